This is an optimization exercise on Yosys and OpenROAD, whose aim is a short achievable clock period and few clock cycles, not a production implementation.
RTL that was checked went through simulation tests only; none was proved equivalent to the original.
Order is by start time. A run may have started before the one above it ended, and the first run may already hold edits.
The series may have gaps, and a smaller design here may also do less where the tests do not look.
For run 2, only the layout was checked, not whether the RTL still works.
Power figures rest on the tool's default switching activity, not on a simulated workload.

===== design.v =====
module k1_crc_step (
    input  wire [15:0] acc,
    input  wire [7:0]  b,
    output reg  [15:0] nxt
);
    integer k;
    always @(*) begin
        nxt = acc ^ {b, 8'h00};
        for (k = 0; k < 8; k = k + 1)
            nxt = nxt[15] ? ((nxt << 1) ^ 16'h1021) : (nxt << 1);
    end
endmodule
module k1fcb #(
    parameter [127:0] KEY = 128'h80E9_0313_40D5_3521_400D_912E_E614_6C16
) (
    input  wire        clk,
    input  wire        rst,
    input  wire        in_valid,
    input  wire [7:0]  in_byte,
    output wire        in_ready,
    output reg         ob_valid,
    output reg  [7:0]  ob_byte,
    output reg         rsp_valid,
    output reg  [7:0]  rsp_op,
    output reg  [7:0]  rsp_status,
    output reg  [15:0] rsp_acc,
    output reg  [7:0]  rsp_out,
    output reg  [3:0]  rsp_xpos,
    output reg  [1:0]  rsp_sflags,
    output reg  [6:0]  rsp_rxn,
    output reg  [6:0]  rsp_consumed,
    output reg         rsp_has_start,
    output reg  [6:0]  rsp_start,
    output reg         rsp_ovf,
    output reg  [15:0] rsp_len,
    output reg  [15:0] rsp_type,
    output reg  [15:0] rsp_dlen,
    output reg  [15:0] rsp_crc_rx,
    output reg  [15:0] rsp_crc_calc,
    output reg         rsp_crc_ok,
    output reg         rsp_dlen_ok,
    output reg         rsp_runt,
    output reg  [6:0]  rsp_passes
);
    localparam BUF_CAP = 64;
    localparam [7:0] OP_NOP = 8'h00, OP_RST = 8'h01, OP_STAT = 8'h02,
                     OP_CRC_INIT = 8'h10, OP_CRC_BYTE = 8'h11, OP_CRC_RD = 8'h12,
                     OP_XOR_SEEK = 8'h18, OP_XOR_BYTE = 8'h19,
                     OP_RX_PUSH = 8'h20, OP_RX_DEC = 8'h21, OP_RX_DECL = 8'h22,
                     OP_RX_FLUSH = 8'h23, OP_TX_ENC = 8'h30;
    localparam [7:0] ST_OK = 8'h00, ST_ILLEGAL = 8'h01, ST_FULL = 8'h02, ST_TOOLONG = 8'h03,
                     ST_WAIT = 8'h10, ST_DISCARD = 8'h11, ST_RESYNC = 8'h12,
                     ST_COMPACT = 8'h13, ST_MSG = 8'h15;
    localparam [4:0] S_OP      = 5'd0,    
                     S_ARG     = 5'd1,    
                     S_TX_T0   = 5'd2,    
                     S_TX_T1   = 5'd3,    
                     S_TX_N0   = 5'd4,    
                     S_TX_N1   = 5'd5,    
                     S_TX_HDR  = 5'd6,    
                     S_TX_DATA = 5'd7,    
                     S_TX_TAIL = 5'd8,    
                     S_TX_SKIP = 5'd9,    
                     P_BEGIN   = 5'd10,   
                     P_SCAN    = 5'd11,   
                     P_LEN     = 5'd12,   
                     P_END     = 5'd13,   
                     P_RAW     = 5'd14,   
                     P_MSG     = 5'd15;   
    reg [4:0] state;
    reg [15:0] acc;
    reg [3:0]  xpos;
    reg [1:0]  sflags;           
    reg [7:0]  mem [0:BUF_CAP-1];
    reg [5:0]  head;             
    reg [6:0]  rxn;              
    reg [7:0]  op;
    reg [7:0]  t_lo, t_hi, n_lo;
    reg [15:0] t_len;            
    reg [15:0] t_cnt;            
    reg        t_odd;            
    reg [2:0]  t_step;
    reg [3:0]  t_pos;            
    reg [15:0] t_crc;
    reg [6:0]  p_n;              
    reg [6:0]  p_k;              
    reg [5:0]  p_i;              
    reg [15:0] p_len;
    reg [6:0]  p_j;              
    reg [15:0] p_crc;
    reg [15:0] p_type, p_dlen, p_crc_rx;
    reg [6:0]  p_total;          
    reg [6:0]  p_passes;         
    assign in_ready = (state == S_OP) || (state == S_ARG) || (state == S_TX_T0) ||
                      (state == S_TX_T1) || (state == S_TX_N0) || (state == S_TX_N1) ||
                      (state == S_TX_DATA) || (state == S_TX_SKIP);
    wire take = in_valid && in_ready;
    wire [7:0] key_xpos = KEY[xpos*8 +: 8];
    wire [7:0] key_tpos = KEY[t_pos*8 +: 8];
    wire [7:0] key_pj   = KEY[p_j[3:0]*8 +: 8];
    wire [15:0] t_len_d = t_len - {15'd0, t_odd};
    wire [5:0] addr_a = head + p_k[5:0];
    wire [5:0] addr_b = addr_a + 6'd1;
    wire [7:0] rd_a = mem[addr_a];
    wire [7:0] rd_b = mem[addr_b];
    wire [15:0] acc_next;
    k1_crc_step u_acc_crc (.acc(acc), .b(in_byte), .nxt(acc_next));
    reg  [7:0]  t_plain;         
    wire [15:0] t_crc_next;
    k1_crc_step u_tx_crc (.acc(t_crc), .b(t_plain), .nxt(t_crc_next));
    wire [7:0]  p_raw = rd_a ^ key_pj;
    wire [15:0] p_crc_next;
    k1_crc_step u_rx_crc (.acc(p_crc), .b(p_raw), .nxt(p_crc_next));
    always @(*) begin
        case (t_step)
            3'd4:    t_plain = t_lo;
            3'd5:    t_plain = t_hi;
            3'd6:    t_plain = t_len_d[7:0];
            3'd7:    t_plain = t_len_d[15:8];
            default: t_plain = 8'h00;
        endcase
        if (state == S_TX_DATA)
            t_plain = in_byte;
        else if (state == S_TX_TAIL)
            t_plain = 8'h00;     
    end
    reg        pr_done;
    reg [7:0]  pr_status;
    reg [6:0]  pr_cons;
    reg        pr_has_start;
    reg        pr_set_ovf;
    wire [15:0] p_len_rd = {rd_b, rd_a};
    wire [17:0] p_need = {12'd0, p_i} + 18'd8 + {2'd0, p_len_rd};    
    wire        p_hdr_short = ({1'b0, p_i} + 7'd4) > p_n;
    wire        p_frame_short = p_need > {11'd0, p_n};
    always @(*) begin
        pr_done = 1'b0;
        pr_status = ST_WAIT;
        pr_cons = 7'd0;
        pr_has_start = 1'b0;
        pr_set_ovf = 1'b0;
        case (state)
            P_BEGIN:
                if (rxn < 7'd8) pr_done = 1'b1;
            P_SCAN:
                if (p_k + 7'd1 >= p_n) begin
                    pr_done = 1'b1;
                    pr_status = ST_DISCARD;
                    pr_cons = (rd_a == 8'hAB) ? p_n - 7'd1 : p_n;
                end
            P_LEN:
                if (p_hdr_short || p_frame_short) begin
                    pr_done = 1'b1;
                    pr_has_start = 1'b1;
                    if (p_n < BUF_CAP) begin
                        pr_status = ST_WAIT;
                    end else if (p_i != 6'd0) begin
                        pr_status = ST_COMPACT;
                        pr_cons = {1'b0, p_i};
                    end else begin
                        pr_status = ST_RESYNC;
                        pr_cons = 7'd2;
                        pr_set_ovf = 1'b1;
                    end
                end
            P_END:
                if (!(rd_a == 8'hDC && rd_b == 8'hBA)) begin
                    pr_done = 1'b1;
                    pr_has_start = 1'b1;
                    pr_status = ST_RESYNC;
                    pr_cons = {1'b0, p_i} + 7'd2;
                end
            P_MSG: begin
                pr_done = 1'b1;
                pr_has_start = 1'b1;
                pr_status = ST_MSG;
                pr_cons = {1'b0, p_i} + 7'd8 + p_len[6:0];
            end
            default: ;
        endcase
    end
    wire [6:0] pr_total = p_total + pr_cons;
    wire       pr_again = (op == OP_RX_DECL) &&
                          (pr_status == ST_RESYNC || pr_status == ST_COMPACT);
    wire [15:0] p_dlen_v = (p_len >= 16'd2) ? p_dlen : 16'd0;
    wire push_we = !rst && take && state == S_ARG && op == OP_RX_PUSH && rxn < BUF_CAP;
    always @(posedge clk)
        if (push_we) mem[head + rxn[5:0]] <= in_byte;
    always @(posedge clk) begin
        if (rst) begin
            state <= S_OP;
            acc <= 16'd0;
            xpos <= 4'd0;
            sflags <= 2'd0;
            head <= 6'd0;
            rxn <= 7'd0;
            op <= 8'd0;
            t_lo <= 8'd0; t_hi <= 8'd0; n_lo <= 8'd0;
            t_len <= 16'd0; t_cnt <= 16'd0; t_odd <= 1'b0;
            t_step <= 3'd0; t_pos <= 4'd0; t_crc <= 16'd0;
            p_n <= 7'd0; p_k <= 7'd0; p_i <= 6'd0; p_len <= 16'd0; p_j <= 7'd0;
            p_crc <= 16'd0; p_type <= 16'd0; p_dlen <= 16'd0; p_crc_rx <= 16'd0;
            p_total <= 7'd0; p_passes <= 7'd0;
            ob_valid <= 1'b0; ob_byte <= 8'd0;
            rsp_valid <= 1'b0; rsp_op <= 8'd0; rsp_status <= 8'd0;
            rsp_acc <= 16'd0; rsp_out <= 8'd0; rsp_xpos <= 4'd0; rsp_sflags <= 2'd0;
            rsp_rxn <= 7'd0; rsp_consumed <= 7'd0; rsp_has_start <= 1'b0;
            rsp_start <= 7'd0; rsp_ovf <= 1'b0; rsp_len <= 16'd0; rsp_type <= 16'd0;
            rsp_dlen <= 16'd0; rsp_crc_rx <= 16'd0; rsp_crc_calc <= 16'd0;
            rsp_crc_ok <= 1'b0; rsp_dlen_ok <= 1'b0; rsp_runt <= 1'b0; rsp_passes <= 7'd0;
        end else begin
            rsp_valid <= 1'b0;
            ob_valid <= 1'b0;
            case (state)
                S_OP: if (take) begin
                    op <= in_byte;
                    rsp_op <= in_byte;
                    rsp_status <= ST_OK;
                    case (in_byte)
                        OP_NOP: rsp_valid <= 1'b1;
                        OP_RST: begin
                            acc <= 16'd0;
                            xpos <= 4'd0;
                            sflags <= 2'd0;
                            head <= 6'd0;
                            rxn <= 7'd0;
                            rsp_valid <= 1'b1;
                        end
                        OP_STAT: begin
                            rsp_acc <= acc;
                            rsp_xpos <= xpos;
                            rsp_sflags <= sflags;
                            rsp_rxn <= rxn;
                            rsp_valid <= 1'b1;
                        end
                        OP_CRC_INIT: begin
                            acc <= 16'd0;
                            rsp_valid <= 1'b1;
                        end
                        OP_CRC_RD: begin
                            rsp_acc <= acc;
                            rsp_valid <= 1'b1;
                        end
                        OP_CRC_BYTE, OP_XOR_SEEK, OP_XOR_BYTE, OP_RX_PUSH:
                            state <= S_ARG;
                        OP_RX_DEC, OP_RX_DECL: begin
                            p_total <= 7'd0;
                            p_passes <= 7'd0;
                            state <= P_BEGIN;
                        end
                        OP_RX_FLUSH: begin
                            rsp_consumed <= rxn;
                            head <= head + rxn[5:0];
                            rxn <= 7'd0;
                            rsp_valid <= 1'b1;
                        end
                        OP_TX_ENC:
                            state <= S_TX_T0;
                        default: begin
                            rsp_status <= ST_ILLEGAL;
                            rsp_out <= in_byte;
                            rsp_valid <= 1'b1;
                        end
                    endcase
                end
                S_ARG: if (take) begin
                    rsp_valid <= 1'b1;
                    state <= S_OP;
                    case (op)
                        OP_CRC_BYTE: acc <= acc_next;
                        OP_XOR_SEEK: xpos <= in_byte[3:0];
                        OP_XOR_BYTE: begin
                            rsp_out <= in_byte ^ key_xpos;
                            xpos <= xpos + 4'd1;
                        end
                        default: begin  
                            if (rxn < BUF_CAP) begin
                                rxn <= rxn + 7'd1;
                            end else begin
                                sflags[1] <= 1'b1;
                                rsp_status <= ST_FULL;
                            end
                        end
                    endcase
                end
                S_TX_T0: if (take) begin t_lo <= in_byte; state <= S_TX_T1; end
                S_TX_T1: if (take) begin t_hi <= in_byte; state <= S_TX_N0; end
                S_TX_N0: if (take) begin n_lo <= in_byte; state <= S_TX_N1; end
                S_TX_N1: if (take) begin
                    t_cnt <= {in_byte, n_lo};
                    if ({in_byte, n_lo} > 16'd65530) begin
                        state <= S_TX_SKIP;
                    end else begin
                        t_odd <= n_lo[0];
                        t_len <= {in_byte, n_lo} + 16'd4 + {15'd0, n_lo[0]};
                        t_step <= 3'd0;
                        t_pos <= 4'd0;
                        t_crc <= 16'd0;
                        state <= S_TX_HDR;
                    end
                end
                S_TX_SKIP: if (take) begin
                    t_cnt <= t_cnt - 16'd1;
                    if (t_cnt == 16'd1) begin
                        rsp_status <= ST_TOOLONG;
                        rsp_valid <= 1'b1;
                        state <= S_OP;
                    end
                end
                S_TX_HDR: begin
                    ob_valid <= 1'b1;
                    t_step <= t_step + 3'd1;
                    case (t_step)
                        3'd0: ob_byte <= 8'hAB;
                        3'd1: ob_byte <= 8'hCD;
                        3'd2: ob_byte <= t_len[7:0];
                        3'd3: ob_byte <= t_len[15:8];
                        default: begin
                            ob_byte <= t_plain ^ key_tpos;
                            t_crc <= t_crc_next;
                            t_pos <= t_pos + 4'd1;
                        end
                    endcase
                    if (t_step == 3'd7) begin
                        if (t_cnt == 16'd0) begin
                            t_step <= t_odd ? 3'd0 : 3'd1;
                            state <= S_TX_TAIL;
                        end else begin
                            state <= S_TX_DATA;
                        end
                    end
                end
                S_TX_DATA: if (take) begin
                    ob_valid <= 1'b1;
                    ob_byte <= t_plain ^ key_tpos;
                    t_crc <= t_crc_next;
                    t_pos <= t_pos + 4'd1;
                    t_cnt <= t_cnt - 16'd1;
                    if (t_cnt == 16'd1) begin
                        t_step <= t_odd ? 3'd0 : 3'd1;
                        state <= S_TX_TAIL;
                    end
                end
                S_TX_TAIL: begin
                    ob_valid <= 1'b1;
                    t_step <= t_step + 3'd1;
                    t_pos <= t_pos + 4'd1;
                    case (t_step)
                        3'd0: begin                  
                            ob_byte <= t_plain ^ key_tpos;
                            t_crc <= t_crc_next;
                        end
                        3'd1: ob_byte <= t_crc[7:0] ^ key_tpos;
                        3'd2: ob_byte <= t_crc[15:8] ^ key_tpos;
                        3'd3: ob_byte <= 8'hDC;
                        default: begin
                            ob_byte <= 8'hBA;
                            rsp_status <= ST_OK;
                            rsp_valid <= 1'b1;
                            state <= S_OP;
                        end
                    endcase
                end
                P_BEGIN: if (!pr_done) begin
                    p_n <= rxn;
                    p_k <= 7'd0;
                    state <= P_SCAN;
                end
                P_SCAN: if (!pr_done) begin
                    if (rd_a == 8'hAB && rd_b == 8'hCD) begin
                        p_i <= p_k[5:0];
                        p_k <= p_k + 7'd2;
                        state <= P_LEN;
                    end else begin
                        p_k <= p_k + 7'd1;
                    end
                end
                P_LEN: if (!pr_done) begin
                    p_len <= p_len_rd;
                    p_k <= p_need[6:0] - 7'd2;       
                    state <= P_END;
                end
                P_END: if (!pr_done) begin
                    p_k <= {1'b0, p_i} + 7'd4;
                    p_j <= 7'd0;
                    p_crc <= 16'd0;
                    state <= P_RAW;
                end
                P_RAW: begin
                    ob_valid <= 1'b1;
                    ob_byte <= p_raw;
                    if ({9'd0, p_j} < p_len) p_crc <= p_crc_next;
                    case (p_j)
                        7'd0: p_type[7:0] <= p_raw;
                        7'd1: p_type[15:8] <= p_raw;
                        7'd2: p_dlen[7:0] <= p_raw;
                        7'd3: p_dlen[15:8] <= p_raw;
                        default: ;
                    endcase
                    if ({9'd0, p_j} == p_len) p_crc_rx[7:0] <= p_raw;
                    if ({9'd0, p_j} == p_len + 16'd1) begin
                        p_crc_rx[15:8] <= p_raw;
                        state <= P_MSG;
                    end
                    p_k <= p_k + 7'd1;
                    p_j <= p_j + 7'd1;
                end
                default: ;
            endcase
            if (pr_done) begin
                head <= head + pr_cons[5:0];
                rxn <= rxn - pr_cons;
                if (pr_set_ovf) sflags[0] <= 1'b1;
                if (pr_again) begin
                    p_total <= pr_total;
                    p_passes <= p_passes + 7'd1;
                    state <= P_BEGIN;
                end else begin
                    rsp_valid <= 1'b1;
                    rsp_status <= pr_status;
                    rsp_consumed <= pr_total;
                    rsp_passes <= p_passes + 7'd1;
                    rsp_has_start <= pr_has_start;
                    rsp_start <= {1'b0, p_i};
                    rsp_ovf <= pr_set_ovf;
                    rsp_len <= p_len;
                    rsp_type <= p_type;
                    rsp_dlen <= p_dlen_v;
                    rsp_crc_rx <= p_crc_rx;
                    rsp_crc_calc <= p_crc;
                    rsp_crc_ok <= (p_crc_rx == p_crc);
                    rsp_dlen_ok <= (p_dlen_v >= 16'd4) && (p_dlen_v <= p_len);
                    rsp_runt <= (p_len < 16'd4);
                    state <= S_OP;
                end
            end
        end
    end
endmodule

===== run.sh =====
#!/bin/bash
# synth_recipe.tcl (not shown) runs the flow's synth.tcl, then flattens the netlist and writes it again
# the make line also repeats each setting of config.mk as NAME=value (left out here)
make -C /OpenROAD-flow-scripts/flow DESIGN_CONFIG=/design/flow/config.mk WORK_HOME=/design/flow/orfs CLKGATE_MAP_FILE= SYNTH_SCRIPT=/design/flow/synth_recipe.tcl finish

===== config.mk =====
export PLATFORM = sky130hd
export DESIGN_NAME = k1fcb
export DESIGN_NICKNAME = k1fcb
export VERILOG_FILES = /design/flow/design.v
export SDC_FILE = /design/flow/constraint.sdc
export NUM_CORES = 4
export LEC_CHECK = 0
export CAP_MARGIN = 20
export CORE_MARGIN = 2
export CORE_UTILIZATION = 40
export PLACE_DENSITY = 0.6
export SLEW_MARGIN = 20

===== constraint.sdc =====
create_clock -name core_clock -period 11.0 [get_ports {clk}]
set_input_delay 2.2000 -clock core_clock [delete_from_list [all_inputs] [get_ports {clk}]]
set_output_delay 2.2000 -clock core_clock [all_outputs]
set_load 0.01 [all_outputs]

==> results of run 1 <==
[critical path: cells and delay by family (launching register included)]
kind	cells	cell delay (ps)
buffers and inverters	5	760
muxes	6	1800
DFF	1	550
xor gates and xnor gates	2	330
adders and majority gates	6	2820
and+or+nand+nor	5	1200
AOI/OAI and AO/OA	11	1990
[worst max-delay path by stage]
stage,start,end
6_report,p_k[0],rsp_consumed[6]
3_3_place_gp,p_k[0],rsp_consumed[6]
2_1_floorplan,p_k[0],rxn[6]
4_1_cts,p_k[0],rxn[6]
5_1_grt,p_k[0],rxn[6]
3_5_place_dp,p_k[0],rxn[6]
[sequential cells by signal, indices dropped and copies added, names as in the netlist, 16 cells and up]
register	cells
mem	512
acc	16
p_crc	16
p_crc_rx	16
p_dlen	16
p_len	16
p_type	16
rsp_acc	16
rsp_crc_calc	16
rsp_crc_rx	16
rsp_dlen	16
rsp_len	16
rsp_type	16
t_cnt	16
t_crc	16
[cells in the final DEF (no fill, tap or decap), drive strengths merged, types with 32 or more instances in the layout]
cell type        n
edfxtp         512
nand2          413
dfxtp          407
nor2           398
a21oi          370
mux4           258
o21ai          208
nand3          177
mux2i          177
clkdlybuf4s50  170
xnor2          152
clkbuf         147
ha             130
buf            103
inv             97
nor3            87
xor2            84
a211oi          55
nand4           52
and3            50
and2            35
a22oi           34
a31oi           32
[cells by family after synthesis]
logic type	count (synthesis)
compound gates	927
xor+xnor	238
fa+ha+maj	139
buf+inv	402
flops	919
mux	463
other cells	1
simple gates	1364
[through the flow]
stage / hold WS (ps) / cells / power [mW] / utilization
after detailed placement: 439 / 6041 / 4.66 / 0.431
final: 446 / 6229 / 8.06 / 0.459
after global placement: 433 / 6041 / 4.66 / 0.431
after floorplan: 427 / 4453 / 4.32 / -
after global routing: 462 / 6229 / 8.33 / 0.459
after CTS: 447 / 6223 / 8.10 / 0.458
[routing by layer]
layer / part of all wire / GRT usage
met5: 0 / 0
met4: 0.040 / 0.0930
met3: 0.076 / 0.0433
met2: 0.46 / 0.392
met1: 0.42 / 0.335
[power breakdown]
group | internal [mW] | switching (mW)
logic | 0.309 | 0.587
clock network | 2.00 | 1.46
registers | 3.67 | 0.0429
[final cells by class]
class,count,area (um^2)
tap,1625,2030
timing repair buffer,273,2600
sequential,919,23500
inverter,98,368
multi-input combinational,3132,24000
fill,11168,65900
clock inverter,35,414
clock buffer,147,2950
==> impl_metrics.toml, run 1 <==
[status]
status = "complete, no violations"

[critical_path]
r2r-start = "p_k[0]"
path_common_cell = "mux2i_1"
cp_data_arrival_time_ps = 10230
critical_path_required_ps = 11620
worstPathMaxFanout = 47
critPathMaxStageDelay_ps = 1000
critPathLaunchType = "flop"
cpMaxStageDelayCell = "fa_4"
rr_endpoint = "rsp_consumed[6]"
path_class = "reg -> reg"
end_kind = "flop"
r2r_setup_slack_ps = 1400
reg2regPathDepth = 35

[clock_network]
cts_buffers = 99
cts_tree = "built"
clockBufferDepth = 3
cts_root_buf = "clkbuf_16"
postCtsSetupBuffers = 0
clkLatencyLatePin_ps = 750
hold_buffers = 0
post_cts_resized = 0
cts.sinks = 919
clkTransAtPathRegs_ps = 60
h-tree-depth = 3

[sta]
maxSlewViolCount = 0
rsz0062_at_grt = "no"
fin_ws_ps = 1400
finalCritPeriodShare = 0.873
setup_violations = 0
tightest_slew_ps = 1160
finalHoldViolCount = 0
fin_crit_ps = 9600
fmax_ghz = 0.104
tns_ps = 0
maxSlewHeadroom = 0.222
skew_ps = 43.1

[floorplan]
pin_count = 181
dieWidth_um = 355
rows = 128
fp.dieH_um = 355
core_mm2 = 0.122
dieArea_mm2 = 0.126
initial_core_util = 0.404

[power]
ir_drop_mv = 0.160
p_leak_nw = 18.7
power_density_mw_per_mm2 = 144

[min_path]
hold_class = "reg -> reg"
hold_start = "p_dlen[9]"
hold_path_end = "p_dlen[9]"
hold_depth = 2

[cells_and_area]
final_nets = 4671
area_delta_synth_final_pct = 13.6
diodes = 0
drive_gt1_frac = 0.133
fin_area_mm2 = 0.0559

[synth]
synthFlopType = "edfxtp_1"
synth.cell_area_mm2 = 0.0492
synth-edff-count = 512
synth_comb_area_leader = "multiplexers"
synth.cells.most_frequent = "edfxtp_1 (512), nand2_1 (413), dfxtp_1 (407), nor2_1 (395), a21oi_1 (366)"
yosys_warnings = 2
syn_area_per_cell_um2 = 11.1
synth.distinct_cells = 98
syn_inst = 4453
async_flop_share = 0
synth-seq-cells = 919
muxShareOfSynthArea = 0.161
synth_adder_area_share = 0.0363
yosysSeqAreaShare = 0.478
synth_xor_area_frac = 0.0442
synth_compound_area_frac = 0.115
netlist_top_cells_area = "edfxtp_1 (31%), dfxtp_1 (17%), mux4_2 (12%), a21oi_1 (3.7%), mux2i_1 (3.6%)"
yosys.cell_count.top_type = "edfxtp_1"
yosys.area.top_type = "edfxtp_1"
yosys.area.top_type_share = 0.312
synthSimpleGateAreaFrac = 0.128

[route]
ant_nets = 0
drc = 0
finalWirelength_um = 158000
routedWlPerCell_um = 25.3
via_per_inst = 5.99
drt_iter0_drc = 4318
via_count = 37336
drt_pass1_iterations = 6

[global_routing]
grt_use_total = 0.246
antenna_found_initial = 0
grt_pass1_vias = 35896
grt_max_degree = 172
grt-ovfl-total = 0
grt_pass1_wl_um = 234000

[flow_run]
drv_cap = 0

[placed_design]
dp_slack_ps = 1650
dp_hpwl_um = 108000
port_buffers = 179
place_congestion = 0.983
dpl-instance-area_mm2 = 0.0525
Testbench counts, summed over its fixed seeds: cycles 54,355.
==> inputs of run 2 (changes only) <==
==> design.v (replaced) <==
module k1_crc_step (
    input  wire [15:0] acc,
    input  wire [7:0]  b,
    output reg  [15:0] nxt
);
    integer k;
    always @(*) begin
        nxt = acc ^ {b, 8'h00};
        for (k = 0; k < 8; k = k + 1)
            nxt = nxt[15] ? ((nxt << 1) ^ 16'h1021) : (nxt << 1);
    end
endmodule
module k1fcb #(
    parameter [127:0] KEY = 128'h80E9_0313_40D5_3521_400D_912E_E614_6C16
) (
    input  wire        clk,
    input  wire        rst,
    input  wire        in_valid,
    input  wire [7:0]  in_byte,
    output wire        in_ready,
    output reg         ob_valid,
    output reg  [7:0]  ob_byte,
    output reg         rsp_valid,
    output reg  [7:0]  rsp_op,
    output reg  [7:0]  rsp_status,
    output reg  [15:0] rsp_acc,
    output reg  [7:0]  rsp_out,
    output reg  [3:0]  rsp_xpos,
    output reg  [1:0]  rsp_sflags,
    output reg  [6:0]  rsp_rxn,
    output reg  [6:0]  rsp_consumed,
    output reg         rsp_has_start,
    output reg  [6:0]  rsp_start,
    output reg         rsp_ovf,
    output reg  [15:0] rsp_len,
    output reg  [15:0] rsp_type,
    output reg  [15:0] rsp_dlen,
    output reg  [15:0] rsp_crc_rx,
    output reg  [15:0] rsp_crc_calc,
    output reg         rsp_crc_ok,
    output reg         rsp_dlen_ok,
    output reg         rsp_runt,
    output reg  [6:0]  rsp_passes
);
    localparam AW  = 6;                  
    localparam PB  = 1 << AW;            
    localparam IFD = 8;                  
    localparam TQW = 5;                 
    localparam TQD = 1 << TQW;                 
    localparam PW  = 32;                 
    localparam DQW = 2;                  
    localparam DQD = 4;
    localparam [7:0] OP_NOP = 8'h00, OP_RST = 8'h01, OP_STAT = 8'h02,
                     OP_CRC_INIT = 8'h10, OP_CRC_BYTE = 8'h11, OP_CRC_RD = 8'h12,
                     OP_XOR_SEEK = 8'h18, OP_XOR_BYTE = 8'h19,
                     OP_RX_PUSH = 8'h20, OP_RX_DEC = 8'h21, OP_RX_DECL = 8'h22,
                     OP_RX_FLUSH = 8'h23, OP_TX_ENC = 8'h30;
    localparam [7:0] ST_OK = 8'h00, ST_ILLEGAL = 8'h01, ST_FULL = 8'h02, ST_TOOLONG = 8'h03,
                     ST_WAIT = 8'h10, ST_DISCARD = 8'h11, ST_RESYNC = 8'h12,
                     ST_COMPACT = 8'h13, ST_MSG = 8'h15;
    localparam [1:0] K_RESP = 2'd0,      
                     K_DEC  = 2'd1,      
                     K_TXH  = 2'd2,      
                     K_TXD  = 2'd3;      
    function [7:0] keyb(input [3:0] k);
        keyb = KEY[k*8 +: 8];
    endfunction
    reg        rst_r;
    always @(posedge clk) rst_r <= rst;
    reg        in_ready_r;
    assign in_ready = in_ready_r;
    reg [7:0]  ib;
    reg        ibv;
    reg [7:0]  ifm [0:IFD-1];
    reg [2:0]  if_wp, if_rp;
    reg [3:0]  if_cnt;
    reg [7:0]  eb;
    reg        ev;
    reg        pd_nop, pd_rst, pd_stat, pd_init, pd_crc, pd_rd, pd_seek, pd_xor,
               pd_push, pd_dec, pd_decl, pd_flush, pd_tx, pd_ill;
    wire       e_go;
    wire       e1_load = (!ev || e_go) && (if_cnt != 4'd0);
    wire [7:0] fb = ifm[if_rp];
    always @(posedge clk) begin
        ib <= in_byte;
        if (ibv) ifm[if_wp] <= ib;
        if (e1_load) begin
            eb <= fb;
            pd_nop   <= (fb == OP_NOP);
            pd_rst   <= (fb == OP_RST);
            pd_stat  <= (fb == OP_STAT);
            pd_init  <= (fb == OP_CRC_INIT);
            pd_crc   <= (fb == OP_CRC_BYTE);
            pd_rd    <= (fb == OP_CRC_RD);
            pd_seek  <= (fb == OP_XOR_SEEK);
            pd_xor   <= (fb == OP_XOR_BYTE);
            pd_push  <= (fb == OP_RX_PUSH);
            pd_dec   <= (fb == OP_RX_DEC) || (fb == OP_RX_DECL);
            pd_decl  <= (fb == OP_RX_DECL);
            pd_flush <= (fb == OP_RX_FLUSH);
            pd_tx    <= (fb == OP_TX_ENC);
            pd_ill   <= !(fb == OP_NOP || fb == OP_RST || fb == OP_STAT ||
                          fb == OP_CRC_INIT || fb == OP_CRC_BYTE || fb == OP_CRC_RD ||
                          fb == OP_XOR_SEEK || fb == OP_XOR_BYTE || fb == OP_RX_PUSH ||
                          fb == OP_RX_DEC || fb == OP_RX_DECL || fb == OP_RX_FLUSH ||
                          fb == OP_TX_ENC);
        end
        ibv <= in_valid && in_ready_r && !rst;
        if (rst_r) begin
            if_wp <= 3'd0;
            if_rp <= 3'd0;
            if_cnt <= 4'd0;
            ev <= 1'b0;
            in_ready_r <= 1'b1;
        end else begin
            if (ibv) if_wp <= if_wp + 3'd1;
            if (e1_load) if_rp <= if_rp + 3'd1;
            if_cnt <= if_cnt + {3'd0, ibv} - {3'd0, e1_load};
            if (e1_load) ev <= 1'b1;
            else if (e_go) ev <= 1'b0;
            in_ready_r <= ({1'b0, if_cnt} + {4'd0, ibv}) <= IFD - 2;
        end
    end
    reg [15:0] acc;
    reg [3:0]  xpos;
    reg [1:0]  sflags;                   
    reg [7:0]  head, tail;               
    reg [6:0]  rxn;
    reg        last_ab, last_dc;         
    reg [7:0]    rb [0:PB-1];            
    reg [PB-1:0] pr_se;                  
    reg [PB-1:0] pr_ed;                  
    reg [1:0]    tq_kind [0:TQD-1];
    reg [3:0]    tq_code [0:TQD-1];
    reg [4:0]    tq_rep  [0:TQD-1];      
    reg [PW-1:0] tq_p    [0:TQD-1];
    reg [TQW-1:0] tq_wp, tq_rp;
    reg [TQW:0]   tq_cnt;
    reg           tq_afull;
    reg [5:0]  msg_cnt;                  
    reg [7:0]  lw;                       
    reg        ilk;                      
    wire [7:0] tail_lw = tail - lw;
    reg        d_busy;                   
    localparam PQD = 3;                  
    reg [9:0]  pq [0:PQD-1];             
    reg [1:0]  pq_cnt;
    wire       pq_v = (pq_cnt != 2'd0);
    wire       pq_full = (pq_cnt == PQD);
    wire       dec_any = d_busy || pq_v;
    localparam [2:0] ES_OP = 3'd0, ES_ARG = 3'd1, ES_T0 = 3'd2, ES_T1 = 3'd3,
                     ES_N0 = 3'd4, ES_N1 = 3'd5, ES_DATA = 3'd6, ES_SKIP = 3'd7;
    reg [2:0]  es;
    reg [7:0]  eop;
    reg        eo_crc, eo_seek, eo_xor, eo_push;
    reg [15:0] t_type;
    reg [7:0]  t_nlo;
    reg [15:0] t_cnt;
    wire        rx_full = rxn[6];        
    wire [15:0] acc_next;
    k1_crc_step u_acc_crc (.acc(acc), .b(eb), .nxt(acc_next));
    wire [15:0] e_n = {eb, t_nlo};
    wire        e_toolong = (eb == 8'hFF) && (t_nlo > 8'hFA);
    wire        t_last = (t_cnt == 16'd1);
    wire e_stall = tq_afull ||
                   (es == ES_OP && ((pd_dec && pq_full) ||
                                    ((pd_rst || pd_stat || pd_flush) && dec_any))) ||
                   (es == ES_ARG && eo_push && (rx_full ? dec_any : ilk));
    assign e_go = ev && !e_stall;
    localparam [3:0] C_NOP = 4'd0, C_RST = 4'd1, C_STAT = 4'd2, C_INIT = 4'd3, C_CRC = 4'd4,
                     C_RD = 4'd5, C_SEEK = 4'd6, C_XOR = 4'd7, C_PUSH = 4'd8, C_FULL = 4'd9,
                     C_FLUSH = 4'd10, C_LONG = 4'd11, C_ILL = 4'd12;
    reg          e_tw;
    reg [1:0]    e_tkind;
    reg [3:0]    e_tcode;
    reg [PW-1:0] e_tp;
    always @(*) begin
        e_tw = 1'b0;
        e_tkind = K_RESP;
        e_tcode = C_NOP;
        e_tp = {3'd0, rxn, sflags, xpos, acc};
        case (es)
            ES_OP: begin
                e_tw = !(pd_crc || pd_seek || pd_xor || pd_push || pd_tx);
                if (pd_rst) e_tcode = C_RST;
                if (pd_stat) e_tcode = C_STAT;
                if (pd_init) e_tcode = C_INIT;
                if (pd_rd) e_tcode = C_RD;
                if (pd_flush) e_tcode = C_FLUSH;
                if (pd_dec) begin
                    e_tkind = K_DEC;
                    e_tcode = {3'd0, pd_decl};
                end
                if (pd_ill) begin
                    e_tcode = C_ILL;
                    e_tp[7:0] = eb;
                end
            end
            ES_ARG: begin
                e_tw = 1'b1;
                e_tp[7:0] = eb ^ keyb(xpos);
                if (eo_crc) e_tcode = C_CRC;
                if (eo_seek) e_tcode = C_SEEK;
                if (eo_xor) e_tcode = C_XOR;
                if (eo_push) e_tcode = rx_full ? C_FULL : C_PUSH;
            end
            ES_N1: begin
                e_tw = !e_toolong;
                e_tkind = K_TXH;
                e_tp = {e_n, t_type};
            end
            ES_DATA: begin
                e_tw = 1'b1;
                e_tkind = K_TXD;
                e_tp[8:0] = {t_last, eb};
            end
            ES_SKIP: begin
                e_tw = t_last;
                e_tcode = C_LONG;
            end
            default: ;
        endcase
    end
    wire e_tw_go = e_go && e_tw;
    reg          last_push;              
    reg [4:0]    run_c;                  
    reg [TQW-1:0] tq_lp;                 
    wire e_merge = e_go && es == ES_ARG && eo_push && !rx_full && last_push &&
                   (tq_cnt >= 2) && (run_c != 5'd31);
    wire e_app = e_tw_go && !e_merge;
    wire e_push  = e_go && es == ES_ARG && eo_push && !rx_full;
    wire e_rbw   = ev && es == ES_ARG && eo_push && !rx_full && !ilk;
    wire e_dec   = e_go && es == ES_OP && pd_dec;
    wire e_empty = e_go && es == ES_OP && (pd_rst || pd_flush);
    reg [2:0]  d_st;
    reg        d_decl;
    reg [7:0]  d_end;                    
    reg        d_lab;                    
    reg [6:0]  d_total, d_passes;
    reg [PB-1:0] c_hi, c_lo;             
    reg [6:0]  d_n;
    reg [PB-1:0] d_oh;
    reg [AW-1:0] d_pb;
    reg [15:0] d_len;
    reg [6:0]  d_i;
    reg [AW-1:0] d_e;
    reg        d_short;
    reg [6:0]  d_cmsg, d_crs;
    reg [7:0]  r_st;
    reg [6:0]  r_cons;
    reg        r_hs, r_ovf, r_msg, r_again;
    wire [AW-1:0] hp = head[AW-1:0];
    wire [AW-1:0] ep = d_end[AW-1:0];
    wire [7:0] n8 = d_end - head;
    wire       n_all = (n8 == PB);
    reg [PB-1:0] ge_h, inr, cand;
    integer q;
    always @(*) begin
        for (q = 0; q < PB; q = q + 1) begin
            ge_h[q] = (q >= hp);
            inr[q] = n_all || ((ep < hp) ? ((q >= hp) || (q < ep)) : ((q >= hp) && (q < ep)));
        end
        for (q = 0; q < PB; q = q + 1)
            cand[q] = pr_se[q] & inr[q] & inr[(q + 1) % PB] & !(n_all && ((q + 1) % PB) == hp);
    end
    function [PB-1:0] first1(input [PB-1:0] x);
        reg [PB-1:0] p;
        begin
            p = x;
            p = p | (p << 1);
            p = p | (p << 2);
            p = p | (p << 4);
            p = p | (p << 8);
            p = p | (p << 16);
            p = p | (p << 32);
            p = p | (p << 64);
            first1 = x & ~(p << 1);
        end
    endfunction
    wire          any_hi = |c_hi;
    wire          any_c  = any_hi || (|c_lo);
    wire [PB-1:0] s1_oh  = any_hi ? first1(c_hi) : first1(c_lo);
    reg [7:0] len_lo, len_hi;
    reg [AW-1:0] oh_b;
    reg [PB-1:0] tmp;
    integer b;
    always @(*) begin
        for (b = 0; b < 8; b = b + 1) begin
            for (q = 0; q < PB; q = q + 1) tmp[q] = d_oh[q] & rb[(q + 2) % PB][b];
            len_lo[b] = |tmp;
            for (q = 0; q < PB; q = q + 1) tmp[q] = d_oh[q] & rb[(q + 3) % PB][b];
            len_hi[b] = |tmp;
        end
        for (b = 0; b < AW; b = b + 1) begin
            for (q = 0; q < PB; q = q + 1) tmp[q] = d_oh[q] & ((q >> b) & 1);
            oh_b[b] = |tmp;
        end
    end
    wire [AW-1:0] s3_iw = d_pb - hp;
    wire [6:0]  s3_i = s3_iw;
    wire [16:0] s3_need = {1'b0, d_len} + {10'd0, s3_i} + 17'd8;
    wire        s3_short = ({1'b0, s3_i} + 8'd4 > {1'b0, d_n}) || (s3_need > {10'd0, d_n});
    wire d_endok = pr_ed[d_e];
    localparam [2:0] D_S0 = 3'd0, D_S1 = 3'd1, D_S2 = 3'd2, D_S3 = 3'd3, D_S4 = 3'd4,
                     D_S5 = 3'd5;
    reg [45:0] dqe [0:DQD-1];
    reg [DQW:0]   dq_cnt;
    wire       dq_take;
    wire d_fin  = d_busy && d_st == D_S5 && !r_again;
    wire d_hold = d_fin && (dq_cnt == DQD);
    wire dq_w   = d_fin && !d_hold;
    wire d_free = !d_busy || dq_w;       
    wire [6:0] r_total = d_total + r_cons;
    wire [7:0] r_p8 = head + {1'b0, d_i};
    wire pq_push = e_dec && (d_busy || pq_v);
    wire pq_pop  = d_free && pq_v;
    integer m;
    always @(posedge clk) begin
        for (m = 0; m < PQD; m = m + 1) begin
            if (pq_pop) begin
                if (pq_push && m == pq_cnt - 1) pq[m] <= {pd_decl, tail, last_ab};
                else if (m < PQD - 1) pq[m] <= pq[m + 1];
            end else if (pq_push && m == pq_cnt) begin
                pq[m] <= {pd_decl, tail, last_ab};
            end
        end
    end
    always @(posedge clk) begin
        if (rst_r) begin
            d_busy <= 1'b0;
            pq_cnt <= 2'd0;
            d_st <= D_S0;
        end else begin
            pq_cnt <= pq_cnt + {1'b0, pq_push} - {1'b0, pq_pop};
            if (pq_pop) begin
                d_busy <= 1'b1;
                d_st <= D_S0;
                d_decl <= pq[0][9];
                d_end <= pq[0][8:1];
                d_lab <= pq[0][0];
                d_total <= 7'd0;
                d_passes <= 7'd0;
            end else if (e_dec && !d_busy && !pq_v) begin
                d_busy <= 1'b1;
                d_st <= D_S0;
                d_decl <= pd_decl;
                d_end <= tail;
                d_lab <= last_ab;
                d_total <= 7'd0;
                d_passes <= 7'd0;
            end else if (d_busy) begin
                case (d_st)
                    D_S0: d_st <= (n8 < 8'd8) ? D_S5 : D_S1;
                    D_S1: d_st <= any_c ? D_S2 : D_S5;
                    D_S2: d_st <= D_S3;
                    D_S3: d_st <= D_S4;
                    D_S4: d_st <= D_S5;
                    default: begin       
                        if (!d_hold) begin
                            d_st <= D_S0;
                            d_total <= r_total;
                            d_passes <= d_passes + 7'd1;
                            if (d_fin) d_busy <= 1'b0;
                        end
                    end
                endcase
            end
        end
    end
    always @(posedge clk) begin
        case (d_st)
            D_S0: begin
                c_hi <= cand & ge_h;
                c_lo <= cand & ~ge_h;
                d_n <= n8[6:0];
                r_st <= ST_WAIT;
                r_cons <= 7'd0;
                r_hs <= 1'b0;
                r_ovf <= 1'b0;
                r_msg <= 1'b0;
                r_again <= 1'b0;
            end
            D_S1: begin
                d_oh <= s1_oh;
                if (!any_c) begin
                    r_st <= ST_DISCARD;
                    r_cons <= d_lab ? d_n - 7'd1 : d_n;
                end
            end
            D_S2: begin
                d_len <= {len_hi, len_lo};
                d_pb <= oh_b;
            end
            D_S3: begin
                d_i <= s3_i;
                d_short <= s3_short;
                d_e <= d_pb + 7'd6 + d_len[AW-1:0];
                d_cmsg <= s3_i + 7'd8 + d_len[6:0];
                d_crs <= s3_i + 7'd2;
            end
            D_S4: begin
                r_hs <= 1'b1;
                if (d_short) begin
                    if (!d_n[6]) begin
                        r_st <= ST_WAIT;
                    end else if (d_i != 7'd0) begin
                        r_st <= ST_COMPACT;
                        r_cons <= d_i;
                        r_again <= d_decl;
                    end else begin
                        r_st <= ST_RESYNC;
                        r_cons <= 7'd2;
                        r_ovf <= 1'b1;
                        r_again <= d_decl;
                    end
                end else if (!d_endok) begin
                    r_st <= ST_RESYNC;
                    r_cons <= d_crs;
                    r_again <= d_decl;
                end else begin
                    r_st <= ST_MSG;
                    r_cons <= d_cmsg;
                    r_msg <= 1'b1;
                end
            end
            default: ;
        endcase
    end
    wire [45:0] dq_new = {r_msg, r_st, r_total, d_i, d_passes + 7'd1, r_hs, r_ovf,
                          r_p8 + 8'd4, d_len[5:0]};
    integer k;
    always @(posedge clk) begin
        for (k = 0; k < DQD; k = k + 1) begin
            if (dq_take) begin
                if (dq_w && k == dq_cnt - 1) dqe[k] <= dq_new;
                else if (k < DQD - 1) dqe[k] <= dqe[k + 1];
            end else if (dq_w && k == dq_cnt) begin
                dqe[k] <= dq_new;
            end
        end
        if (rst_r) begin
            dq_cnt <= {(DQW+1){1'b0}};
        end else begin
            dq_cnt <= dq_cnt + {{DQW{1'b0}}, dq_w} - {{DQW{1'b0}}, dq_take};
        end
    end
    wire d_apply = d_busy && d_st == D_S5 && !d_hold;    
    localparam [2:0] O_IDLE = 3'd0, O_HDR = 3'd1, O_DATA = 3'd2, O_TAIL = 3'd3,
                     O_STRM = 3'd4;
    reg [2:0]  os;
    reg          ot_v;
    reg [1:0]    ot_kind;
    reg [3:0]    ot_code;
    reg [4:0]    ot_rep;
    reg [7:0]    ot_op, ot_st;                  
    always @(*) begin
        ot_st = ST_OK;
        case (ot_code)
            C_NOP:   ot_op = OP_NOP;
            C_RST:   ot_op = OP_RST;
            C_STAT:  ot_op = OP_STAT;
            C_INIT:  ot_op = OP_CRC_INIT;
            C_CRC:   ot_op = OP_CRC_BYTE;
            C_RD:    ot_op = OP_CRC_RD;
            C_SEEK:  ot_op = OP_XOR_SEEK;
            C_XOR:   ot_op = OP_XOR_BYTE;
            C_PUSH:  ot_op = OP_RX_PUSH;
            C_FULL:  begin ot_op = OP_RX_PUSH; ot_st = ST_FULL; end
            C_FLUSH: ot_op = OP_RX_FLUSH;
            C_LONG:  begin ot_op = OP_TX_ENC; ot_st = ST_TOOLONG; end
            default: begin ot_op = ot_p[7:0]; ot_st = ST_ILLEGAL; end
        endcase
    end
    wire [7:0]   ot_dop = ot_code[0] ? OP_RX_DECL : OP_RX_DEC;
    reg [PW-1:0] ot_p;
    wire       dq_v    = (dq_cnt != 0);
    wire [45:0] dq0 = dqe[0];
    wire       dq_msg0 = dq0[45];
    wire [7:0] dq_addr0 = dq0[13:6];
    reg [15:0] x_type, x_len;
    reg        x_odd, x_nz;
    reg [2:0]  x_step;
    reg [3:0]  x_pos;
    reg [15:0] x_crc;
    reg [7:0]  x_plain;
    wire [15:0] x_dlen = x_len - {15'd0, x_odd};
    wire [15:0] x_crc_next;
    k1_crc_step u_tx_crc (.acc(x_crc), .b(x_plain), .nxt(x_crc_next));
    reg [7:0]  s_ptr;                    
    reg [7:0]  s_rd;                     
    reg [6:0]  s_k, s_rem;               
    reg [5:0]  s_len;
    reg [7:0]  s_op;
    reg [6:0]  s_cons, s_start, s_passes;
    reg [15:0] s_crc, s_type, s_dlen;
    reg [7:0]  s_crx_lo;
    wire [7:0] s_raw = s_rd ^ keyb(s_k[3:0]);
    wire [15:0] s_crc_next;
    k1_crc_step u_rx_crc (.acc(s_crc), .b(s_raw), .nxt(s_crc_next));
    wire        s_last = (s_rem == 7'd0);
    wire [15:0] s_type_n = (s_k == 7'd0) ? {s_type[15:8], s_raw} :
                           (s_k == 7'd1) ? {s_raw, s_type[7:0]} : s_type;
    wire [15:0] s_dlen_n = (s_k == 7'd2) ? {s_dlen[15:8], s_raw} :
                           (s_k == 7'd3) ? {s_raw, s_dlen[7:0]} : s_dlen;
    wire [7:0]  s_rd_s = rb[s_ptr[AW-1:0]];
    wire [7:0]  s_rd_q = rb[dq_addr0[AW-1:0]];
    always @(*) begin
        case (os)
            O_HDR:
                case (x_step[1:0])
                    2'd0: x_plain = x_type[7:0];
                    2'd1: x_plain = x_type[15:8];
                    2'd2: x_plain = x_dlen[7:0];
                    default: x_plain = x_dlen[15:8];
                endcase
            O_DATA: x_plain = ot_p[7:0];
            default: x_plain = 8'h00;
        endcase
    end
    wire o_dec_go = ot_kind == K_DEC && dq_v;
    wire ot_take = ot_v && ((os == O_IDLE && (ot_kind != K_TXD) && (ot_kind != K_DEC || dq_v) &&
                             (ot_kind != K_RESP || ot_rep == 5'd0)) ||
                            (os == O_DATA && ot_kind == K_TXD));
    assign dq_take = ot_v && os == O_IDLE && o_dec_go;
    wire ot_load = (!ot_v || ot_take) && (tq_cnt != 0);
    wire s_done = (os == O_STRM) && s_last;
    always @(posedge clk) begin
        s_rd <= (os == O_STRM) ? s_rd_s : s_rd_q;
        if (ot_load) begin
            ot_kind <= tq_kind[tq_rp];
            ot_code <= tq_code[tq_rp];
            ot_p <= tq_p[tq_rp];
            ot_rep <= tq_rep[tq_rp];
        end
        ob_valid <= 1'b0;
        rsp_valid <= 1'b0;
        if (rst_r) begin
            os <= O_IDLE;
            ot_v <= 1'b0;
        end else begin
            if (ot_load) ot_v <= 1'b1;
            else if (ot_take) ot_v <= 1'b0;
            case (os)
                O_IDLE: if (ot_v) begin
                    case (ot_kind)
                        K_DEC: if (dq_v) begin
                            if (dq_msg0) begin
                                s_ptr <= dq_addr0 + 8'd1;
                                s_k <= 7'd0;
                                s_rem <= {1'b0, dq0[5:0]} + 7'd1;
                                s_len <= dq0[5:0];
                                s_op <= ot_dop;
                                s_cons <= dq0[36:30];
                                s_start <= dq0[29:23];
                                s_passes <= dq0[22:16];
                                s_crc <= 16'd0;
                                os <= O_STRM;
                            end else begin
                                rsp_valid <= 1'b1;
                                rsp_op <= ot_dop;
                                rsp_status <= dq0[44:37];
                                rsp_consumed <= dq0[36:30];
                                rsp_start <= dq0[29:23];
                                rsp_has_start <= dq0[15];
                                rsp_ovf <= dq0[14];
                                rsp_passes <= dq0[22:16];
                            end
                        end
                        K_TXH: begin
                            ob_valid <= 1'b1;
                            ob_byte <= 8'hAB;
                            x_type <= ot_p[15:0];
                            x_len <= ot_p[31:16] + {13'd0, 2'b10, ot_p[16]};
                            x_odd <= ot_p[16];
                            x_nz <= (ot_p[31:16] == 16'd0);
                            x_step <= 3'd1;
                            x_crc <= 16'd0;
                            os <= O_HDR;
                        end
                        K_TXD: ;
                        default: begin
                            if (ot_rep != 5'd0) ot_rep <= ot_rep - 5'd1;
                            rsp_valid <= 1'b1;
                            rsp_op <= ot_op;
                            rsp_status <= ot_st;
                            rsp_acc <= ot_p[15:0];
                            rsp_out <= ot_p[7:0];
                            rsp_xpos <= ot_p[19:16];
                            rsp_sflags <= ot_p[21:20];
                            rsp_rxn <= ot_p[28:22];
                            rsp_consumed <= ot_p[28:22];
                        end
                    endcase
                end
                O_HDR: begin
                    ob_valid <= 1'b1;
                    x_step <= x_step + 3'd1;
                    case (x_step)
                        3'd1: ob_byte <= 8'hCD;
                        3'd2: ob_byte <= x_len[7:0];
                        3'd3: ob_byte <= x_len[15:8];
                        default: begin
                            ob_byte <= x_plain ^ keyb({2'd0, x_step[1:0]});
                            x_crc <= x_crc_next;
                        end
                    endcase
                    if (x_step == 3'd7) begin
                        x_pos <= 4'd4;
                        if (x_nz) begin
                            x_step <= x_odd ? 3'd0 : 3'd1;
                            os <= O_TAIL;
                        end else begin
                            os <= O_DATA;
                        end
                    end
                end
                O_DATA: if (ot_v && ot_kind == K_TXD) begin
                    ob_valid <= 1'b1;
                    ob_byte <= x_plain ^ keyb(x_pos);
                    x_crc <= x_crc_next;
                    x_pos <= x_pos + 4'd1;
                    if (ot_p[8]) begin
                        x_step <= x_odd ? 3'd0 : 3'd1;
                        os <= O_TAIL;
                    end
                end
                O_TAIL: begin
                    ob_valid <= 1'b1;
                    x_step <= x_step + 3'd1;
                    x_pos <= x_pos + 4'd1;
                    case (x_step)
                        3'd0: begin
                            ob_byte <= keyb(x_pos);          
                            x_crc <= x_crc_next;
                        end
                        3'd1: ob_byte <= x_crc[7:0] ^ keyb(x_pos);
                        3'd2: ob_byte <= x_crc[15:8] ^ keyb(x_pos);
                        3'd3: ob_byte <= 8'hDC;
                        default: begin
                            ob_byte <= 8'hBA;
                            rsp_valid <= 1'b1;
                            rsp_op <= OP_TX_ENC;
                            rsp_status <= ST_OK;
                            os <= O_IDLE;
                        end
                    endcase
                end
                O_STRM: begin
                    ob_valid <= 1'b1;
                    ob_byte <= s_raw;
                    s_ptr <= s_ptr + 8'd1;
                    s_k <= s_k + 7'd1;
                    s_rem <= s_rem - 7'd1;
                    if (s_rem >= 7'd2) s_crc <= s_crc_next;
                    s_type <= s_type_n;
                    s_dlen <= s_dlen_n;
                    if (s_rem == 7'd1) s_crx_lo <= s_raw;
                    if (s_last) begin
                        rsp_valid <= 1'b1;
                        rsp_op <= s_op;
                        rsp_status <= ST_MSG;
                        rsp_consumed <= s_cons;
                        rsp_has_start <= 1'b1;
                        rsp_start <= s_start;
                        rsp_ovf <= 1'b0;
                        rsp_passes <= s_passes;
                        rsp_len <= {10'd0, s_len};
                        rsp_type <= s_type_n;
                        rsp_dlen <= (s_len >= 6'd2) ? s_dlen_n : 16'd0;
                        rsp_crc_rx <= {s_raw, s_crx_lo};
                        rsp_crc_calc <= s_crc;
                        rsp_crc_ok <= ({s_raw, s_crx_lo} == s_crc);
                        rsp_dlen_ok <= (s_len >= 6'd4) && (s_dlen >= 16'd4) &&
                                       (s_dlen <= {10'd0, s_len});
                        rsp_runt <= (s_len < 6'd4);
                        os <= O_IDLE;
                    end
                end
                default: os <= O_IDLE;
            endcase
        end
        if (rst || rst_r) begin
            ob_valid <= 1'b0;
            rsp_valid <= 1'b0;
        end
    end
    always @(posedge clk) begin
        if (ev && e_tw) begin
            tq_kind[tq_wp] <= e_tkind;
            tq_code[tq_wp] <= e_tcode;
            tq_p[tq_wp] <= e_tp;
            tq_rep[tq_wp] <= 5'd0;
        end
        if (e_app) begin
            tq_lp <= tq_wp;
            run_c <= 5'd0;
        end
        if (e_merge) begin
            tq_rep[tq_lp] <= run_c + 5'd1;
            run_c <= run_c + 5'd1;
        end
        if (rst_r) begin
            tq_wp <= {TQW{1'b0}};
            tq_rp <= {TQW{1'b0}};
            tq_cnt <= {(TQW+1){1'b0}};
            tq_afull <= 1'b0;
            last_push <= 1'b0;
        end else begin
            if (e_app) last_push <= (es == ES_ARG) && eo_push && !rx_full;
            if (e_app) tq_wp <= tq_wp + 1'b1;
            if (ot_load) tq_rp <= tq_rp + 1'b1;
            tq_cnt <= tq_cnt + {{TQW{1'b0}}, e_app} - {{TQW{1'b0}}, ot_load};
            tq_afull <= tq_cnt >= TQD - 2;
        end
    end
    integer j;
    always @(posedge clk) begin
        if (e_rbw) rb[tail[AW-1:0]] <= eb;
        for (j = 0; j < PB; j = j + 1) begin
            if (e_rbw && tail[AW-1:0] == j) begin
                pr_se[j] <= 1'b0;
                pr_ed[j] <= 1'b0;
            end
            if (e_rbw && tail[AW-1:0] == (j + 1) % PB) begin
                pr_se[j] <= last_ab && (eb == 8'hCD);
                pr_ed[j] <= last_dc && (eb == 8'hBA);
            end
        end
        if (rst_r) begin
            es <= ES_OP;
            acc <= 16'd0;
            xpos <= 4'd0;
            sflags <= 2'd0;
            head <= 8'd0;
            tail <= 8'd0;
            rxn <= 7'd0;
            last_ab <= 1'b0;
            last_dc <= 1'b0;
            msg_cnt <= 6'd0;
            lw <= 8'd0;
            ilk <= 1'b0;
        end else begin
            if (e_go) begin
                case (es)
                    ES_OP: begin
                        eop <= eb;
                        eo_crc <= pd_crc;
                        eo_seek <= pd_seek;
                        eo_xor <= pd_xor;
                        eo_push <= pd_push;
                        if (pd_rst || pd_init) acc <= 16'd0;
                        if (pd_rst) begin
                            xpos <= 4'd0;
                            sflags <= 2'd0;
                        end
                        if (pd_crc || pd_seek || pd_xor || pd_push) es <= ES_ARG;
                        if (pd_tx) es <= ES_T0;
                    end
                    ES_ARG: begin
                        es <= ES_OP;
                        if (eo_crc) acc <= acc_next;
                        if (eo_seek) xpos <= eb[3:0];
                        if (eo_xor) xpos <= xpos + 4'd1;
                        if (eo_push) begin
                            if (rx_full) begin
                                sflags[1] <= 1'b1;
                            end else begin
                                last_ab <= (eb == 8'hAB);
                                last_dc <= (eb == 8'hDC);
                            end
                        end
                    end
                    ES_T0: begin t_type[7:0] <= eb; es <= ES_T1; end
                    ES_T1: begin t_type[15:8] <= eb; es <= ES_N0; end
                    ES_N0: begin t_nlo <= eb; es <= ES_N1; end
                    ES_N1: begin
                        t_cnt <= e_n;
                        if (e_toolong) es <= ES_SKIP;
                        else if (e_n == 16'd0) es <= ES_OP;
                        else es <= ES_DATA;
                    end
                    default: begin       
                        t_cnt <= t_cnt - 16'd1;
                        if (t_last) es <= ES_OP;
                    end
                endcase
            end
            if (e_empty) begin
                head <= tail;
                rxn <= 7'd0;
            end else begin
                if (e_push) tail <= tail + 8'd1;
                if (d_apply) head <= head + {1'b0, r_cons};
                rxn <= rxn + {6'd0, e_push} - (d_apply ? r_cons : 7'd0);
            end
            if (d_apply && r_ovf) sflags[0] <= 1'b1;
            msg_cnt <= msg_cnt + {5'd0, dq_w && r_msg} - {5'd0, s_done};
            if (os == O_STRM) lw <= s_ptr - 8'd1;
            else if (dq_w && r_msg && msg_cnt == 6'd0) lw <= r_p8;
            ilk <= (msg_cnt != 6'd0) && (tail_lw >= PB - 4);
        end
    end
endmodule
==> flow/run.sh (new file) <==
#!/bin/bash
set -euo pipefail
export SETUP_SLACK_MARGIN=7
bash standard.sh > standard_flow.log 2>&1
==> standard.sh (new file) <==
#!/bin/bash
# synth_recipe.tcl (not shown) runs the flow's synth.tcl, then flattens the netlist and writes it again
# the make line also repeats each setting of config.mk as NAME=value (left out here)
make -C /OpenROAD-flow-scripts/flow DESIGN_CONFIG=/design/flow/config.mk WORK_HOME=/design/flow/orfs CLKGATE_MAP_FILE= SYNTH_SCRIPT=/design/flow/synth_recipe.tcl "${@:-finish}"
--- a/config.mk
+++ b/config.mk
@@ -8,5 +8,6 @@
 export CAP_MARGIN = 20
 export CORE_MARGIN = 2
 export CORE_UTILIZATION = 40
-export PLACE_DENSITY = 0.6
+export PLACE_DENSITY = 0.55
 export SLEW_MARGIN = 20
+export TNS_END_PERCENT = 100
removed: run.sh
==> run 2 against run 1 <==
  * Still clean on timing, DRC and antenna
  * Clock power increased to 3.3 times the previous value
  * Cell area rose to 2.9 times the previous value
  * Register-to-register slack improved by 5500 ps
  * Synthesized cell count increased by 110%
  * Critical path type unchanged
  * Largest cell class is now flip-flops and latches
==> impl_metrics.toml, run 2 <==
[status]
status = "complete, no violations"

[synth]
synth.cells.most_frequent = "edfxtp_1 (2973), nor2_1 (897), mux4_2 (804), nand2_1 (607), clkbuf_1 (484)"
synth.distinct_cells = 104
synth_xor_area_frac = 0.0169
syn_area_per_cell_um2 = 15.3
synth_compound_area_frac = 0.0741
synth_comb_area_leader = "multiplexers"
yosysSeqAreaShare = 0.646
synth_adder_area_share = 0.0186
synthSimpleGateAreaFrac = 0.0781
synthFlopType = "edfxtp_1"
yosys.cell_count.top_type = "edfxtp_1"
synth-edff-count = 2973
synth.cell_area_mm2 = 0.143
synth-seq-cells = 3126
yosys.area.top_type = "edfxtp_1"
muxShareOfSynthArea = 0.143
yosys_warnings = 4
syn_inst = 9336
netlist_top_cells_area = "edfxtp_1 (62%), mux4_2 (13%), nor2_1 (2.4%), dfxtp_1 (2.1%), a22o_1 (1.7%)"
yosys.area.top_type_share = 0.624
async_flop_share = 0

[clock_network]
hold_buffers = 0
cts.sinks = 3126
clockBufferDepth = 4
clkLatencyLatePin_ps = 970
clkTransAtPathRegs_ps = 60
cts_buffers = 347
h-tree-depth = 5
cts_root_buf = "clkbuf_16"
cts_tree = "built"

[sta]
skew_ps = 105
setup_violations = 0
maxSlewViolCount = 0
finalCritPeriodShare = 0.375
tns_ps = 0
fin_crit_ps = 4120
fmax_ghz = 0.242
hold_ws_ps = 444
maxSlewHeadroom = 0.166
rsz0062_at_grt = "yes"
fin_ws_ps = 6880
finalHoldViolCount = 0
tightest_slew_ps = 1250

[global_routing]
met2_usage = 0.418
grt_pass1_wl_um = 732000
grt_use_total = 0.287
antenna_found_initial = 31
grt_max_degree = 135
use_met1 = 0.393
grt-ovfl-total = 0
grt_util_met3 = 0.0917
gr-max-usage-layer = "met2"
grt_pass1_vias = 91642

[cells_and_area]
drive_gt1_frac = 0.208
area_delta_synth_final_pct = 14.5
fillers = 30788
mostFrequentLayoutCell = "edfxtp_1"
largest_reg_flops = 1024
layout_common_cells = "edfxtp_1 (2973), mux4_2 (804), nor2_1 (787)"
final_nets = 9795

[min_path]
hold_depth = 0
hold_class = "reg -> reg"
hold_start = "pd_push"
hold_path_end = "eo_push"

[power]
intPower_mw = 24.1
power_frac_seq = 0.447
power_density_mw_per_mm2 = 216
switching_power_mw = 11.2
ir_drop_mv = 0.176
clockPowerShare = 0.326
p_comb_frac = 0.227
p_leak_nw = 53.4
sw_frac_of_total = 0.317

[critical_path]
end_kind = "flop"
worstPathMaxFanout = 4
critical_path_required_ps = 11700
r2r-start = "d_pb[0]"
r2r_setup_slack_ps = 6880
rr_endpoint = "d_short"
path_class = "reg -> reg"
cp_data_arrival_time_ps = 4830
startpoint = "d_pb[0]"
critPathLaunchType = "flop"
reg2regPathDepth = 20

[route]
finalWirelength_um = 533000
drt_pass1_iterations = 10
via_per_inst = 6.48
via_count = 95019
drt_iter0_drc = 14123
ant_nets = 0
routedWlPerCell_um = 36.4
drc = 0

[floorplan]
dieWidth_um = 602
pin_count = 181
fp.dieH_um = 602
rows = 219
dieArea_mm2 = 0.362
core_mm2 = 0.356
initial_core_util = 0.402

[placed_design]
place_congestion = 0.982
port_buffers = 165
dp_slack_ps = 5690
dp_hpwl_um = 331000

[flow_run]
drv_cap = 0
## run 2: changes by cell type after synthesis, sizes merged, moves of 251 or more
cell | before | now
dfxtp | 407 | 153
clkbuf | 179 | 485
a221oi | 23 | 274
edfxtp | 512 | 2973
mux4 | 258 | 804
nor2 | 398 | 898
a22o | 3 | 275
## run 2: layer usage
layer | routed length (um) | part of all wire | vias to the layer above
met2 | 228000 | 0.43 | 6299
met5 | 230 | 0.00043 | -
li1 | - | - | 37736
met1 | 214000 | 0.40 | 49372
met3 | 62300 | 0.12 | 1602
met4 | 29000 | 0.054 | 10
## run 2: power groups by stage
stage	clock [mW]	combinational, mW	sequential (mW)
5_1_grt	12.1	8.41	15.8
6_report	11.5	8.00	15.8
2_1_floorplan	0	4.68	15.6
3_3_place_gp	0	7.62	16.0
3_5_place_dp	0	7.72	16.0
4_1_cts	11.7	7.77	15.7
## run 2: kinds of logic after synthesis
group,Yosys count
compound gates,1466
simple gates,2379
flops,3126
xor+xnor,273
fa+ha+maj,209
mux,1019
other cells,1
buf+inv,863
## run 2: layout make-up
| type | count | area, um^2 | area share |
|---|---|---|---|
| flip-flops and latches | 3126 | 92400 | 0.565 |
| clock inverters | 208 | 1780 | 0.0109 |
| repair buffers | 508 | 4560 | 0.0279 |
| inverters | 250 | 962 | 0.00588 |
| clock buffers | 432 | 9300 | 0.0568 |
| multi-input cells | 5362 | 48700 | 0.297 |
| well taps | 4751 | 5940 | 0.0363 |
| diodes | 17 | 42.5 | 0.000260 |
## run 2: how the worst max path moves through the flow
stage	end	cells after the start
after global routing	d_short	20
after floorplan	tq_code[15][0]	9
after global placement	d_short	17
after CTS	d_short	17
after detailed placement	d_short	17
final	d_short	20
## run 2: what timing repair did
action | CTS | global route
resized for setup | 281 | 47
gates cloned | 1 | 1
setup buffers | 19 | 30
pin swaps | 11 | 18
endpoints found under the setup margin | 2508 | 1369
## run 2: critical path, cell delays in order (launching register included)
cell	delay, ps
edfxtp_1	380
inv_1	70
ha_1	130
inv_1	60
fa_2	370
xnor2_2	200
inv_2	100
ha_4	240
ha_1	290
a21o_1	190
a21oi_4	170
o21bai_2	100
a21oi_2	190
xnor2_2	150
ha_1	300
nand2_2	100
nor2_1	70
a2111oi_2	280
a21oi_1	100
nor4_1	300
nand4_1	130
## run 2: stage by stage
| step | area, um^2 | std cells | total power, mW | util |
|---|---|---|---|---|
| after floorplan | 143000 | 9350 | 20.3 | - |
| after global placement | 152000 | 13939 | 23.6 | 0.426 |
| after detailed placement | 152000 | 13939 | 23.7 | 0.426 |
| after CTS | 163000 | 14599 | 35.2 | 0.458 |
| after global routing | 164000 | 14638 | 36.4 | 0.460 |
| final | 164000 | 14654 | 35.3 | 0.460 |
==> inputs of run 3 (changes only) <==
--- a/design.v
+++ b/design.v
@@ -229,7 +229,7 @@
                    (tq_cnt >= 2) && (run_c != 5'd31);
     wire e_app = e_tw_go && !e_merge;
     wire e_push  = e_go && es == ES_ARG && eo_push && !rx_full;
-    wire e_rbw   = ev && es == ES_ARG && eo_push && !rx_full && !ilk;
+    wire e_rbw   = !rx_full && !ilk;
     wire e_dec   = e_go && es == ES_OP && pd_dec;
     wire e_empty = e_go && es == ES_OP && (pd_rst || pd_flush);
     reg [2:0]  d_st;
@@ -296,10 +296,10 @@
             oh_b[b] = |tmp;
         end
     end
-    wire [AW-1:0] s3_iw = d_pb - hp;
-    wire [6:0]  s3_i = s3_iw;
-    wire [16:0] s3_need = {1'b0, d_len} + {10'd0, s3_i} + 17'd8;
-    wire        s3_short = ({1'b0, s3_i} + 8'd4 > {1'b0, d_n}) || (s3_need > {10'd0, d_n});
+    wire [AW-1:0] s2_i = oh_b - hp;
+    wire [7:0]  s3_need = {1'b0, d_i} + {2'b0, d_len[5:0]} + 8'd8;
+    wire        s3_short = (d_len[15:6] != 10'd0) || ({1'b0, d_i} + 8'd4 > {1'b0, d_n}) ||
+                           (s3_need > {1'b0, d_n});
     wire d_endok = pr_ed[d_e];
     localparam [2:0] D_S0 = 3'd0, D_S1 = 3'd1, D_S2 = 3'd2, D_S3 = 3'd3, D_S4 = 3'd4,
                      D_S5 = 3'd5;
@@ -390,13 +390,13 @@
             D_S2: begin
                 d_len <= {len_hi, len_lo};
                 d_pb <= oh_b;
+                d_i <= {1'b0, s2_i};
             end
             D_S3: begin
-                d_i <= s3_i;
                 d_short <= s3_short;
-                d_e <= d_pb + 7'd6 + d_len[AW-1:0];
-                d_cmsg <= s3_i + 7'd8 + d_len[6:0];
-                d_crs <= s3_i + 7'd2;
+                d_e <= d_pb + 6'd6 + d_len[AW-1:0];
+                d_cmsg <= d_i + 7'd8 + {1'b0, d_len[5:0]};
+                d_crs <= d_i + 7'd2;
             end
             D_S4: begin
                 r_hs <= 1'b1;
@@ -685,7 +685,7 @@
         end
     end
     always @(posedge clk) begin
-        if (ev && e_tw) begin
+        begin
             tq_kind[tq_wp] <= e_tkind;
             tq_code[tq_wp] <= e_tcode;
             tq_p[tq_wp] <= e_tp;
==> run 3 against run 2 <==
  * Largest cell class unchanged
  * Combinational power is 7.1% higher
  * Critical path depth fell by 10
  * Hold slack better by 2.4 ps
  * Synthesized cell count grew 0.28%
  * Register-to-register slack improved by 150 ps
  * Highest routed layer unchanged
  * Wire length down 0.69%
  * Cell count barely moved
  * Setup slack improved by 150 ps
  * Power up 3.0%
  * Via count is 0.49% lower
==> impl_metrics.toml, run 3 <==
[status]
status = "complete, no violations"

[global_routing]
grt_use_total = 0.286
grt_max_degree = 130
grt-ovfl-total = 0
antenna_found_initial = 30
grt_pass1_wl_um = 728000
grt_pass1_vias = 90475

[power]
p_leak_nw = 53.7
p_total_mw = 36.4
power_density_mw_per_mm2 = 224
ir_drop_mv = 0.195

[route]
drt_pass1_iterations = 16
drt_iter0_drc = 14913
ant_nets = 0
via_per_inst = 6.46
routedWlPerCell_um = 36.2
via_count = 94553
drc = 0
finalWirelength_um = 530000

[sta]
fin_crit_ps = 3980
rsz0062_at_grt = "yes"
tns_ps = 0
skew_ps = 74.0
tightest_slew_ps = 1250
maxSlewHeadroom = 0.168
finalCritPeriodShare = 0.362
setup_violations = 0
maxSlewViolCount = 0
fmax_ghz = 0.251
finalHoldViolCount = 0

[critical_path]
end_kind = "flop"
worstPathMaxFanout = 7
startpoint = "c_hi[49]"
r2r-start = "c_hi[49]"
critical_path_required_ps = 11670
cp_data_arrival_time_ps = 4650
critPathLaunchType = "flop"
path_class = "reg -> reg"

[cells_and_area]
drive_gt1_frac = 0.200
final_nets = 9801
mostFrequentLayoutCell = "edfxtp_1"
layout_common_cells = "edfxtp_1 (2974), nor2_1 (841), mux4_2 (805)"
fillers = 30791
largest_reg_flops = 1024
area_delta_synth_final_pct = 14.0

[floorplan]
fp.dieH_um = 601
dieWidth_um = 601
initial_core_util = 0.401
rows = 219
dieArea_mm2 = 0.361
core_mm2 = 0.355
pin_count = 181

[synth]
syn_inst = 9362
async_flop_share = 0
synth.cells.most_frequent = "edfxtp_1 (2974), nor2_1 (914), mux4_2 (805), nand2_1 (755), clkbuf_1 (475)"
yosys_warnings = 4
yosys.area.top_type = "edfxtp_1"
netlist_top_cells_area = "edfxtp_1 (63%), mux4_2 (13%), nor2_1 (2.4%), dfxtp_1 (2.1%), nand2_1 (2.0%)"
synth-edff-count = 2974
yosys.area.top_type_share = 0.627
synthFlopType = "edfxtp_1"
synth.distinct_cells = 88
synth-seq-cells = 3127
yosysSeqAreaShare = 0.648
syn_area_per_cell_um2 = 15.2
yosys.cell_count.top_type = "edfxtp_1"
synth.cell_area_mm2 = 0.143

[placed_design]
port_buffers = 165
dp_hpwl_um = 326000
place_congestion = 1.01

[min_path]
hold_class = "reg -> reg"
hold_start = "dqe[0][27]"

[clock_network]
clockBufferDepth = 4
cts.sinks = 3127
clkLatencyLatePin_ps = 950
cts_root_buf = "clkbuf_16"
clkTransAtPathRegs_ps = 60
cts_buffers = 345
cts_tree = "built"
h-tree-depth = 5

[flow_run]
drv_cap = 0
==> run 3: power by group <==
part | switching, mW | leakage, nW | internal (mW)
Sequential | 1.10 | 29.2 | 15.0
Combinational | 5.56 | 19.0 | 3.01
Clock | 4.91 | 5.49 | 6.80
==> run 3: path summary, 6_finish.rpt <==
kind,endpoint,slack (ps),depth (start not counted)
max,r_cons[2],7020,10
min,s_start[4],450,0
min reg2reg,s_start[4],450,0
max reg2reg,r_cons[2],7020,10
==> run 3: cell type report <==
type,count,area (um^2),share of cell area
Sequential cell,3127,92400,0.569
Clock buffer,435,9270,0.0571
Clock inverter,191,1990,0.0123
Timing Repair Buffer,472,3940,0.0243
Multi-Input combinational cell,5418,48000,0.295
Inverter,235,903,0.00556
Tap cell,4751,5940,0.0366
Antenna cell,18,45.0,0.000277
==> run 3: per-layer routing <==
metal | vias to the layer above | routed length, um | track usage
met5 | - | 391 | 0.00476
met4 | 26 | 26000 | 0.116
met3 | 1457 | 64800 | 0.0957
met2 | 6507 | 226000 | 0.411
met1 | 48979 | 213000 | 0.397
li1 | 37584 | - | -
==> run 3: metrics by stage <==
stage / cell area [um^2] / util / instances / hold slack (ps) / worst slack (ps)
2_1_floorplan: 143000 / - / 9376 / 406 / 6910
3_3_place_gp: 151000 / 0.424 / 13970 / 435 / 5190
3_5_place_dp: 151000 / 0.424 / 13973 / 437 / 4920
4_1_cts: 162000 / 0.456 / 14615 / 448 / 6980
5_1_grt: 163000 / 0.457 / 14630 / 457 / 6950
6_report: 163000 / 0.457 / 14647 / 446 / 7020
==> run 3: timing repair <==
action | CTS | global route
endpoints found under the setup margin | 625 | 223
setup buffers | 14 | 10
endpoints found under the hold margin | 0 | 0
hold buffers | 0 | 0
gates resized for setup | 223 | 34
cloned | 2 | 1
pin swaps | 4 | 2
==> run 3: critical path, stage by stage, from the launching register on <==
cell and delay, ps:
edfxtp_1 390, or4_4 550, or4b_4 550, or4_4 540, or4_4 470, or4_4 480
nor4_4 170, buf_6 160, nand3_4 70, a22oi_2 200, buf_6 150
==> run 3: kinds of logic (layout without fill, tap and decap cells) <==
| kind of cell | count (synthesis) | after routing | share of synthesized area |
|---|---|---|---|
| xor+xnor | 263 | 263 | 0.0163 |
| simple gates | 2542 | 2544 | 0.0826 |
| mux | 965 | 965 | 0.139 |
| other cells | 1 | 33 | 0.0000263 |
| flops | 3127 | 3127 | 0.648 |
| fa+ha+maj | 227 | 227 | 0.0200 |
| buf+inv | 833 | 1333 | 0.0226 |
| compound gates | 1404 | 1404 | 0.0712 |
Testbench counts for the RTL of run 3, summed over its fixed seeds: cycles 35,613.
==> inputs of run 4 (changes only) <==
--- a/design.v
+++ b/design.v
@@ -223,10 +223,11 @@
     end
     wire e_tw_go = e_go && e_tw;
     reg          last_push;              
+    reg          last_crc;               
     reg [4:0]    run_c;                  
     reg [TQW-1:0] tq_lp;                 
-    wire e_merge = e_go && es == ES_ARG && eo_push && !rx_full && last_push &&
-                   (tq_cnt >= 2) && (run_c != 5'd31);
+    wire e_merge = e_go && es == ES_ARG && last_push && (tq_cnt >= 2) && (run_c != 5'd31) &&
+                   (last_crc ? eo_crc : (eo_push && !rx_full));
     wire e_app = e_tw_go && !e_merge;
     wire e_push  = e_go && es == ES_ARG && eo_push && !rx_full;
     wire e_rbw   = !rx_full && !ilk;
@@ -253,15 +254,15 @@
     wire [AW-1:0] ep = d_end[AW-1:0];
     wire [7:0] n8 = d_end - head;
     wire       n_all = (n8 == PB);
-    reg [PB-1:0] ge_h, inr, cand;
+    reg [PB-1:0] m_ge, m_lt, m_h1;       
+    reg          m_wrap, m_full;
+    reg [PB-1:0] inr, cand;
     integer q;
     always @(*) begin
-        for (q = 0; q < PB; q = q + 1) begin
-            ge_h[q] = (q >= hp);
-            inr[q] = n_all || ((ep < hp) ? ((q >= hp) || (q < ep)) : ((q >= hp) && (q < ep)));
-        end
         for (q = 0; q < PB; q = q + 1)
-            cand[q] = pr_se[q] & inr[q] & inr[(q + 1) % PB] & !(n_all && ((q + 1) % PB) == hp);
+            inr[q] = m_full || (m_wrap ? (m_ge[q] || m_lt[q]) : (m_ge[q] && m_lt[q]));
+        for (q = 0; q < PB; q = q + 1)
+            cand[q] = pr_se[q] & inr[q] & inr[(q + 1) % PB] & !(m_full && m_h1[q]);
     end
     function [PB-1:0] first1(input [PB-1:0] x);
         reg [PB-1:0] p;
@@ -302,7 +303,7 @@
                            (s3_need > {1'b0, d_n});
     wire d_endok = pr_ed[d_e];
     localparam [2:0] D_S0 = 3'd0, D_S1 = 3'd1, D_S2 = 3'd2, D_S3 = 3'd3, D_S4 = 3'd4,
-                     D_S5 = 3'd5;
+                     D_S5 = 3'd5, D_SN = 3'd6;
     reg [45:0] dqe [0:DQD-1];
     reg [DQW:0]   dq_cnt;
     wire       dq_take;
@@ -329,12 +330,12 @@
         if (rst_r) begin
             d_busy <= 1'b0;
             pq_cnt <= 2'd0;
-            d_st <= D_S0;
+            d_st <= D_SN;
         end else begin
             pq_cnt <= pq_cnt + {1'b0, pq_push} - {1'b0, pq_pop};
             if (pq_pop) begin
                 d_busy <= 1'b1;
-                d_st <= D_S0;
+                d_st <= D_SN;
                 d_decl <= pq[0][9];
                 d_end <= pq[0][8:1];
                 d_lab <= pq[0][0];
@@ -342,7 +343,7 @@
                 d_passes <= 7'd0;
             end else if (e_dec && !d_busy && !pq_v) begin
                 d_busy <= 1'b1;
-                d_st <= D_S0;
+                d_st <= D_SN;
                 d_decl <= pd_decl;
                 d_end <= tail;
                 d_lab <= last_ab;
@@ -350,14 +351,15 @@
                 d_passes <= 7'd0;
             end else if (d_busy) begin
                 case (d_st)
-                    D_S0: d_st <= (n8 < 8'd8) ? D_S5 : D_S1;
+                    D_SN: d_st <= (n8 < 8'd8) ? D_S5 : D_S0;
+                    D_S0: d_st <= D_S1;
                     D_S1: d_st <= any_c ? D_S2 : D_S5;
                     D_S2: d_st <= D_S3;
                     D_S3: d_st <= D_S4;
                     D_S4: d_st <= D_S5;
                     default: begin       
                         if (!d_hold) begin
-                            d_st <= D_S0;
+                            d_st <= D_SN;
                             d_total <= r_total;
                             d_passes <= d_passes + 7'd1;
                             if (d_fin) d_busy <= 1'b0;
@@ -369,9 +371,14 @@
     end
     always @(posedge clk) begin
         case (d_st)
-            D_S0: begin
-                c_hi <= cand & ge_h;
-                c_lo <= cand & ~ge_h;
+            D_SN: begin
+                for (q = 0; q < PB; q = q + 1) begin
+                    m_ge[q] <= (q >= hp);
+                    m_lt[q] <= (q < ep);
+                    m_h1[q] <= (((q + 1) % PB) == hp);
+                end
+                m_wrap <= (ep < hp);
+                m_full <= n_all;
                 d_n <= n8[6:0];
                 r_st <= ST_WAIT;
                 r_cons <= 7'd0;
@@ -380,6 +387,10 @@
                 r_msg <= 1'b0;
                 r_again <= 1'b0;
             end
+            D_S0: begin
+                c_hi <= cand & m_ge;
+                c_lo <= cand & ~m_ge;
+            end
             D_S1: begin
                 d_oh <= s1_oh;
                 if (!any_c) begin
@@ -706,7 +717,10 @@
             tq_afull <= 1'b0;
             last_push <= 1'b0;
         end else begin
-            if (e_app) last_push <= (es == ES_ARG) && eo_push && !rx_full;
+            if (e_app) begin
+                last_push <= (es == ES_ARG) && ((eo_push && !rx_full) || eo_crc);
+                last_crc <= eo_crc;
+            end
             if (e_app) tq_wp <= tq_wp + 1'b1;
             if (ot_load) tq_rp <= tq_rp + 1'b1;
             tq_cnt <= tq_cnt + {{TQW{1'b0}}, e_app} - {{TQW{1'b0}}, ot_load};
==> flow/run.sh (replaced) <==
#!/bin/bash
set -euo pipefail
export SETUP_SLACK_MARGIN=7.6
bash standard.sh > standard_flow.log 2>&1
--- a/config.mk
+++ b/config.mk
@@ -8,6 +8,8 @@
 export CAP_MARGIN = 20
 export CORE_MARGIN = 2
 export CORE_UTILIZATION = 40
+export CTS_CLUSTER_DIAMETER = 60
+export CTS_CLUSTER_SIZE = 30
 export PLACE_DENSITY = 0.55
 export SLEW_MARGIN = 20
 export TNS_END_PERCENT = 100
==> run 4 against run 3 <==
  * Cell area increased by 3.7%
  * Highest routed layer unchanged
  * Largest power group unchanged
  * Non-clock buffer count increased by 81
  * Sequential power increased by 4%
  * Wire length increased by 1.8%
  * Maximum frequency increased by 3.9%
  * Largest cell class unchanged
  * Clock skew increased by 4.7 ps
  * Still clean on timing, DRC and antenna
  * Setup slack improved by 150 ps
  * Critical path type is now reg -> out
  * Power about the same
==> impl_metrics.toml, run 4 <==
[status]
status = "complete, no violations"

[global_routing]
met2_usage = 0.454
grt_pass1_wl_um = 740000
antenna_found_initial = 32
use_met1 = 0.360
grt_util_met3 = 0.0648
grt-ovfl-total = 0
gr-max-usage-layer = "met2"
grt_pass1_vias = 91341
grt_use_total = 0.282
grt_max_degree = 189

[clock_network]
cts_root_buf = "clkbuf_16"
h-tree-depth = 5
cts_buffers = 285
clkTransAtPathRegs_ps = 90
cts.sinks = 3320
clockBufferDepth = 4
cts_tree = "built"
clkLatencyLatePin_ps = 970
hold_buffers = 0

[power]
intPower_mw = 24.8
switching_power_mw = 11.6
sw_frac_of_total = 0.319
clockPowerShare = 0.307
power_frac_seq = 0.462
p_comb_frac = 0.231
power_density_mw_per_mm2 = 216
ir_drop_mv = 0.216
p_leak_nw = 55.1

[critical_path]
path_class = "reg -> out"
critical_path_required_ps = 8800
critPathMaxStageDelay_ps = 480
cp_data_arrival_time_ps = 1630
critPathTopFamily = "flip-flops"
worstPathMaxFanout = 1
crit_buf_inv = 1
end_kind = "output port"
r2r-start = "os[2]"
startpoint = "rsp_consumed[6]"
cpMaxStageDelayCell = "edfxtp_1"
crit_chain = "buf_2"
critPathLaunchType = "flop"
r2r_setup_slack_ps = 7490

[route]
drt_pass1_iterations = 9
finalWirelength_um = 539000
drc = 0
ant_nets = 0
via_count = 94575
drt_iter0_drc = 13050
via_per_inst = 6.33
routedWlPerCell_um = 36.1

[cells_and_area]
multiInputGateArea_mm2 = 0.0485
area_delta_synth_final_pct = 13.6
fin_area_mm2 = 0.169
fillers = 31772
drive_gt1_frac = 0.233
fin_cells = 14951
regArea_mm2 = 0.0983
fin_util = 0.457
final_nets = 9952
layout_common_cells = "edfxtp_1 (3167), nor2_1 (865), mux4_2 (810)"
mostFrequentLayoutCell = "edfxtp_1"
largest_reg_flops = 1024

[sta]
fmax_ghz = 0.261
tns_ps = 0
finalCritPeriodShare = 0.348
maxSlewHeadroom = 0.165
setup_violations = 0
fin_crit_ps = 3830
maxSlewViolCount = 0
tightest_slew_ps = 1250
skew_ps = 78.7
finalHoldViolCount = 0
fin_ws_ps = 7170
rsz0062_at_grt = "yes"

[floorplan]
pin_count = 181
core_mm2 = 0.369
dieWidth_um = 613
dieArea_mm2 = 0.376
initial_core_util = 0.402
fp.dieH_um = 613
rows = 223

[synth]
syn_area_per_cell_um2 = 15.6
async_flop_share = 0
yosys.cell_count.top_type = "edfxtp_1"
synth-seq-cells = 3320
yosys_warnings = 4
yosys.area.top_type = "edfxtp_1"
synth.cell_area_mm2 = 0.148
synth.distinct_cells = 88
yosysSeqAreaShare = 0.662
yosys.area.top_type_share = 0.641
synth-edff-count = 3167
netlist_top_cells_area = "edfxtp_1 (64%), mux4_2 (12%), nor2_1 (2.4%), dfxtp_1 (2.1%), nand2_1 (1.8%)"
synth.cells.most_frequent = "edfxtp_1 (3167), nor2_1 (939), mux4_2 (810), nand2_1 (728), clkbuf_1 (453)"
synthFlopType = "edfxtp_1"
syn_inst = 9490

[placed_design]
dp_slack_ps = 6500
dp_cells = 14286
port_buffers = 165
dp_hpwl_um = 335000
place_congestion = 0.966
dpl-instance-area_mm2 = 0.157

[flow_run]
drv_cap = 0

[min_path]
hold_start = "s_len[3]"
hold_class = "reg -> reg"
-- run 4: worst paths after layout --
check | to | cells past startpoint
min reg2reg | rsp_len[3] | 0
max reg2reg | tq_cnt[4] | 16
min | rsp_len[3] | 0
max | rsp_consumed[6] | 1
-- run 4: cells by family after synthesis --
kind of cell	count (synthesis)	share of synthesized area
mux	991	0.136
xor+xnor	277	0.0164
simple gates	2580	0.0818
buf+inv	822	0.0214
flops	3320	0.662
compound gates	1249	0.0616
other cells	1	0.0000253
fa+ha+maj	250	0.0207
-- run 4: layout make-up --
cell class	instances	share of cell area
Inverter	229	0.00524
Antenna cell	14	0.000208
Sequential cell	3320	0.583
Timing Repair Buffer	553	0.0262
Clock buffer	304	0.0439
Tap cell	4950	0.0367
Clock inverter	218	0.0172
Multi-Input combinational cell	5363	0.288
-- run 4: through the flow --
stage / hold WS, ps / power, mW
floorplan: 406 / 22.0
global placement: 429 / 25.0
detailed placement: 434 / 25.1
CTS: 446 / 36.4
global route: 459 / 37.7
finish: 449 / 36.4
-- run 4: layer usage --
layer / share of wire / vias to the layer above
met5: 0.00026 / -
met4: 0.061 / 16
met3: 0.090 / 1602
met2: 0.47 / 5465
met1: 0.38 / 49331
li1: - / 38161
-- run 4: power groups by stage --
stage | sequential, mW | clock (mW) | combinational [mW]
CTS | 16.8 | 11.3 | 8.25
finish | 16.8 | 11.2 | 8.41
floorplan | 16.7 | 0 | 5.26
global route | 16.9 | 11.8 | 9.03
detailed placement | 17.2 | 0 | 7.96
global placement | 17.1 | 0 | 7.81
-- run 4: repair_timing --
item	4_1_cts	5_1_grt
setup buffers	60	61
cloned	2	2
pin swaps	26	32
resized for setup	771	55
setup endpoints to repair	1394	337
endpoints found under the hold margin	0	0
Testbench counts for the RTL of run 4, summed over its fixed seeds: cycles 35,734.
==> inputs of run 5 (changes only) <==
--- a/design.v
+++ b/design.v
@@ -143,14 +143,15 @@
     wire [7:0] tail_lw = tail - lw;
     reg        d_busy;                   
     localparam PQD = 3;                  
-    reg [9:0]  pq [0:PQD-1];             
+    reg [10:0] pq [0:PQD-1];
     reg [1:0]  pq_cnt;
     wire       pq_v = (pq_cnt != 2'd0);
     wire       pq_full = (pq_cnt == PQD);
     wire       dec_any = d_busy || pq_v;
-    localparam [2:0] ES_OP = 3'd0, ES_ARG = 3'd1, ES_T0 = 3'd2, ES_T1 = 3'd3,
-                     ES_N0 = 3'd4, ES_N1 = 3'd5, ES_DATA = 3'd6, ES_SKIP = 3'd7;
-    reg [2:0]  es;
+    localparam J_OP = 0, J_ARG = 1, J_T0 = 2, J_T1 = 3, J_N0 = 4, J_N1 = 5, J_DATA = 6, J_SKIP = 7;
+    localparam [7:0] ES_OP = 8'd1, ES_ARG = 8'd2, ES_T0 = 8'd4, ES_T1 = 8'd8,
+                     ES_N0 = 8'd16, ES_N1 = 8'd32, ES_DATA = 8'd64, ES_SKIP = 8'd128;
+    reg [7:0]  es;
     reg [7:0]  eop;
     reg        eo_crc, eo_seek, eo_xor, eo_push;
     reg [15:0] t_type;
@@ -163,9 +164,9 @@
     wire        e_toolong = (eb == 8'hFF) && (t_nlo > 8'hFA);
     wire        t_last = (t_cnt == 16'd1);
     wire e_stall = tq_afull ||
-                   (es == ES_OP && ((pd_dec && pq_full) ||
-                                    ((pd_rst || pd_stat || pd_flush) && dec_any))) ||
-                   (es == ES_ARG && eo_push && (rx_full ? dec_any : ilk));
+                   (es[J_OP] && (((pd_dec || pd_stat || pd_flush) && pq_full) ||
+                                 (pd_rst && dec_any))) ||
+                   (es[J_ARG] && eo_push && (rx_full ? dec_any : ilk));
     assign e_go = ev && !e_stall;
     localparam [3:0] C_NOP = 4'd0, C_RST = 4'd1, C_STAT = 4'd2, C_INIT = 4'd3, C_CRC = 4'd4,
                      C_RD = 4'd5, C_SEEK = 4'd6, C_XOR = 4'd7, C_PUSH = 4'd8, C_FULL = 4'd9,
@@ -179,11 +180,12 @@
         e_tkind = K_RESP;
         e_tcode = C_NOP;
         e_tp = {3'd0, rxn, sflags, xpos, acc};
-        case (es)
-            ES_OP: begin
+        case (1'b1)    
+            es[J_OP]: begin
                 e_tw = !(pd_crc || pd_seek || pd_xor || pd_push || pd_tx);
                 if (pd_rst) e_tcode = C_RST;
                 if (pd_stat) e_tcode = C_STAT;
+                if ((pd_stat || pd_flush) && dec_any) e_tkind = K_DEC;    
                 if (pd_init) e_tcode = C_INIT;
                 if (pd_rd) e_tcode = C_RD;
                 if (pd_flush) e_tcode = C_FLUSH;
@@ -196,7 +198,7 @@
                     e_tp[7:0] = eb;
                 end
             end
-            ES_ARG: begin
+            es[J_ARG]: begin
                 e_tw = 1'b1;
                 e_tp[7:0] = eb ^ keyb(xpos);
                 if (eo_crc) e_tcode = C_CRC;
@@ -204,17 +206,17 @@
                 if (eo_xor) e_tcode = C_XOR;
                 if (eo_push) e_tcode = rx_full ? C_FULL : C_PUSH;
             end
-            ES_N1: begin
+            es[J_N1]: begin
                 e_tw = !e_toolong;
                 e_tkind = K_TXH;
                 e_tp = {e_n, t_type};
             end
-            ES_DATA: begin
+            es[J_DATA]: begin
                 e_tw = 1'b1;
                 e_tkind = K_TXD;
                 e_tp[8:0] = {t_last, eb};
             end
-            ES_SKIP: begin
+            es[J_SKIP]: begin
                 e_tw = t_last;
                 e_tcode = C_LONG;
             end
@@ -226,15 +228,18 @@
     reg          last_crc;               
     reg [4:0]    run_c;                  
     reg [TQW-1:0] tq_lp;                 
-    wire e_merge = e_go && es == ES_ARG && last_push && (tq_cnt >= 2) && (run_c != 5'd31) &&
+    wire e_merge = e_go && es[J_ARG] && last_push && (tq_cnt >= 2) && (run_c != 5'd31) &&
                    (last_crc ? eo_crc : (eo_push && !rx_full));
     wire e_app = e_tw_go && !e_merge;
-    wire e_push  = e_go && es == ES_ARG && eo_push && !rx_full;
+    wire e_push  = e_go && es[J_ARG] && eo_push && !rx_full;
     wire e_rbw   = !rx_full && !ilk;
-    wire e_dec   = e_go && es == ES_OP && pd_dec;
-    wire e_empty = e_go && es == ES_OP && (pd_rst || pd_flush);
+    reg [PB-1:0] toh;                    
+    wire e_dec   = e_go && es[J_OP] && pd_dec;
+    wire e_empty = e_go && es[J_OP] && (pd_rst || (pd_flush && !dec_any));
+    wire e_defer = e_go && es[J_OP] && (pd_stat || pd_flush) && dec_any;
     reg [2:0]  d_st;
     reg        d_decl;
+    reg        d_pst, d_pfl;             
     reg [7:0]  d_end;                    
     reg        d_lab;                    
     reg [6:0]  d_total, d_passes;
@@ -303,7 +308,7 @@
                            (s3_need > {1'b0, d_n});
     wire d_endok = pr_ed[d_e];
     localparam [2:0] D_S0 = 3'd0, D_S1 = 3'd1, D_S2 = 3'd2, D_S3 = 3'd3, D_S4 = 3'd4,
-                     D_S5 = 3'd5, D_SN = 3'd6;
+                     D_S5 = 3'd5, D_SN = 3'd6, D_P = 3'd7;
     reg [45:0] dqe [0:DQD-1];
     reg [DQW:0]   dq_cnt;
     wire       dq_take;
@@ -313,16 +318,18 @@
     wire d_free = !d_busy || dq_w;       
     wire [6:0] r_total = d_total + r_cons;
     wire [7:0] r_p8 = head + {1'b0, d_i};
-    wire pq_push = e_dec && (d_busy || pq_v);
+    wire pq_push = (e_dec && (d_busy || pq_v)) || e_defer;
+    wire [10:0] pq_new = pd_dec ? {1'b0, pd_decl, tail, last_ab} :
+                                  {1'b1, pd_flush, tail, sflags[1]};
     wire pq_pop  = d_free && pq_v;
     integer m;
     always @(posedge clk) begin
         for (m = 0; m < PQD; m = m + 1) begin
             if (pq_pop) begin
-                if (pq_push && m == pq_cnt - 1) pq[m] <= {pd_decl, tail, last_ab};
+                if (pq_push && m == pq_cnt - 1) pq[m] <= pq_new;
                 else if (m < PQD - 1) pq[m] <= pq[m + 1];
             end else if (pq_push && m == pq_cnt) begin
-                pq[m] <= {pd_decl, tail, last_ab};
+                pq[m] <= pq_new;
             end
         end
     end
@@ -335,16 +342,20 @@
             pq_cnt <= pq_cnt + {1'b0, pq_push} - {1'b0, pq_pop};
             if (pq_pop) begin
                 d_busy <= 1'b1;
-                d_st <= D_SN;
-                d_decl <= pq[0][9];
+                d_st <= pq[0][10] ? D_P : D_SN;
+                d_decl <= (pq[0][10:9] == 2'd1);
+                d_pst <= (pq[0][10:9] == 2'd2);
+                d_pfl <= (pq[0][10:9] == 2'd3);
                 d_end <= pq[0][8:1];
                 d_lab <= pq[0][0];
                 d_total <= 7'd0;
                 d_passes <= 7'd0;
             end else if (e_dec && !d_busy && !pq_v) begin
                 d_busy <= 1'b1;
-                d_st <= D_SN;
+                d_st <= D_S0;
                 d_decl <= pd_decl;
+                d_pst <= 1'b0;
+                d_pfl <= 1'b0;
                 d_end <= tail;
                 d_lab <= last_ab;
                 d_total <= 7'd0;
@@ -352,20 +363,26 @@
             end else if (d_busy) begin
                 case (d_st)
                     D_SN: d_st <= (n8 < 8'd8) ? D_S5 : D_S0;
-                    D_S0: d_st <= D_S1;
+                    D_S0: d_st <= (d_n < 7'd8) ? D_S5 : D_S1;
                     D_S1: d_st <= any_c ? D_S2 : D_S5;
                     D_S2: d_st <= D_S3;
                     D_S3: d_st <= D_S4;
                     D_S4: d_st <= D_S5;
+                    D_P:  d_st <= D_S5;
                     default: begin       
                         if (!d_hold) begin
                             d_st <= D_SN;
                             d_total <= r_total;
                             d_passes <= d_passes + 7'd1;
-                            if (d_fin) d_busy <= 1'b0;
+                            if (d_fin) begin
+                                d_busy <= 1'b0;
+                                d_end <= e_push ? tail + 8'd1 : tail;
+                            end
                         end
                     end
                 endcase
+            end else begin
+                d_end <= e_push ? tail + 8'd1 : tail;
             end
         end
     end
@@ -409,6 +426,15 @@
                 d_cmsg <= d_i + 7'd8 + {1'b0, d_len[5:0]};
                 d_crs <= d_i + 7'd2;
             end
+            D_P: begin                   
+                d_n <= n8[6:0];
+                r_st <= ST_OK;
+                r_cons <= d_pfl ? n8[6:0] : 7'd0;
+                r_hs <= d_lab;
+                r_ovf <= d_pst && sflags[0];
+                r_msg <= 1'b0;
+                r_again <= 1'b0;
+            end
             D_S4: begin
                 r_hs <= 1'b1;
                 if (d_short) begin
@@ -437,7 +463,7 @@
             default: ;
         endcase
     end
-    wire [45:0] dq_new = {r_msg, r_st, r_total, d_i, d_passes + 7'd1, r_hs, r_ovf,
+    wire [45:0] dq_new = {r_msg, r_st, d_pst ? d_n : r_total, d_i, d_passes + 7'd1, r_hs, r_ovf,
                           r_p8 + 8'd4, d_len[5:0]};
     integer k;
     always @(posedge clk) begin
@@ -456,9 +482,10 @@
         end
     end
     wire d_apply = d_busy && d_st == D_S5 && !d_hold;    
-    localparam [2:0] O_IDLE = 3'd0, O_HDR = 3'd1, O_DATA = 3'd2, O_TAIL = 3'd3,
-                     O_STRM = 3'd4;
-    reg [2:0]  os;
+    localparam I_IDLE = 0, I_HDR = 1, I_DATA = 2, I_TAIL = 3, I_STRM = 4;
+    localparam [4:0] O_IDLE = 5'b00001, O_HDR = 5'b00010, O_DATA = 5'b00100, O_TAIL = 5'b01000,
+                     O_STRM = 5'b10000;
+    reg [4:0]  os;
     reg          ot_v;
     reg [1:0]    ot_kind;
     reg [3:0]    ot_code;
@@ -482,19 +509,25 @@
             default: begin ot_op = ot_p[7:0]; ot_st = ST_ILLEGAL; end
         endcase
     end
-    wire [7:0]   ot_dop = ot_code[0] ? OP_RX_DECL : OP_RX_DEC;
+    reg  [7:0]   ot_dop;                        
+    always @(*)
+        case (ot_code)
+            4'd0:    ot_dop = OP_RX_DEC;
+            4'd1:    ot_dop = OP_RX_DECL;
+            C_STAT:  ot_dop = OP_STAT;
+            default: ot_dop = OP_RX_FLUSH;
+        endcase
     reg [PW-1:0] ot_p;
     wire       dq_v    = (dq_cnt != 0);
     wire [45:0] dq0 = dqe[0];
     wire       dq_msg0 = dq0[45];
     wire [7:0] dq_addr0 = dq0[13:6];
-    reg [15:0] x_type, x_len;
+    reg [15:0] x_len;
     reg        x_odd, x_nz;
     reg [2:0]  x_step;
     reg [3:0]  x_pos;
     reg [15:0] x_crc;
     reg [7:0]  x_plain;
-    wire [15:0] x_dlen = x_len - {15'd0, x_odd};
     wire [15:0] x_crc_next;
     k1_crc_step u_tx_crc (.acc(x_crc), .b(x_plain), .nxt(x_crc_next));
     reg [7:0]  s_ptr;                    
@@ -515,28 +548,21 @@
                            (s_k == 7'd3) ? {s_raw, s_dlen[7:0]} : s_dlen;
     wire [7:0]  s_rd_s = rb[s_ptr[AW-1:0]];
     wire [7:0]  s_rd_q = rb[dq_addr0[AW-1:0]];
+    reg [31:0] x_hsr;                    
     always @(*) begin
-        case (os)
-            O_HDR:
-                case (x_step[1:0])
-                    2'd0: x_plain = x_type[7:0];
-                    2'd1: x_plain = x_type[15:8];
-                    2'd2: x_plain = x_dlen[7:0];
-                    default: x_plain = x_dlen[15:8];
-                endcase
-            O_DATA: x_plain = ot_p[7:0];
-            default: x_plain = 8'h00;
-        endcase
+        if (os[I_DATA]) x_plain = ot_p[7:0];
+        else if (os[I_HDR]) x_plain = x_hsr[7:0];
+        else x_plain = 8'h00;
     end
     wire o_dec_go = ot_kind == K_DEC && dq_v;
-    wire ot_take = ot_v && ((os == O_IDLE && (ot_kind != K_TXD) && (ot_kind != K_DEC || dq_v) &&
+    wire ot_take = ot_v && ((os[I_IDLE] && (ot_kind != K_TXD) && (ot_kind != K_DEC || dq_v) &&
                              (ot_kind != K_RESP || ot_rep == 5'd0)) ||
-                            (os == O_DATA && ot_kind == K_TXD));
-    assign dq_take = ot_v && os == O_IDLE && o_dec_go;
+                            (os[I_DATA] && ot_kind == K_TXD));
+    assign dq_take = ot_v && os[I_IDLE] && o_dec_go;
     wire ot_load = (!ot_v || ot_take) && (tq_cnt != 0);
-    wire s_done = (os == O_STRM) && s_last;
+    wire s_done = os[I_STRM] && s_last;
     always @(posedge clk) begin
-        s_rd <= (os == O_STRM) ? s_rd_s : s_rd_q;
+        s_rd <= os[I_STRM] ? s_rd_s : s_rd_q;
         if (ot_load) begin
             ot_kind <= tq_kind[tq_rp];
             ot_code <= tq_code[tq_rp];
@@ -551,8 +577,8 @@
         end else begin
             if (ot_load) ot_v <= 1'b1;
             else if (ot_take) ot_v <= 1'b0;
-            case (os)
-                O_IDLE: if (ot_v) begin
+            case (1'b1)    
+                os[I_IDLE]: if (ot_v) begin
                     case (ot_kind)
                         K_DEC: if (dq_v) begin
                             if (dq_msg0) begin
@@ -568,19 +594,11 @@
                                 os <= O_STRM;
                             end else begin
                                 rsp_valid <= 1'b1;
-                                rsp_op <= ot_dop;
-                                rsp_status <= dq0[44:37];
-                                rsp_consumed <= dq0[36:30];
-                                rsp_start <= dq0[29:23];
-                                rsp_has_start <= dq0[15];
-                                rsp_ovf <= dq0[14];
-                                rsp_passes <= dq0[22:16];
                             end
                         end
                         K_TXH: begin
                             ob_valid <= 1'b1;
-                            ob_byte <= 8'hAB;
-                            x_type <= ot_p[15:0];
+                            x_hsr <= {ot_p[31:16] + 16'd4, ot_p[15:0]};
                             x_len <= ot_p[31:16] + {13'd0, 2'b10, ot_p[16]};
                             x_odd <= ot_p[16];
                             x_nz <= (ot_p[31:16] == 16'd0);
@@ -592,29 +610,16 @@
                         default: begin
                             if (ot_rep != 5'd0) ot_rep <= ot_rep - 5'd1;
                             rsp_valid <= 1'b1;
-                            rsp_op <= ot_op;
-                            rsp_status <= ot_st;
-                            rsp_acc <= ot_p[15:0];
-                            rsp_out <= ot_p[7:0];
-                            rsp_xpos <= ot_p[19:16];
-                            rsp_sflags <= ot_p[21:20];
-                            rsp_rxn <= ot_p[28:22];
-                            rsp_consumed <= ot_p[28:22];
                         end
                     endcase
                 end
-                O_HDR: begin
+                os[I_HDR]: begin
                     ob_valid <= 1'b1;
                     x_step <= x_step + 3'd1;
-                    case (x_step)
-                        3'd1: ob_byte <= 8'hCD;
-                        3'd2: ob_byte <= x_len[7:0];
-                        3'd3: ob_byte <= x_len[15:8];
-                        default: begin
-                            ob_byte <= x_plain ^ keyb({2'd0, x_step[1:0]});
-                            x_crc <= x_crc_next;
-                        end
-                    endcase
+                    if (x_step[2]) begin
+                        x_crc <= x_crc_next;
+                        x_hsr <= {8'h00, x_hsr[31:8]};
+                    end
                     if (x_step == 3'd7) begin
                         x_pos <= 4'd4;
                         if (x_nz) begin
@@ -625,9 +630,8 @@
                         end
                     end
                 end
-                O_DATA: if (ot_v && ot_kind == K_TXD) begin
+                os[I_DATA]: if (ot_v && ot_kind == K_TXD) begin
                     ob_valid <= 1'b1;
-                    ob_byte <= x_plain ^ keyb(x_pos);
                     x_crc <= x_crc_next;
                     x_pos <= x_pos + 4'd1;
                     if (ot_p[8]) begin
@@ -635,30 +639,18 @@
                         os <= O_TAIL;
                     end
                 end
-                O_TAIL: begin
+                os[I_TAIL]: begin
                     ob_valid <= 1'b1;
                     x_step <= x_step + 3'd1;
                     x_pos <= x_pos + 4'd1;
-                    case (x_step)
-                        3'd0: begin
-                            ob_byte <= keyb(x_pos);          
-                            x_crc <= x_crc_next;
-                        end
-                        3'd1: ob_byte <= x_crc[7:0] ^ keyb(x_pos);
-                        3'd2: ob_byte <= x_crc[15:8] ^ keyb(x_pos);
-                        3'd3: ob_byte <= 8'hDC;
-                        default: begin
-                            ob_byte <= 8'hBA;
-                            rsp_valid <= 1'b1;
-                            rsp_op <= OP_TX_ENC;
-                            rsp_status <= ST_OK;
-                            os <= O_IDLE;
-                        end
-                    endcase
+                    if (x_step == 3'd0) x_crc <= x_crc_next;
+                    if (x_step[2]) begin
+                        rsp_valid <= 1'b1;
+                        os <= O_IDLE;
+                    end
                 end
-                O_STRM: begin
+                os[I_STRM]: begin
                     ob_valid <= 1'b1;
-                    ob_byte <= s_raw;
                     s_ptr <= s_ptr + 8'd1;
                     s_k <= s_k + 7'd1;
                     s_rem <= s_rem - 7'd1;
@@ -668,22 +660,6 @@
                     if (s_rem == 7'd1) s_crx_lo <= s_raw;
                     if (s_last) begin
                         rsp_valid <= 1'b1;
-                        rsp_op <= s_op;
-                        rsp_status <= ST_MSG;
-                        rsp_consumed <= s_cons;
-                        rsp_has_start <= 1'b1;
-                        rsp_start <= s_start;
-                        rsp_ovf <= 1'b0;
-                        rsp_passes <= s_passes;
-                        rsp_len <= {10'd0, s_len};
-                        rsp_type <= s_type_n;
-                        rsp_dlen <= (s_len >= 6'd2) ? s_dlen_n : 16'd0;
-                        rsp_crc_rx <= {s_raw, s_crx_lo};
-                        rsp_crc_calc <= s_crc;
-                        rsp_crc_ok <= ({s_raw, s_crx_lo} == s_crc);
-                        rsp_dlen_ok <= (s_len >= 6'd4) && (s_dlen >= 16'd4) &&
-                                       (s_dlen <= {10'd0, s_len});
-                        rsp_runt <= (s_len < 6'd4);
                         os <= O_IDLE;
                     end
                 end
@@ -696,6 +672,60 @@
         end
     end
     always @(posedge clk) begin
+        rsp_acc <= ot_p[15:0];
+        rsp_out <= ot_p[7:0];
+        rsp_xpos <= ot_p[19:16];
+        rsp_sflags <= (ot_kind == K_DEC) ? {dq0[15], dq0[14]} : ot_p[21:20];
+        rsp_rxn <= (ot_kind == K_DEC) ? dq0[36:30] : ot_p[28:22];
+        rsp_len <= {10'd0, s_len};
+        rsp_type <= s_type_n;
+        rsp_dlen <= (s_len >= 6'd2) ? s_dlen_n : 16'd0;
+        rsp_crc_rx <= {s_raw, s_crx_lo};
+        rsp_crc_calc <= s_crc;
+        rsp_crc_ok <= ({s_raw, s_crx_lo} == s_crc);
+        rsp_dlen_ok <= (s_len >= 6'd4) && (s_dlen >= 16'd4) && (s_dlen <= {10'd0, s_len});
+        rsp_runt <= (s_len < 6'd4);
+        if (os[I_STRM]) begin
+            rsp_op <= s_op;
+            rsp_status <= ST_MSG;
+            rsp_consumed <= s_cons;
+            rsp_has_start <= 1'b1;
+            rsp_start <= s_start;
+            rsp_ovf <= 1'b0;
+            rsp_passes <= s_passes;
+        end else begin
+            rsp_op <= os[I_TAIL] ? OP_TX_ENC : (ot_kind == K_DEC) ? ot_dop : ot_op;
+            rsp_status <= os[I_TAIL] ? ST_OK : (ot_kind == K_DEC) ? dq0[44:37] : ot_st;
+            rsp_consumed <= (ot_kind == K_DEC) ? dq0[36:30] : ot_p[28:22];
+            rsp_has_start <= dq0[15];
+            rsp_start <= dq0[29:23];
+            rsp_ovf <= dq0[14];
+            rsp_passes <= dq0[22:16];
+        end
+        case (1'b1)    
+            os[I_HDR]:
+                case (x_step)
+                    3'd1: ob_byte <= 8'hCD;
+                    3'd2: ob_byte <= x_len[7:0];
+                    3'd3: ob_byte <= x_len[15:8];
+                    default: ob_byte <= x_plain ^ keyb({2'd0, x_step[1:0]});
+                endcase
+            os[I_DATA]: ob_byte <= x_plain ^ keyb(x_pos);
+            os[I_TAIL]:
+                case (x_step)
+                    3'd0: ob_byte <= keyb(x_pos);                
+                    3'd1: ob_byte <= x_crc[7:0] ^ keyb(x_pos);
+                    3'd2: ob_byte <= x_crc[15:8] ^ keyb(x_pos);
+                    3'd3: ob_byte <= 8'hDC;
+                    default: ob_byte <= 8'hBA;
+                endcase
+            os[I_STRM]: ob_byte <= s_raw;
+            default: ob_byte <= 8'hAB;                           
+        endcase
+    end
+    wire [TQW:0] tq_inc = tq_cnt + 1'b1;
+    wire [TQW:0] tq_dec = tq_cnt - 1'b1;
+    always @(posedge clk) begin
         begin
             tq_kind[tq_wp] <= e_tkind;
             tq_code[tq_wp] <= e_tcode;
@@ -718,28 +748,36 @@
             last_push <= 1'b0;
         end else begin
             if (e_app) begin
-                last_push <= (es == ES_ARG) && ((eo_push && !rx_full) || eo_crc);
+                last_push <= es[J_ARG] && ((eo_push && !rx_full) || eo_crc);
                 last_crc <= eo_crc;
             end
             if (e_app) tq_wp <= tq_wp + 1'b1;
             if (ot_load) tq_rp <= tq_rp + 1'b1;
-            tq_cnt <= tq_cnt + {{TQW{1'b0}}, e_app} - {{TQW{1'b0}}, ot_load};
+            case ({e_app, ot_load})
+                2'b10:   tq_cnt <= tq_inc;
+                2'b01:   tq_cnt <= tq_dec;
+                default: tq_cnt <= tq_cnt;
+            endcase
             tq_afull <= tq_cnt >= TQD - 2;
         end
     end
     integer j;
+    wire [6:0] rxn_m  = rxn - r_cons;
+    wire [6:0] rxn_m1 = rxn - r_cons + 7'd1;
     always @(posedge clk) begin
-        if (e_rbw) rb[tail[AW-1:0]] <= eb;
         for (j = 0; j < PB; j = j + 1) begin
-            if (e_rbw && tail[AW-1:0] == j) begin
+            if (e_rbw && toh[j]) begin
+                rb[j] <= eb;
                 pr_se[j] <= 1'b0;
                 pr_ed[j] <= 1'b0;
             end
-            if (e_rbw && tail[AW-1:0] == (j + 1) % PB) begin
+            if (e_rbw && toh[(j + 1) % PB]) begin
                 pr_se[j] <= last_ab && (eb == 8'hCD);
                 pr_ed[j] <= last_dc && (eb == 8'hBA);
             end
         end
+        if (rst_r) toh <= {{(PB-1){1'b0}}, 1'b1};
+        else if (e_push) toh <= {toh[PB-2:0], toh[PB-1]};
         if (rst_r) begin
             es <= ES_OP;
             acc <= 16'd0;
@@ -755,8 +793,8 @@
             ilk <= 1'b0;
         end else begin
             if (e_go) begin
-                case (es)
-                    ES_OP: begin
+                case (1'b1)    
+                    es[J_OP]: begin
                         eop <= eb;
                         eo_crc <= pd_crc;
                         eo_seek <= pd_seek;
@@ -770,7 +808,7 @@
                         if (pd_crc || pd_seek || pd_xor || pd_push) es <= ES_ARG;
                         if (pd_tx) es <= ES_T0;
                     end
-                    ES_ARG: begin
+                    es[J_ARG]: begin
                         es <= ES_OP;
                         if (eo_crc) acc <= acc_next;
                         if (eo_seek) xpos <= eb[3:0];
@@ -784,10 +822,10 @@
                             end
                         end
                     end
-                    ES_T0: begin t_type[7:0] <= eb; es <= ES_T1; end
-                    ES_T1: begin t_type[15:8] <= eb; es <= ES_N0; end
-                    ES_N0: begin t_nlo <= eb; es <= ES_N1; end
-                    ES_N1: begin
+                    es[J_T0]: begin t_type[7:0] <= eb; es <= ES_T1; end
+                    es[J_T1]: begin t_type[15:8] <= eb; es <= ES_N0; end
+                    es[J_N0]: begin t_nlo <= eb; es <= ES_N1; end
+                    es[J_N1]: begin
                         t_cnt <= e_n;
                         if (e_toolong) es <= ES_SKIP;
                         else if (e_n == 16'd0) es <= ES_OP;
@@ -805,11 +843,12 @@
             end else begin
                 if (e_push) tail <= tail + 8'd1;
                 if (d_apply) head <= head + {1'b0, r_cons};
-                rxn <= rxn + {6'd0, e_push} - (d_apply ? r_cons : 7'd0);
+                if (d_apply) rxn <= e_push ? rxn_m1 : rxn_m;
+                else rxn <= e_push ? rxn + 7'd1 : rxn;
             end
             if (d_apply && r_ovf) sflags[0] <= 1'b1;
             msg_cnt <= msg_cnt + {5'd0, dq_w && r_msg} - {5'd0, s_done};
-            if (os == O_STRM) lw <= s_ptr - 8'd1;
+            if (os[I_STRM]) lw <= s_ptr - 8'd1;
             else if (dq_w && r_msg && msg_cnt == 6'd0) lw <= r_p8;
             ilk <= (msg_cnt != 6'd0) && (tail_lw >= PB - 4);
         end
--- a/config.mk
+++ b/config.mk
@@ -6,10 +6,9 @@
 export NUM_CORES = 4
 export LEC_CHECK = 0
 export CAP_MARGIN = 20
+export CELL_PAD_IN_SITES_DETAIL_PLACEMENT = 1
 export CORE_MARGIN = 2
 export CORE_UTILIZATION = 40
-export CTS_CLUSTER_DIAMETER = 60
-export CTS_CLUSTER_SIZE = 30
-export PLACE_DENSITY = 0.55
+export PLACE_DENSITY = 0.5
 export SLEW_MARGIN = 20
 export TNS_END_PERCENT = 100
==> run 5 against run 4 <==
  * Sequential power barely moved
  * Via count rose by 16%
  * Synthesized area rose by 1.0%
  * Cell area rose by 3.2%
  * Largest power group unchanged
  * Highest routed layer unchanged
==> impl_metrics.toml, run 5 <==
[synth]
yosysSeqAreaShare = 0.659
synthFlopType = "edfxtp_1"
synth.cell_area_mm2 = 0.150
synth-edff-count = 3050
yosys.area.top_type_share = 0.611
yosys.cell_count.top_type = "edfxtp_1"
async_flop_share = 0
syn_area_per_cell_um2 = 14.2
syn_inst = 10539
synth-seq-cells = 3406
netlist_top_cells_area = "edfxtp_1 (61%), mux4_2 (7.1%), dfxtp_1 (4.8%), nor2_1 (2.4%), nand2_1 (2.2%)"
yosys.area.top_type = "edfxtp_1"
yosys_warnings = 5
synth.cells.most_frequent = "edfxtp_1 (3050), nor2_1 (940), nand2_1 (889), clkbuf_1 (537), mux4_2 (472)"
synth.distinct_cells = 99

[sta]
finalHoldViolCount = 0
fin_crit_ps = 3670
tns_ps = 0
maxSlewViolCount = 0
tightest_slew_ps = 1270
setup_violations = 0
skew_ps = 77.2
finalCritPeriodShare = 0.334
rsz0062_at_grt = "yes"
maxSlewHeadroom = 0.148
fmax_ghz = 0.272
fin_ws_ps = 7330

[clock_network]
h-tree-depth = 5
cts_root_buf = "clkbuf_16"
clockBufferDepth = 4
cts_buffers = 376
clkLatencyLatePin_ps = 1030
cts.sinks = 3406
cts_tree = "built"
clkTransAtPathRegs_ps = 60

[cells_and_area]
fin_util = 0.467
area_delta_synth_final_pct = 16.1
final_nets = 11115
layout_common_cells = "edfxtp_1 (3050), nand2_1 (886), nor2_1 (872)"
largest_reg_flops = 1024
multiInputGateArea_mm2 = 0.0489
regArea_mm2 = 0.0989
drive_gt1_frac = 0.207
mostFrequentLayoutCell = "edfxtp_1"
fillers = 36510

[critical_path]
r2r-start = "dqe[0][9]"
rr_endpoint = "s_rd[1]"
crit_buf_inv = 1
end_kind = "output port"
worstPathMaxFanout = 2
critical_path_required_ps = 8800
crit_chain = "buf_6"
critPathLaunchType = "flop"
cpMaxStageDelayCell = "dfxtp_4"
reg2regPathDepth = 11
path_class = "reg -> out"
critPathMaxStageDelay_ps = 370
r2r_setup_slack_ps = 7330
critPathTopFamily = "flip-flops"
cp_data_arrival_time_ps = 1470

[power]
ir_drop_mv = 0.181
power_density_mw_per_mm2 = 216
p_leak_nw = 58.3

[global_routing]
grt-ovfl-total = 0
antenna_found_initial = 85
grt_use_total = 0.395
grt_pass1_wl_um = 1000000
grt_max_degree = 134
grt_pass1_vias = 107177

[floorplan]
rows = 224
pin_count = 181
dieWidth_um = 616
initial_core_util = 0.402
fp.dieH_um = 616
core_mm2 = 0.372
dieArea_mm2 = 0.379

[route]
via_per_inst = 6.75
routedWlPerCell_um = 46.6
via_count = 110060
drc = 0
ant_nets = 0
drt_iter0_drc = 15401
finalWirelength_um = 760000
drt_pass1_iterations = 9

[placed_design]
dp_hpwl_um = 483000
dp_slack_ps = 6490
place_congestion = 1.03
port_buffers = 165

[status]
status = "complete, no violations"

[min_path]
hold_path_end = "rsp_crc_rx[2]"
hold_depth = 0
hold_start = "s_crx_lo[2]"
hold_class = "reg -> reg"

[flow_run]
drv_cap = 0
[run 5: cell count changes after synthesis, moves of 27 or more]
| cell | change |
|---|---|
| mux4_2 | -338 |
| and2_1 | +39 |
| a22oi_1 | +351 |
| nand2_1 | +161 |
| buf_1 | -27 |
| clkbuf_1 | +84 |
| nand4_1 | +93 |
| dfxtp_1 | +203 |
| a21oi_1 | +130 |
| inv_1 | +75 |
| edfxtp_1 | -117 |
| mux2i_1 | +30 |
| a32oi_1 | +79 |
| mux2_2 | +35 |
[run 5: layout make-up]
cell class,count,share of cell area
sequential,3406,0.568
multi-input combinational,6176,0.281
clock buffer,499,0.0596
tap,4972,0.0358
timing repair buffer,651,0.0349
clock inverter,200,0.0120
inverter,307,0.00670
antenna,99,0.00142
timing repair inverter,1,0.0000288
[run 5: worst max path at each step]
stage,startpoint,to,slack [ps],cells past startpoint
3_5_place_dp,run_c[0],tq_rep[5][3],6490,10
6_report,in_ready_r,in_ready,7330,1
2_1_floorplan,d_st[2],c_hi[0],6940,3
4_1_cts,in_ready_r,in_ready,7240,1
5_1_grt,in_ready_r,in_ready,7280,1
3_3_place_gp,d_oh[11],d_i[5],6520,11
[run 5: logic make-up after synthesis]
| logic type | Yosys count | share of synthesized area |
|---|---|---|
| flip-flops | 3406 | 0.659 |
| AND/OR/NAND/NOR | 3009 | 0.0970 |
| XOR/XNOR | 281 | 0.0167 |
| buffers and inverters | 971 | 0.0251 |
| adder cells (fa/ha/maj) | 246 | 0.0202 |
| multiplexers | 719 | 0.0889 |
| AO/OA/AOI/OAI | 1906 | 0.0932 |
| other | 1 | 0.0000250 |
[run 5: metal layers]
layer	track usage	vias to the layer above	share of wire
met5	0.00669	-	0.00067
met4	0.283	34	0.089
met3	0.116	2658	0.091
met2	0.611	7411	0.45
met1	0.471	57801	0.37
li1	-	42156	-
[run 5: through the flow]
stage          total power, mW  area [um^2]  std cells  hold slack (ps)
2_1_floorplan             21.5       150000      10553              342
3_3_place_gp              24.5       159000      15390              378
3_5_place_dp              24.8       159000      15392              381
4_1_cts                   37.7       172000      16152              395
5_1_grt                   38.9       174000      16225              407
6_report                  37.7       174000      16311              396
[run 5: repair_timing]
item                                    CTS  global route
gates resized for setup                 917           127
setup buffers                            56            49
endpoints found under the setup margin  725           377
gates cloned                              5             1
pin swaps                                21            29
hold buffers                              0             0
[run 5: power breakdown]
group / internal [mW] / total (mW) / switching, mW
clock: 7.35 / 12.9 / 5.52
sequential: 16.1 / 17.0 / 0.933
combinational: 2.82 / 7.77 / 4.95
total: 26.3 / 37.7 / 11.4
Testbench counts for the RTL of run 5, summed over its fixed seeds: cycles 35,495.

static timing again, ports no longer ideal:
The flow's constraints put no driver on any port. The routed layouts listed below were extracted and timed again, unchanged, in two steps. Step 1 assumes that a clkbuf_16 drives the clock port and a buf_2 every other input. Step 2, shift: input delay + t, output delay - t, t = (earliest + latest rising clock arrival at the registers) / 2. This alone moves slack from input paths to output paths. Slacks: ideal ports / drivers / drivers and shift; pairs: ideal ports / drivers.
run | t, ns | setup slack, ns | hold WS [ns] | slew at the worst register clock pin (ns)
run 1 | 0.802 | 1.399 / 1.399 / 1.399 | 0.446 / 0.446 / 0.446 | 0.07 / 0.07
run 2 | 1.023 | 6.876 / 6.876 / 6.876 | 0.444 / 0.444 / 0.444 | 0.07 / 0.07
run 3 | 1.033 | 7.023 / 6.944 / 6.986 | 0.446 / 0.446 / 0.446 | 0.07 / 0.07
run 4 | 1.039 | 7.173 / 7.065 / 7.487 | 0.449 / 0.449 / 0.449 | 0.10 / 0.10
run 5 | 1.119 | 7.328 / 7.201 / 7.333 | 0.396 / 0.396 / 0.396 | 0.07 / 0.07
After both steps every run listed still meets setup and hold. The setup slack of run 3, which loses most, moves by -0.079 ns with the drivers and by -0.037 ns with both steps.
